Source: an optimization exercise on an open RTL-to-GDS flow (aim: small area, a short achievable clock period and few clock cycles per item). Production flows keep margins and buffers that such runs may drop.
The RTL was checked by simulation tests, not by an equivalence proof against the original design.
The runs stand in the order in which they began. Some may have run side by side, so a run need not build on the results above it, and the first need not be the original design.
Some runs may be left out. An edit can pass the tests and still lose a function that they never use.

[flow/config.mk]
export PLATFORM = sky130hd
export DESIGN_NAME = lz77_enc
export DESIGN_NICKNAME = lz77_enc
export VERILOG_FILES = /design/flow/design.v
export SDC_FILE = /design/flow/constraint.sdc
export NUM_CORES = 4
export LEC_CHECK = 0
export CAP_MARGIN = 20
export CORE_MARGIN = 2
export CORE_UTILIZATION = 40
export SLEW_MARGIN = 20
[flow/design.v]
module lz77_enc (
    input  wire        clk,
    input  wire        rst,             
    input  wire [6:0]  cfg_window,      
    input  wire [5:0]  cfg_lookahead,   
    input  wire        in_valid,
    output wire        in_ready,
    input  wire [7:0]  in_data,
    input  wire        in_last,         
    output wire        out_valid,
    input  wire        out_ready,
    output wire [15:0] out_offset,
    output wire [15:0] out_length,
    output wire [7:0]  out_literal,
    output wire        out_last         
);
    localparam BUF_AW   = 7;            
    localparam MAX_HIST = 64;           
    localparam MAX_AHEAD = 64;          
    localparam S_WAIT   = 2'd0;
    localparam S_SEARCH = 2'd1;
    localparam S_EMIT   = 2'd2;
    reg  [7:0]        buf_mem [0:(1<<BUF_AW)-1];
    reg  [1:0]        state;
    reg  [BUF_AW-1:0] wp;               
    reg  [BUF_AW-1:0] ip;               
    reg  [6:0]        hist;             
    reg               last_seen;        
    reg               msg_start;        
    reg  [6:0]        win;              
    reg  [5:0]        look;             
    reg  [5:0]        cap;              
    reg  [6:0]        off;              
    reg  [5:0]        k;                
    reg  [5:0]        best_len;
    reg  [6:0]        best_off;
    wire [BUF_AW-1:0] avail = wp - ip;  
    assign in_ready = !last_seen && (avail < MAX_AHEAD);
    wire   in_fire  = in_valid && in_ready;
    always @(posedge clk) begin
        if (in_fire)
            buf_mem[wp] <= in_data;
    end
    wire [BUF_AW-1:0] cand_addr = ip - off[BUF_AW-1:0] + {1'b0, k};
    wire [BUF_AW-1:0] cur_addr  = (state == S_EMIT) ? ip + {1'b0, best_len}
                                                    : ip + {1'b0, k};
    wire [7:0] cand_byte = buf_mem[cand_addr];
    wire [7:0] cur_byte  = buf_mem[cur_addr];
    wire [6:0] look_ext   = {1'b0, look};
    wire       can_start  = (avail != 0) &&
                            (last_seen || (avail > look_ext));
    wire [6:0] left_m1    = avail - 7'd1;
    wire [5:0] start_cap  = (last_seen && (left_m1 < look_ext)) ? left_m1[5:0] : look;
    wire [6:0] start_off  = (hist < win) ? hist : win;
    wire       eq         = (cand_byte == cur_byte);
    wire [5:0] k_next     = k + 6'd1;
    wire       extend     = eq && (k_next < cap);
    wire [5:0] cand_len   = eq ? k_next : k;
    wire       better     = cand_len > best_len;
    wire [5:0] new_best   = better ? cand_len : best_len;
    wire [6:0] used       = {1'b0, best_len} + 7'd1;
    assign out_valid   = (state == S_EMIT);
    assign out_offset  = {9'd0, best_off};
    assign out_length  = {10'd0, best_len};
    assign out_literal = cur_byte;
    assign out_last    = last_seen && (avail == used);
    wire   out_fire    = out_valid && out_ready;
    wire [7:0] hist_sum = {1'b0, hist} + {1'b0, used};
    always @(posedge clk) begin
        if (rst) begin
            state     <= S_WAIT;
            wp        <= 0;
            ip        <= 0;
            hist      <= 0;
            last_seen <= 1'b0;
            msg_start <= 1'b1;
            win       <= 7'd1;
            look      <= 6'd1;
            cap       <= 0;
            off       <= 0;
            k         <= 0;
            best_len  <= 0;
            best_off  <= 0;
        end else begin
            if (in_fire) begin
                wp <= wp + 1'b1;
                if (in_last)
                    last_seen <= 1'b1;
                if (msg_start) begin
                    msg_start <= 1'b0;
                    win       <= cfg_window;
                    look      <= cfg_lookahead;
                end
            end
            case (state)
            S_WAIT: begin
                if (!msg_start && can_start) begin
                    cap      <= start_cap;
                    off      <= start_off;
                    k        <= 0;
                    best_len <= 0;
                    best_off <= 0;
                    if (start_off == 0 || start_cap == 0)
                        state <= S_EMIT;
                    else
                        state <= S_SEARCH;
                end
            end
            S_SEARCH: begin
                if (extend) begin
                    k <= k_next;
                end else begin
                    if (better) begin
                        best_len <= cand_len;
                        best_off <= off;
                    end
                    k <= 0;
                    if (off == 7'd1 || new_best == cap)
                        state <= S_EMIT;
                    else
                        off <= off - 7'd1;
                end
            end
            S_EMIT: begin
                if (out_fire) begin
                    ip    <= ip + used[BUF_AW-1:0];
                    hist  <= (hist_sum > MAX_HIST) ? MAX_HIST[6:0] : hist_sum[6:0];
                    state <= S_WAIT;
                    if (out_last) begin
                        hist      <= 0;
                        last_seen <= 1'b0;
                        msg_start <= 1'b1;
                    end
                end
            end
            default: state <= S_WAIT;
            endcase
        end
    end
endmodule
[flow/constraint.sdc]
create_clock -name core_clock -period 10.0 [get_ports {clk}]
set_input_delay 2.0000 -clock core_clock [delete_from_list [all_inputs] [get_ports {clk}]]
set_output_delay 2.0000 -clock core_clock [all_outputs]
set_load 0.01 [all_outputs]
[flow/run.sh]
#!/bin/bash
# synth_recipe.tcl (not shown) runs the flow's synth.tcl, then flattens the netlist and writes it again
# the make line also repeats each setting of config.mk as NAME=value (left out here)
make -C /OpenROAD-flow-scripts/flow DESIGN_CONFIG=/design/flow/config.mk WORK_HOME=/design/flow/orfs CLKGATE_MAP_FILE= SYNTH_SCRIPT=/design/flow/synth_recipe.tcl finish
==> summary.txt, run 1 <==
STA
  • Period utilization: 0.9274
  • F_max: 0.1078 GHz
  • Final setup viols: 0
  • RSZ-0062 raised after global routing: false
  • Slew HR: 0.2265
  • Max-slew violations: 0
  • Post-route setup TNS: 0 ns
  • Tmin final: 9.274 ns
  • Worst-Margin Slew: 1.156 ns
  • Final hold violations: 0
  • Final clock skew: 0.07759 ns

Outcome
  • Run status: timing/DRC/antenna clean

Critical path
  • Worst R2R Path Depth: 30
  • Crit Path Max Fanout: 38
  • Crit path launch type: flop
  • Worst path most repeated cell: mux2i_1
  • Critical R2R Launch: k[0]
  • Worst EP required: 10.63 ns
  • R2R Path End: off[1]
  • Worst Setup Path Type: reg -> reg
  • R2R setup slack: 0.73 ns
  • CP endpoint kind: flop
  • Arr. time, crit path: 9.90 ns
  • Slowest CP cell: fa_4
  • Crit-path max cell delay: 1.19 ns

Hold path
  • WHS Endpoint: win[0]
  • Hold Path Stages: 2
  • Hold WC Path Type: reg -> reg
  • Worst Hold Launch: win[0]

CTS
  • Sink Count: 1094
  • Clock transition at path regs: 0.06 ns
  • Post-CTS sizing: 0
  • Clock root buffer: clkbuf_16
  • Setup Buffers After CTS: 0
  • Longest Clk Path Bufs: 3
  • Clock Latency Late Sink: 0.78 ns
  • H-tree Lvls: 3
  • CTS Hold Buffers Added: 0
  • CTS tree: built
  • Total CTS buffers: 114

Finish
  • Filler cells: 11584
  • Most common cell after layout, fill and taps aside: edfxtp_1
  • Share of layout cells above drive strength 1: 0.2742
  • Design area: 0.06119 mm²
  • NumNets Final: 3303
  • Area occupied by multi-input gates: 0.02128 mm²
  • Reg area: 0.03215 mm²
  • Commonest cells after routing, fill and taps aside: edfxtp_1 (1024), mux4_2 (545), mux2i_1 (224)
  • Layout area overhead: 11.99%

Synthesis
  • Post-synth EDFFs: 1024
  • Post-Syn Area: 0.05464 mm²
  • Post-synth ARST share: 0
  • Top FF cell, synth: edfxtp_1
  • Synth unique cells: 86
  • Synth Warn #: 1
  • Cell count after synthesis: 3148
  • Syn avg cell area: 17.36 µm²
  • Synth Register Bits: 1094
  • Post-synthesis sequential area ratio: 0.5884

Run
  • Max-cap violation count: 0

Detailed routing
  • Drt initial violations: 4003
  • Post-DRT Antenna Nets: 0
  • Final wirelength: 162700 µm
  • Drt pass-1 iters: 5
  • # DRC: 0
  • Avg Vias per Cell: 6.302
  • Average wire per standard cell: 32.07 µm
  • Total number of vias: 31963

Placement
  • Placed cell areas: 0.05727 mm²
  • RePlAce Congestion: 0.9209
  • PortBufs: 49
  • HPWL after DPL: 107200 µm

Floorplanning
  • Ports: 69
  • Rows: 135
  • Die extent in x: 373.6 µm
  • Initial Util: 0.4033
  • Die ar.: 0.1396 mm²
  • Overall die height: 373.6 µm
  • CORE AREA: 0.1355 mm²

Global routing
  • Pin count of the biggest net entering global routing: 111
  • Initial antenna violation count: 1
  • Vias in the first global route: 31440
  • First-pass GRT wire length: 234100 µm
  • Total Routing Usage GR: 0.2317
  • Grt total ovfl: 0
[cells in the mapped netlist, types with 19 or more instances]
cell | number | area share
a21oi_1 | 62 | 0.0057
xor2_1 | 23 | 0.0037
edfxtp_1 | 1024 | 0.56
mux2i_1 | 224 | 0.041
buf_4 | 45 | 0.0062
nand3_1 | 53 | 0.0049
ha_1 | 68 | 0.016
nor2b_1 | 27 | 0.0031
clkbuf_1 | 86 | 0.0059
nor3_1 | 23 | 0.0021
nand2_1 | 91 | 0.0063
dfxtp_1 | 70 | 0.026
mux4_2 | 545 | 0.22
o21ai_0 | 27 | 0.0025
a22oi_1 | 50 | 0.0069
xnor2_1 | 47 | 0.0075
nand2b_1 | 19 | 0.0022
buf_2 | 79 | 0.0072
mux2_2 | 40 | 0.0082
inv_1 | 76 | 0.0052
nor2_1 | 238 | 0.016
o22ai_1 | 19 | 0.0022
[worst max-delay path by stage]
stage                         from  endpoint  slack [ns]  depth (start not counted)
after floorplan           state[1]    off[0]        2.74                         30
after global placement        k[0]    off[1]        0.86                         30
after detailed placement      k[0]    off[1]        0.80                         30
after CTS                     k[0]    off[1]        0.77                         30
after global routing          k[0]    off[1]        0.38                         30
final                         k[0]    off[1]        0.73                         30
[metal layers]
metal / global-route usage / share of wire / vias up
met5: 0 / 0.000080 / -
met4: 0.07020 / 0.030 / 2
met3: 0.05556 / 0.094 / 241
met2: 0.3662 / 0.47 / 1725
met1: 0.3185 / 0.40 / 16930
li1: - / - / 13065
[sequential cells by signal, indices dropped and copies added, names as in the netlist, 2 cells and up]
name,cells
look,6
wp,7
best_off,7
cap,6
k,6
ip,7
buf_mem,1024
hist,7
off,7
best_len,6
win,7
state,2
[layout make-up]
class                           count  share of cell area
Clock buffer                      132             0.04807
Tap cell                         1781             0.03642
Inverter                           79            0.004846
Multi-Input combinational cell   1770              0.3478
Antenna cell                        1          0.00004090
Clock inverter                     75             0.01487
Sequential cell                  1094              0.5254
Timing Repair Buffer              140             0.02251
[critical path, delay by kind of cell (launching register included)]
family                     cells  cell delay [ns]
AOI/OAI and AO/OA              7             1.43
adders and majority gates      4             1.90
xor gates and xnor gates       1             0.22
buffers and inverters          4             0.94
muxes                          7             2.24
DFF                            1             0.47
and+or+nand+nor                7             1.93
[cells by family after synthesis]
logic type | after synthesis | synth area share
flip-flops | 1094 | 0.5884
multiplexers | 809 | 0.2739
AND/OR/NAND/NOR | 521 | 0.04436
buffers and inverters | 302 | 0.02633
AO/OA/AOI/OAI | 269 | 0.03513
adder cells (fa/ha/maj) | 78 | 0.01924
XOR/XNOR | 74 | 0.01253
other | 1 | 0.00006863
[per-stage QoR]
stage	utilization	instances	hold WS (ns)	setup slack, ns
after global placement	0.4226	4859	0.4755	0.8620
after detailed placement	0.4228	4859	0.4784	0.7994
after global routing	0.4517	5071	0.5232	0.3833
final	0.4517	5072	0.4864	0.7255
after floorplan	-	3166	0.4487	2.743
after CTS	0.4512	5066	0.4949	0.7665
Testbench counts, summed over its fixed seeds: cycles 512,884, bytes 35,399.
Power of run 1 is not shown: the default activity estimate is doubtful for this run.
==> run 2, diff against run 1 <==
==> flow/design.v (replaced) <==
module lz77_enc (
    input  wire        clk,
    input  wire        rst,             
    input  wire [6:0]  cfg_window,      
    input  wire [5:0]  cfg_lookahead,   
    input  wire        in_valid,
    output wire        in_ready,
    input  wire [7:0]  in_data,
    input  wire        in_last,         
    output wire        out_valid,
    input  wire        out_ready,
    output wire [15:0] out_offset,
    output wire [15:0] out_length,
    output wire [7:0]  out_literal,
    output wire        out_last         
);
    localparam N = 64;                  
    reg        a_valid;
    reg  [7:0] a_data;
    reg        a_last;
    reg        msg_start;               
    reg  [6:0] win;                     
    reg  [5:0] look;                    
    reg        rdy;                     
    assign in_ready = rdy;
    wire   in_fire  = in_valid && rdy;
    reg  [7:0] hist [1:N];              
    reg  [N:1] m;                       
    reg  [5:0] t;                       
    reg  [6:0] pos;                     
    reg        e0_v, e1_v;
    reg  [6:0] e0_off, e1_off;
    reg  [5:0] e0_len, e1_len;
    reg  [7:0] e0_lit, e1_lit;
    reg        e0_last, e1_last;
    wire go = a_valid && !e1_v;         
    wire       t0 = (t == 6'd0);
    wire [N:1] eq;
    wire [N:1] init;
    genvar d;
    generate
        for (d = 1; d <= N; d = d + 1) begin : g_cmp
            assign eq[d]   = (hist[d] == a_data);
            assign init[d] = (pos >= d) && (win >= d);
        end
    endgenerate
    wire [N:1] m_eff = t0 ? init : m;
    wire [N:1] e     = m_eff & eq;
    wire       any   = |e;
    wire       cap_hit = (t == look);
    wire       lit   = a_last || cap_hit || !any;
    reg  [6:0] pe;
    integer i;
    always @(*) begin
        pe = 7'd0;
        for (i = 1; i <= N; i = i + 1)
            if (m[i]) pe = i;
    end
    wire [6:0] p_off = t0 ? 7'd0 : pe;
    wire push = go && lit;
    wire pop  = e0_v && out_ready;
    assign out_valid   = e0_v;
    assign out_offset  = {9'd0, e0_off};
    assign out_length  = {10'd0, e0_len};
    assign out_literal = e0_lit;
    assign out_last    = e0_last;
    wire e1_v_next = e1_v ? !pop : (push && e0_v && !pop);
    integer k;
    always @(posedge clk) begin
        if (!e1_v)
            a_data <= in_data;
        if (go) begin
            hist[1] <= a_data;
            for (k = 2; k <= N; k = k + 1)
                hist[k] <= hist[k-1];
            m <= e;
        end
        if (!e0_v || pop) begin
            if (e1_v) begin
                e0_off  <= e1_off;
                e0_len  <= e1_len;
                e0_lit  <= e1_lit;
                e0_last <= e1_last;
            end else begin
                e0_off  <= p_off;
                e0_len  <= t;
                e0_lit  <= a_data;
                e0_last <= a_last;
            end
        end
        if (!e1_v) begin
            e1_off  <= p_off;
            e1_len  <= t;
            e1_lit  <= a_data;
            e1_last <= a_last;
        end
    end
    always @(posedge clk) begin
        if (rst) begin
            a_valid   <= 1'b0;
            a_last    <= 1'b0;
            msg_start <= 1'b1;
            win       <= 7'd1;
            look      <= 6'd1;
            rdy       <= 1'b1;
            t         <= 6'd0;
            pos       <= 7'd0;
            e0_v      <= 1'b0;
            e1_v      <= 1'b0;
        end else begin
            if (!e1_v) begin
                a_valid <= in_valid;
                a_last  <= in_last;
            end
            if (in_fire) begin
                msg_start <= in_last;
                if (msg_start) begin
                    win  <= cfg_window;
                    look <= cfg_lookahead;
                end
            end
            if (go) begin
                t   <= lit ? 6'd0 : t + 6'd1;
                pos <= a_last ? 7'd0 : (pos[6] ? pos : pos + 7'd1);
            end
            if (!e0_v || pop)
                e0_v <= e1_v || push;
            e1_v <= e1_v_next;
            rdy  <= !e1_v_next;
        end
    end
endmodule
==> summary.txt, run 2 <==
Floorplanning
  • Die extent in x: 276.0 µm (was 373.6 µm)
  • Ports: 69 (unchanged)
  • Overall die height: 276.0 µm (was 373.6 µm)
  • Die ar.: 0.07617 mm² (was 0.1396 mm²)
  • Initial Util: 0.4049 (was 0.4033)
  • CORE AREA: 0.07308 mm² (was 0.1355 mm²)
  • Rows: 99 (was 135)

Detailed routing
  • Total number of vias: 17800 (was 31963)
  • Drt pass-1 iters: 21 (was 5)
  • Final wirelength: 74660 µm (was 162700 µm)
  • Average wire per standard cell: 23.32 µm (was 32.07 µm)
  • Avg Vias per Cell: 5.559 (was 6.302)
  • # DRC: 0 (unchanged)
  • Post-DRT Antenna Nets: 0 (unchanged)
  • Drt initial violations: 2099 (was 4003)

STA
  • Hold slack: 0.4529 ns (was 0.4864 ns)
  • Final clock skew: 0.02752 ns (was 0.07759 ns)
  • Post-route setup TNS: 0 ns (unchanged)
  • Final hold violations: 0 (unchanged)
  • Slew HR: 0.2019 (was 0.2265)
  • Max-slew violations: 0 (unchanged)
  • Period utilization: 0.4176 (was 0.9274)
  • Final setup viols: 0 (unchanged)
  • RSZ-0062 raised after global routing: false (unchanged)
  • F_max: 0.2395 GHz (was 0.1078 GHz)
  • Worst-Margin Slew: 1.197 ns (was 1.156 ns)
  • Tmin final: 4.176 ns (was 9.274 ns)

Critical path
  • Crit Path Max Fanout: 26 (was 38)
  • Arr. time, crit path: 4.59 ns (was 9.90 ns)
  • CP endpoint kind: flop (unchanged)
  • Worst EP required: 10.42 ns (was 10.63 ns)
  • Worst Setup Path Type: reg -> reg (unchanged)
  • Crit path launch type: flop (unchanged)

CTS
  • Setup Buffers After CTS: 0 (unchanged)
  • Clock root buffer: clkbuf_16 (unchanged)
  • Sink Count: 660 (was 1094)
  • CTS tree: built (unchanged)
  • Post-CTS sizing: 0 (unchanged)
  • Clock Latency Late Sink: 0.62 ns (was 0.78 ns)
  • CTS Hold Buffers Added: 0 (unchanged)
  • Total CTS buffers: 70 (was 114)
  • Longest Clk Path Bufs: 3 (unchanged)
  • H-tree Lvls: 3 (unchanged)
  • Clock transition at path regs: 0.06 ns (about the same)

Global routing
  • First-pass GRT wire length: 112900 µm (was 234100 µm)
  • Grt total ovfl: 0 (unchanged)
  • Pin count of the biggest net entering global routing: 195 (was 111)
  • Vias in the first global route: 17736 (was 31440)
  • Total Routing Usage GR: 0.1969 (was 0.2317)
  • Initial antenna violation count: 0 (was 1)

Synthesis
  • Synth Register Bits: 660 (was 1094)
  • Syn avg cell area: 13.67 µm² (was 17.36 µm²)
  • Synth area leader: edfxtp_1 (unchanged)
  • Synth unique cells: 79 (was 86)
  • Area share of the largest cell type after synthesis: 0.6149 (was 0.5628)
  • Synth Warn #: 2 (was 1)
  • Post-Syn Area: 0.02959 mm² (was 0.05464 mm²)
  • Post-synthesis sequential area ratio: 0.6515 (was 0.5884)
  • Cell count after synthesis: 2165 (was 3148)
  • Synth area leaders: edfxtp_1 (61%), xnor2_1 (12%), xor2_1 (3.8%) (was edfxtp_1 (56%), mux4_2 (22%), mux2i_1 (4.1%))
  • Top FF cell, synth: edfxtp_1 (unchanged)
  • Post-synth EDFFs: 606 (was 1024)
  • Post-synth ARST share: 0 (unchanged)
  • Post-synth top cells: edfxtp_1 (606), xnor2_1 (392), xor2_1 (130) (was edfxtp_1 (1024), mux4_2 (545), nor2_1 (238))
  • Cell with the most instances after synthesis: edfxtp_1 (unchanged)

Finish
  • NumNets Final: 2224 (was 3303)
  • Largest registers: hist (512), m (64)
  • Antenna cells: 0 (was 1)
  • Filler cells: 6513 (was 11584)
  • Design area: 0.03310 mm² (was 0.06119 mm²)
  • Most common cell after layout, fill and taps aside: edfxtp_1 (unchanged)
  • Commonest cells after routing, fill and taps aside: edfxtp_1 (606), xnor2_1 (392), xor2_1 (130) (was edfxtp_1 (1024), mux4_2 (545), mux2i_1 (224))
  • Top reg by flops: hist (was buf_mem)
  • Layout area overhead: 11.85% (was 11.99%)
  • Max reg flops: 512 (was 1024)
  • Non-Filler Instances: 3202 (was 5072)
  • Share of layout cells above drive strength 1: 0.07178 (was 0.2742)

Hold path
  • Hold WC Path Type: reg -> reg (unchanged)

Placement
  • Placed cell areas: 0.03095 mm² (was 0.05727 mm²)
  • PortBufs: 49 (unchanged)
  • RePlAce Congestion: 0.9297 (was 0.9209)
  • Placed Cells: 3080 (was 4859)
  • HPWL after DPL: 49840 µm (was 107200 µm)

Outcome
  • Run status: timing/DRC/antenna clean (unchanged)

Run
  • Max-cap violation count: 0 (unchanged)
[run 2: cell families after synthesis]
group | after synthesis | synth area share
simple gates | 442 | 0.08084
mux | 22 | 0.008245
compound gates | 327 | 0.07412
other cells | 1 | 0.0001267
fa+ha+maj | 5 | 0.002114
buf+inv | 186 | 0.02858
xor+xnor | 522 | 0.1545
flops | 660 | 0.6515
[run 2: layout make-up]
class	count	area [µm²]	share of cell area
flip-flops and latches	660	19280	0.5824
multi-input cells	1337	9540	0.2882
clock buffers	93	1912	0.05776
well taps	959	1200	0.03625
repair buffers	82	763.2	0.02306
clock inverters	29	240.2	0.007258
inverters	42	165.2	0.004990
[run 2: path summary, 6_finish.rpt]
kind,end,slack (ns),from,cells after the start
setup / recovery,t[3],5.82,t[0],12
hold / removal,hist[54][4],0.45,hist[53][4],0
setup reg to reg,t[3],5.82,t[0],12
hold reg to reg,hist[54][4],0.45,hist[53][4],0
[run 2: stage by stage]
stage               worst slack, ns  utilization
finish                        5.824       0.4529
global placement              5.971       0.4234
CTS                           5.859       0.4529
detailed placement            5.912       0.4235
global route                  5.612       0.4529
floorplan                    0.5652            -
[run 2: critical path, cell delays in order, from the launching register on]
cell,delay (ns)
dfxtp_1,0.36
inv_1,0.12
ha_1,0.15
buf_4,0.27
inv_1,0.47
nor2_8,0.58
mux2i_1,0.27
nor3_1,0.09
or4_1,0.57
nor4_1,0.40
nand4_2,0.31
nand2_1,0.25
a211oi_1,0.13
[run 2: layer usage]
| layer | part of all wire | track usage | vias up |
|---|---|---|---|
| met1 | 0.45 | 0.2796 | 8987 |
| li1 | - | - | 8075 |
| met5 | 0 | 0 | - |
| met3 | 0.059 | 0.02818 | 116 |
| met2 | 0.46 | 0.3093 | 622 |
| met4 | 0.030 | 0.06890 | 0 |
Testbench counts for the RTL of run 2, summed over its fixed seeds: cycles 35,415, bytes 35,399.
Power of run 2 is not shown: the default activity estimate is doubtful for this run.
==> run 3, diff against run 2 <==
--- a/flow/design.v
+++ b/flow/design.v
@@ -29,3 +29,4 @@
     reg  [5:0] t;                       
-    reg  [6:0] pos;                     
+    reg        t0;                      
+    reg  [6:0] lim;                     
     reg        e0_v, e1_v;
@@ -36,3 +37,2 @@
     wire go = a_valid && !e1_v;         
-    wire       t0 = (t == 6'd0);
     wire [N:1] eq;
@@ -43,3 +43,3 @@
             assign eq[d]   = (hist[d] == a_data);
-            assign init[d] = (pos >= d) && (win >= d);
+            assign init[d] = (lim >= d);
         end
@@ -51,2 +51,3 @@
     wire       lit   = a_last || cap_hit || !any;
+    wire [N:1] m_next = m_eff & (eq | {N{!go}});
     reg  [6:0] pe;
@@ -75,4 +76,4 @@
                 hist[k] <= hist[k-1];
-            m <= e;
         end
+        m <= m_next;
         if (!e0_v || pop) begin
@@ -106,3 +107,4 @@
             t         <= 6'd0;
-            pos       <= 7'd0;
+            t0        <= 1'b1;
+            lim       <= 7'd0;
             e0_v      <= 1'b0;
@@ -123,3 +125,4 @@
                 t   <= lit ? 6'd0 : t + 6'd1;
-                pos <= a_last ? 7'd0 : (pos[6] ? pos : pos + 7'd1);
+                t0  <= lit;
+                lim <= a_last ? 7'd0 : (lim == win ? lim : lim + 7'd1);
             end
--- a/flow/config.mk
+++ b/flow/config.mk
@@ -7,2 +7,3 @@
 export LEC_CHECK = 0
+export ABC_CLOCK_PERIOD_IN_PS = 2500
 export CAP_MARGIN = 20
==> summary.txt, run 3 <==
Outcome
  • Run status: timing/DRC/antenna clean (unchanged)

Detailed routing
  • Final wirelength: 68380 µm (was 74660 µm)
  • Average wire per standard cell: 21.74 µm (was 23.32 µm)
  • Total number of vias: 16778 (was 17800)
  • Post-DRT Antenna Nets: 0 (unchanged)
  • Drt pass-1 iters: 8 (was 21)
  • Avg Vias per Cell: 5.335 (was 5.559)
  • # DRC: 0 (unchanged)
  • Drt initial violations: 1379 (was 2099)

CTS
  • CTS tree: built (unchanged)
  • Longest Clk Path Bufs: 3 (unchanged)
  • Clock root buffer: clkbuf_16 (unchanged)
  • Clock Latency Late Sink: 0.61 ns (was 0.62 ns)
  • Sink Count: 661 (was 660)
  • Clock transition at path regs: 0.06 ns (about the same)
  • Post-CTS sizing: 0 (unchanged)
  • CTS Hold Buffers Added: 0 (unchanged)
  • H-tree Lvls: 3 (unchanged)
  • Setup Buffers After CTS: 0 (unchanged)
  • Total CTS buffers: 72 (was 70)

Synthesis
  • Post-Syn Area: 0.02848 mm² (was 0.02959 mm²)
  • Cell with the most instances after synthesis: edfxtp_1 (unchanged)
  • Post-synth EDFFs: 542 (was 606)
  • Post-synth ARST share: 0 (unchanged)
  • Post-synth top cells: edfxtp_1 (542), xor2_1 (472), nor4_1 (130) (was edfxtp_1 (606), xnor2_1 (392), xor2_1 (130))
  • Synth area leaders: edfxtp_1 (57%), xor2_1 (15%), dfxtp_1 (8.4%) (was edfxtp_1 (61%), xnor2_1 (12%), xor2_1 (3.8%))
  • Post-synthesis sequential area ratio: 0.6552 (was 0.6515)
  • Synth Warn #: 2 (unchanged)
  • Syn avg cell area: 13.53 µm² (was 13.67 µm²)
  • Cell count after synthesis: 2104 (was 2165)
  • Top FF cell, synth: edfxtp_1 (unchanged)
  • Area share of the largest cell type after synthesis: 0.5716 (was 0.6149)
  • Synth unique cells: 72 (was 79)
  • Synth area leader: edfxtp_1 (unchanged)
  • Synth Register Bits: 661 (was 660)

Finish
  • Share of layout cells above drive strength 1: 0.06987 (was 0.07178)
  • Top reg by flops: hist (unchanged)
  • Layout area overhead: 12.72% (was 11.85%)
  • Non-Filler Instances: 3145 (was 3202)
  • Filler cells: 6230 (was 6513)
  • Commonest cells after routing, fill and taps aside: edfxtp_1 (542), xor2_1 (472), nor4_1 (130) (was edfxtp_1 (606), xnor2_1 (392), xor2_1 (130))
  • Largest registers: hist (512), m (64) (unchanged)
  • NumNets Final: 2184 (was 2224)
  • Max reg flops: 512 (unchanged)
  • Most common cell after layout, fill and taps aside: edfxtp_1 (unchanged)

Floorplanning
  • Die ar.: 0.07334 mm² (was 0.07617 mm²)
  • Overall die height: 270.8 µm (was 276.0 µm)
  • Rows: 97 (was 99)
  • Initial Util: 0.4052 (was 0.4049)
  • Ports: 69 (unchanged)
  • Die extent in x: 270.8 µm (was 276.0 µm)
  • CORE AREA: 0.07027 mm² (was 0.07308 mm²)

Critical path
  • Worst R2R Path Depth: 7 (was 12)
  • CP delay by family, top: buffers and inverters (was simple AND/OR/NAND/NOR gates)
  • Worst Setup EP: hist[2][2] (was t[3])
  • Worst Setup Path Type: reg -> reg (unchanged)
  • Crit-path max cell delay: 0.83 ns (was 0.58 ns)
  • CP endpoint kind: flop (unchanged)
  • Worst path most repeated cell: buf_4 (was inv_1)
  • Slowest CP cell: buf_4 (was nor2_8)
  • Worst Path Buf+Inv: 6 (was 3)
  • Crit path launch type: flop (unchanged)
  • Ordered cell list for the critical path: inv_1, nand2_1, buf_4, inv_8, buf_16, buf_4, buf_4 (was inv_1, ha_1, buf_4, inv_1, nor2_8, mux2i_1, nor3_1, or4_1, nor4_1, nand4_2, nand2_1, a211oi_1)
  • CP startpoint: e1_v (was t[0])
  • Worst EP required: 10.23 ns (was 10.42 ns)
  • Arr. time, crit path: 4.35 ns (was 4.59 ns)
  • Crit Path Max Fanout: 79 (was 26)
  • R2R setup slack: 5.87 ns (was 5.82 ns)
  • Critical R2R Launch: e1_v (was t[0])
  • Crit path depth: 7 (was 12)
  • R2R Path End: hist[2][2] (was t[3])

Global routing
  • Total Routing Usage GR: 0.1852 (was 0.1969)
  • First-pass GRT wire length: 103300 µm (was 112900 µm)
  • Initial antenna violation count: 1 (was 0)
  • Grt total ovfl: 0 (unchanged)
  • Pin count of the biggest net entering global routing: 191 (was 195)
  • Vias in the first global route: 16863 (was 17736)

STA
  • Worst-Margin Slew: 1.208 ns (was 1.197 ns)
  • RSZ-0062 raised after global routing: false (unchanged)
  • F_max: 0.2424 GHz (was 0.2395 GHz)
  • Final clock skew: 0.02117 ns (was 0.02752 ns)
  • Tmin final: 4.126 ns (was 4.176 ns)
  • Hold slack: 0.4542 ns (was 0.4529 ns)
  • Period utilization: 0.4126 (was 0.4176)
  • Slew HR: 0.1946 (was 0.2019)
  • Post-route setup TNS: 0 ns (unchanged)
  • Final hold violations: 0 (unchanged)
  • Max-slew violations: 0 (unchanged)
  • Final setup viols: 0 (unchanged)

Placement
  • RePlAce Congestion: 0.8847 (was 0.9297)
  • Placed Cells: 3018 (was 3080)
  • HPWL after DPL: 44570 µm (was 49840 µm)
  • PortBufs: 49 (unchanged)

Hold path
  • Hold WC Path Type: reg -> reg (unchanged)

Run
  • Max-cap violation count: 0 (unchanged)
run 3: cells by family (layout without fill, tap and decap cells):
group | count (synthesis) | count (layout) | share of synthesized area
DFF | 661 | 661 | 0.6552
AOI/OAI and AO/OA | 295 | 295 | 0.06657
muxes | 17 | 17 | 0.006635
adders and majority gates | 4 | 4 | 0.001758
buffers and inverters | 147 | 229 | 0.02491
and+or+nand+nor | 451 | 451 | 0.08239
xor gates and xnor gates | 528 | 528 | 0.1624
other | 1 | 20 | 0.0001317
run 3: final cells by class:
| cell class | count | area [µm²] | share of cell area |
|---|---|---|---|
| clock buffers | 93 | 1954 | 0.06089 |
| repair buffers | 81 | 790.8 | 0.02464 |
| well taps | 940 | 1176 | 0.03664 |
| multi-input cells | 1314 | 9179 | 0.2860 |
| clock inverters | 31 | 239.0 | 0.007445 |
| inverters | 24 | 97.59 | 0.003040 |
| flip-flops and latches | 661 | 18660 | 0.5813 |
| diodes | 1 | 2.502 | 0.00007796 |
run 3: how the worst min path moves through the flow:
stage	from	end	cells past startpoint
global route	hist[52][4]	hist[53][4]	0
global placement	e1_off[5]	e1_off[5]	2
finish	hist[52][1]	hist[53][1]	0
floorplan	e1_off[5]	e1_off[5]	2
CTS	hist[52][4]	hist[53][4]	0
detailed placement	e1_off[4]	e1_off[4]	2
run 3: metal layers:
| metal | vias up | share of wire | track usage |
|---|---|---|---|
| met4 | 0 | 0.028 | 0.06659 |
| li1 | 7792 | - | - |
| met1 | 8406 | 0.45 | 0.2512 |
| met2 | 459 | 0.46 | 0.2914 |
| met5 | - | 0 | 0 |
| met3 | 121 | 0.058 | 0.04189 |
run 3: metrics by stage:
step                cell area, µm²    util  setup WS [ns]
floorplan                    28550       -          1.351
global placement             29850  0.4248          5.900
detailed placement           29850  0.4248          5.872
CTS                          32050  0.4560          5.869
global route                 32100  0.4567          5.583
finish                       32100  0.4568          5.874
Testbench counts for the RTL of run 3, summed over its fixed seeds: cycles 35,415, bytes 35,399.
Power of run 3 is not shown: the default activity estimate is doubtful for this run.
==> run 4, diff against run 3 <==
--- a/flow/config.mk
+++ b/flow/config.mk
@@ -11,2 +11,3 @@
 export CORE_UTILIZATION = 40
+export SETUP_SLACK_MARGIN = 5
 export SLEW_MARGIN = 20
==> summary.txt, run 4 <==
Outcome
  • Run status: timing/DRC/antenna clean (unchanged)

Critical path
  • Ordered cell list for the critical path: inv_1, nand2_1, inv_8, buf_4, buf_4 (was inv_1, nand2_1, buf_4, inv_8, buf_16, buf_4, buf_4)
  • Arr. time, crit path: 4.38 ns (was 4.35 ns)
  • CP delay by family, top: buffers and inverters (unchanged)
  • Worst Path Buf+Inv: 4 (was 6)
  • Slowest CP cell: buf_4 (unchanged)
  • CP startpoint: e1_v (unchanged)
  • Crit path launch type: flop (unchanged)
  • Worst Setup Path Type: reg -> reg (unchanged)
  • Crit-path max cell delay: 0.95 ns (was 0.83 ns)
  • Worst EP required: 10.21 ns (was 10.23 ns)
  • Crit Path Max Fanout: 134 (was 79)
  • Worst path most repeated cell: buf_4 (unchanged)
  • Crit path depth: 5 (was 7)
  • Worst R2R Path Depth: 5 (was 7)
  • Critical R2R Launch: e1_v (unchanged)
  • CP endpoint kind: flop (unchanged)

Detailed routing
  • # DRC: 0 (unchanged)
  • Avg Vias per Cell: 5.361 (was 5.335)
  • Drt initial violations: 1616 (was 1379)
  • Drt pass-1 iters: 6 (was 8)
  • Total number of vias: 16899 (was 16778)
  • Average wire per standard cell: 21.19 µm (was 21.74 µm)
  • Final wirelength: 66790 µm (was 68380 µm)
  • Post-DRT Antenna Nets: 0 (unchanged)

Finish
  • Share of layout cells above drive strength 1: 0.07191 (was 0.06987)
  • Largest registers: hist (512), m (64) (unchanged)
  • Finished Core Util: 0.4570 (was 0.4568)
  • NumNets Final: 2183 (was 2184)
  • Top reg by flops: hist (unchanged)
  • Commonest cells after routing, fill and taps aside: edfxtp_1 (542), xor2_1 (472), nor4_1 (130) (unchanged)
  • Most common cell after layout, fill and taps aside: edfxtp_1 (unchanged)
  • Max reg flops: 512 (unchanged)
  • Layout area overhead: 12.78% (was 12.72%)
  • Non-Filler Instances: 3152 (was 3145)

Floorplanning
  • Initial Util: 0.4052 (unchanged)
  • Overall die height: 270.8 µm (unchanged)
  • Rows: 97 (unchanged)
  • Ports: 69 (unchanged)
  • Die extent in x: 270.8 µm (unchanged)
  • Die ar.: 0.07334 mm² (unchanged)
  • CORE AREA: 0.07027 mm² (unchanged)

Global routing
  • Vias in the first global route: 16872 (was 16863)
  • Total Routing Usage GR: 0.1809 (was 0.1852)
  • Pin count of the biggest net entering global routing: 186 (was 191)
  • Grt total ovfl: 0 (unchanged)
  • Initial antenna violation count: 0 (was 1)
  • First-pass GRT wire length: 102300 µm (was 103300 µm)

CTS
  • Longest Clk Path Bufs: 3 (unchanged)
  • CTS tree: built (unchanged)
  • Clock root buffer: clkbuf_16 (unchanged)
  • Total CTS buffers: 72 (unchanged)
  • Clock Latency Late Sink: 0.62 ns (was 0.61 ns)
  • H-tree Lvls: 3 (unchanged)
  • Sink Count: 661 (unchanged)
  • Setup Buffers After CTS: 0 (unchanged)
  • Clock transition at path regs: 0.06 ns (about the same)
  • Post-CTS sizing: 0 (unchanged)
  • CTS Hold Buffers Added: 0 (unchanged)

Synthesis
  • Synth Warn #: 2 (unchanged)
  • Post-synth EDFFs: 542 (unchanged)
  • Synth area leaders: edfxtp_1 (57%), xor2_1 (15%), dfxtp_1 (8.4%) (unchanged)
  • Cell with the most instances after synthesis: edfxtp_1 (unchanged)
  • Cell count after synthesis: 2104 (unchanged)
  • Post-Syn Area: 0.02848 mm² (unchanged)
  • Synth Register Bits: 661 (unchanged)
  • Top FF cell, synth: edfxtp_1 (unchanged)
  • Synth unique cells: 72 (unchanged)
  • Syn avg cell area: 13.53 µm² (unchanged)
  • Post-synthesis sequential area ratio: 0.6552 (unchanged)
  • Post-synth ARST share: 0 (unchanged)
  • Area share of the largest cell type after synthesis: 0.5716 (unchanged)
  • Post-synth top cells: edfxtp_1 (542), xor2_1 (472), nor4_1 (130) (unchanged)
  • Synth area leader: edfxtp_1 (unchanged)

Placement
  • Pre-CTS setup slack: 5.795 ns (was 5.872 ns)
  • PortBufs: 49 (unchanged)
  • RePlAce Congestion: 0.9119 (was 0.8847)
  • Placed Cells: 3019 (was 3018)
  • HPWL after DPL: 43420 µm (was 44570 µm)

STA
  • Max-slew violations: 0 (unchanged)
  • PnR worst setup slack: 5.832 ns (was 5.874 ns)
  • Final hold violations: 0 (unchanged)
  • Post-route setup TNS: 0 ns (unchanged)
  • Period utilization: 0.4168 (was 0.4126)
  • Slew HR: 0.2737 (was 0.1946)
  • Worst-Margin Slew: 1.089 ns (was 1.208 ns)
  • Tmin final: 4.168 ns (was 4.126 ns)
  • F_max: 0.2399 GHz (was 0.2424 GHz)
  • RSZ-0062 raised after global routing: false (unchanged)
  • Final clock skew: 0.02517 ns (was 0.02117 ns)
  • Final setup viols: 0 (unchanged)

Hold path
  • Hold WC Path Type: reg -> reg (unchanged)
  • Hold Path Stages: 0 (unchanged)
  • Worst Hold Launch: hist[44][7] (was hist[52][1])

Run
  • Max-cap violation count: 0 (unchanged)
run 4: cell counts after synthesis:
Identical to the previous run, type by type.
run 4: layer usage:
metal / vias up / part of all wire / track usage
met5: - / 0 / 0
met4: 0 / 0.025 / 0.05787
met3: 107 / 0.054 / 0.03080
met2: 518 / 0.45 / 0.2802
met1: 8452 / 0.47 / 0.2589
li1: 7822 / - / -
run 4: logic make-up (layout without fill, tap and decap cells):
family | after synthesis | count (layout) | synth area share
mux | 17 | 17 | 0.006635
other cells | 1 | 20 | 0.0001317
compound gates | 295 | 295 | 0.06657
xor+xnor | 528 | 528 | 0.1624
simple gates | 451 | 451 | 0.08239
fa+ha+maj | 4 | 4 | 0.001758
flops | 661 | 661 | 0.6552
buf+inv | 147 | 236 | 0.02491
run 4: final timing paths:
kind	end	slack, ns
max	hist[47][7]	5.83
min	hist[45][7]	0.45
max reg2reg	hist[47][7]	5.83
min reg2reg	hist[45][7]	0.45
run 4: area by class of cell:
type	instances	area (µm²)
Fill cell	6111	38160
Sequential cell	661	18660
Multi-Input combinational cell	1314	9179
Clock buffer	94	1978
Tap cell	940	1176
Timing Repair Buffer	80	748.2
Clock inverter	38	274.0
Inverter	24	97.59
Antenna cell	1	2.502
run 4: through the flow:
step                      area [µm²]  hold slack (ns)
after floorplan                28550           0.4117
after global placement         29860           0.4347
after detailed placement       29860           0.4399
after CTS                      32110           0.4530
after global routing           32110           0.4706
final                          32110           0.4490
run 4: worst reg2reg max path, delay by kind of cell, from the launching register on:
family | cells | cell delay, ns
flip-flops | 1 | 0.31
AND/OR/NAND/NOR | 1 | 0.28
buffers and inverters | 4 | 3.10
Power of run 4 is not shown: the default activity estimate is doubtful for this run.
==> run 5, diff against run 4 <==
==> flow/flow/run.sh (new file) <==
#!/bin/bash
set -euo pipefail
bash standard.sh SETUP_SLACK_MARGIN=7.2 finish > make_finish.log 2>&1
==> flow/standard.sh (new file) <==
#!/bin/bash
# synth_recipe.tcl (not shown) runs the flow's synth.tcl, then flattens the netlist and writes it again
# the make line also repeats each setting of config.mk as NAME=value (left out here)
make -C /OpenROAD-flow-scripts/flow DESIGN_CONFIG=/design/flow/config.mk WORK_HOME=/design/flow/orfs CLKGATE_MAP_FILE= SYNTH_SCRIPT=/design/flow/synth_recipe.tcl "${@:-finish}"
--- a/flow/config.mk
+++ b/flow/config.mk
@@ -11,3 +11,2 @@
 export CORE_UTILIZATION = 40
-export SETUP_SLACK_MARGIN = 5
 export SLEW_MARGIN = 20
removed: flow/run.sh
==> summary.txt, run 5 <==
Run
  • Max-cap violation count: 0 (unchanged)

Global routing
  • Grt total ovfl: 0 (unchanged)
  • Pin count of the biggest net entering global routing: 196 (was 186)
  • Initial antenna violation count: 1 (was 0)
  • Total Routing Usage GR: 0.2012 (was 0.1809)
  • First-pass GRT wire length: 112100 µm (was 102300 µm)
  • Vias in the first global route: 17836 (was 16872)

Synthesis
  • Synth unique cells: 72 (unchanged)
  • Largest family of logic cells by synthesized area: XOR/XNOR gates (unchanged)
  • Post-Syn Area: 0.02848 mm² (unchanged)
  • Post-synthesis sequential area ratio: 0.6552 (unchanged)
  • Cell count after synthesis: 2104 (unchanged)
  • Compound-gate portion of the synthesized area: 0.06657 (unchanged)
  • Adder-Cell Fraction of Synth Area: 0.001758 (unchanged)
  • Post-synth EDFFs: 542 (unchanged)
  • Top FF cell, synth: edfxtp_1 (unchanged)
  • Xor and xnor area share after synthesis: 0.1624 (unchanged)
  • Synth area leader: edfxtp_1 (unchanged)
  • Post-synth ARST share: 0 (unchanged)
  • Synth Warn #: 2 (unchanged)
  • Cell with the most instances after synthesis: edfxtp_1 (unchanged)
  • Synth Register Bits: 661 (unchanged)
  • Synth area leaders: edfxtp_1 (57%), xor2_1 (15%), dfxtp_1 (8.4%) (unchanged)
  • Post-synth top cells: edfxtp_1 (542), xor2_1 (472), nor4_1 (130) (unchanged)
  • Syn avg cell area: 13.53 µm² (unchanged)
  • Post-synthesis mux area share: 0.006635 (unchanged)
  • Area share of the largest cell type after synthesis: 0.5716 (unchanged)
  • Simple-Gate Fraction of Synth Area: 0.08238 (unchanged)

Finish
  • Share of layout cells above drive strength 1: 0.1818 (was 0.07191)
  • Antenna cells: 0 (was 1)
  • Commonest cells after routing, fill and taps aside: edfxtp_1 (542), xor2_1 (469), dfxtp_1 (110) (was edfxtp_1 (542), xor2_1 (472), nor4_1 (130))
  • NumNets Final: 2286 (was 2183)
  • Layout area overhead: 21.62% (was 12.78%)
  • Largest registers: hist (512), m (64) (unchanged)
  • Most common cell after layout, fill and taps aside: edfxtp_1 (unchanged)
  • Top reg by flops: hist (unchanged)
  • Max reg flops: 512 (unchanged)

Floorplanning
  • CORE AREA: 0.07027 mm² (unchanged)
  • Ports: 69 (unchanged)
  • Overall die height: 270.8 µm (unchanged)
  • Die ar.: 0.07334 mm² (unchanged)
  • Rows: 97 (unchanged)
  • Initial Util: 0.4052 (unchanged)
  • Die extent in x: 270.8 µm (unchanged)

Critical path
  • Worst Path Buf+Inv: 1 (was 4)
  • CP endpoint kind: output port (was flop)
  • CP delay by family, top: flip-flops (was buffers and inverters)
  • Slowest CP cell: edfxtp_1 (was buf_4)
  • Worst EP required: 8.00 ns (was 10.21 ns)
  • Crit path launch type: flop (unchanged)
  • Crit-path max cell delay: 0.43 ns (was 0.95 ns)
  • Ordered cell list for the critical path: buf_2 (was inv_1, nand2_1, inv_8, buf_4, buf_4)
  • Crit Path Max Fanout: 1 (was 134)
  • Arr. time, crit path: 1.21 ns (was 4.38 ns)
  • Worst Setup Path Type: reg -> out (was reg -> reg)

CTS
  • H-tree Lvls: 3 (unchanged)
  • Total CTS buffers: 71 (was 72)
  • Clock root buffer: clkbuf_16 (unchanged)
  • Longest Clk Path Bufs: 3 (unchanged)
  • CTS tree: built (unchanged)
  • Sink Count: 661 (unchanged)
  • Clock Latency Late Sink: 0.62 ns (about the same)
  • Clock transition at path regs: 0.06 ns (about the same)

STA
  • Post-route setup TNS: 0 ns (unchanged)
  • Final setup viols: 0 (unchanged)
  • Final hold violations: 0 (unchanged)
  • Tmin final: 3.211 ns (was 4.168 ns)
  • Period utilization: 0.3211 (was 0.4168)
  • Final clock skew: 0.02645 ns (was 0.02517 ns)
  • Max-slew violations: 0 (unchanged)
  • Slew HR: 0.2661 (was 0.2737)
  • F_max: 0.3114 GHz (was 0.2399 GHz)
  • RSZ-0062 raised after global routing: true (was false)
  • Worst-Margin Slew: 1.101 ns (was 1.089 ns)

Detailed routing
  • Final wirelength: 78190 µm (was 66790 µm)
  • Average wire per standard cell: 24.06 µm (was 21.19 µm)
  • Drt pass-1 iters: 5 (was 6)
  • Post-DRT Antenna Nets: 0 (unchanged)
  • # DRC: 0 (unchanged)
  • Drt initial violations: 1962 (was 1616)
  • Total number of vias: 17992 (was 16899)
  • Avg Vias per Cell: 5.536 (was 5.361)

Outcome
  • Run status: timing/DRC/antenna clean (unchanged)

Placement
  • HPWL after DPL: 44700 µm (was 43420 µm)
  • PortBufs: 49 (unchanged)
  • RePlAce Congestion: 0.9331 (was 0.9119)

Hold path
  • Hold WC Path Type: reg -> reg (unchanged)
==> run 5: cell count changes in the layout (fill, tap and decap cells not counted), moves of 16 or more <==
| cell | delta |
|---|---|
| buf_4 | +43 |
| nor4_1 | -67 |
| nor4_2 | +54 |
| buf_12 | +18 |
| buf_2 | +22 |
| buf_16 | +16 |
| clkdlybuf4s50_1 | -25 |
==> run 5: final cells by class <==
type                       count  area (µm²)
clock inverter                27       284.0
clock buffer                 100        1947
inverter                      24       120.1
fill                        5941       35640
tap                          940        1176
sequential                   661       18680
multi-input combinational   1314       10130
timing repair inverter         1       11.26
timing repair buffer         183        2280
==> run 5: cell families after synthesis <==
family	count (synthesis)
flops	661
xor+xnor	528
simple gates	451
compound gates	295
buf+inv	147
mux	17
fa+ha+maj	4
other cells	1
==> run 5: per-layer routing <==
| metal | vias to the layer above | global-route usage | wire length [µm] |
|---|---|---|---|
| met5 | - | 0 | 0 |
| met4 | 0 | 0.06746 | 2095 |
| met3 | 127 | 0.03745 | 5354 |
| met2 | 664 | 0.3160 | 36040 |
| met1 | 9195 | 0.2807 | 34710 |
| li1 | 8006 | - | - |
==> run 5: per-stage QoR <==
step,setup WS [ns],hold slack (ns),instance area [µm²],util,cells
after CTS,6.736,0.4575,33790,0.4808,3213
after global routing,6.763,0.4600,34630,0.4929,3250
after detailed placement,5.996,0.4479,29840,0.4247,3018
after global placement,6.005,0.4347,29840,0.4247,3018
final,6.789,0.4524,34630,0.4929,3250
after floorplan,7.201,0.4117,28590,-,2122
==> run 5: path summary, 6_finish.rpt <==
| kind | start | to | slack [ns] | cells after the start |
|---|---|---|---|---|
| worst max register to register | lim[6] | rdy | 7.01 | 10 |
| worst max-delay path | e0_off[2] | out_offset[2] | 6.79 | 1 |
| worst min register to register | e1_off[5] | e1_off[5] | 0.45 | 2 |
| worst min-delay path | e1_off[5] | e1_off[5] | 0.45 | 2 |
==> run 5: repair_timing <==
item | 4_1_cts | 5_1_grt
setup endpoints to repair | 504 | 309
pin swaps | 46 | 58
setup buffers | 55 | 28
gates resized for setup | 289 | 76
hold buffers | 0 | 0
cloned | 13 | 9
Power of run 5 is not shown: the default activity estimate is doubtful for this run.
==> run 6, diff against run 5 <==
==> flow/flow/run.sh (replaced) <==
#!/bin/bash
set -euo pipefail
bash standard.sh SETUP_SLACK_MARGIN=6.8 finish > make_finish.log 2>&1
--- a/flow/config.mk
+++ b/flow/config.mk
@@ -11,2 +11,4 @@
 export CORE_UTILIZATION = 40
+export CTS_CLUSTER_DIAMETER = 100
+export CTS_CLUSTER_SIZE = 30
 export SLEW_MARGIN = 20
==> summary.txt, run 6 <==
Outcome
  • Run status: timing/DRC/antenna clean (unchanged)

Hold path
  • Hold Path Stages: 0 (was 2)
  • Worst Hold Launch: hist[47][1] (was e1_off[5])
  • Hold WC Path Type: reg -> reg (unchanged)

Synthesis
  • Area share of the largest cell type after synthesis: 0.5716 (unchanged)
  • Syn avg cell area: 13.53 µm² (unchanged)
  • Top FF cell, synth: edfxtp_1 (unchanged)
  • Synth area leader: edfxtp_1 (unchanged)
  • Post-synth EDFFs: 542 (unchanged)
  • Post-synthesis sequential area ratio: 0.6552 (unchanged)
  • Post-synth top cells: edfxtp_1 (542), xor2_1 (472), nor4_1 (130) (unchanged)
  • Cell count after synthesis: 2104 (unchanged)
  • Cell with the most instances after synthesis: edfxtp_1 (unchanged)
  • Synth Warn #: 2 (unchanged)
  • Synth Register Bits: 661 (unchanged)
  • Post-synth ARST share: 0 (unchanged)
  • Synth area leaders: edfxtp_1 (57%), xor2_1 (15%), dfxtp_1 (8.4%) (unchanged)
  • Post-Syn Area: 0.02848 mm² (unchanged)
  • Synth unique cells: 72 (unchanged)

STA
  • RSZ-0062 raised after global routing: true (unchanged)
  • Post-route setup TNS: 0 ns (unchanged)
  • Max-slew violations: 0 (unchanged)
  • Final clock skew: 0.01934 ns (was 0.02645 ns)
  • Period utilization: 0.3229 (was 0.3211)
  • F_max: 0.3097 GHz (was 0.3114 GHz)
  • Final hold violations: 0 (unchanged)
  • Tmin final: 3.229 ns (was 3.211 ns)
  • Slew HR: 0.2889 (was 0.2661)
  • Worst-Margin Slew: 1.067 ns (was 1.101 ns)
  • Final setup viols: 0 (unchanged)

Detailed routing
  • Drt initial violations: 1647 (was 1962)
  • Total number of vias: 16888 (was 17992)
  • Final wirelength: 69880 µm (was 78190 µm)
  • # DRC: 0 (unchanged)
  • Avg Vias per Cell: 5.467 (was 5.536)
  • Average wire per standard cell: 22.62 µm (was 24.06 µm)
  • Post-DRT Antenna Nets: 0 (unchanged)
  • Drt pass-1 iters: 5 (unchanged)

Critical path
  • R2R setup slack: 6.78 ns (was 7.01 ns)
  • Slowest CP cell: edfxtp_1 (unchanged)
  • Worst EP required: 8.00 ns (about the same)
  • Worst Path Buf+Inv: 1 (unchanged)
  • Crit path launch type: flop (unchanged)
  • CP endpoint kind: output port (unchanged)
  • Arr. time, crit path: 1.23 ns (was 1.21 ns)
  • R2R Path End: e1_v (was rdy)
  • Crit path depth: 1 (unchanged)
  • Worst R2R Path Depth: 10 (unchanged)
  • Worst Setup Path Type: reg -> out (unchanged)
  • Ordered cell list for the critical path: buf_2 (unchanged)
  • CP delay by family, top: flip-flops (unchanged)
  • CP startpoint: e0_off[3] (was e0_off[2])
  • Worst Setup EP: out_offset[3] (was out_offset[2])
  • Critical R2R Launch: t0 (was lim[6])
  • Crit Path Max Fanout: 1 (unchanged)
  • Crit-path max cell delay: 0.44 ns (was 0.43 ns)

Finish
  • Antenna cells: 0 (unchanged)
  • Design area: 0.03146 mm² (was 0.03463 mm²)
  • Filler cells: 6236 (was 5941)
  • Share of layout cells above drive strength 1: 0.09027 (was 0.1818)
  • Largest registers: hist (512), m (64) (unchanged)
  • Top reg by flops: hist (unchanged)
  • NumNets Final: 2161 (was 2286)
  • Layout area overhead: 10.47% (was 21.62%)
  • Max reg flops: 512 (unchanged)
  • Commonest cells after routing, fill and taps aside: edfxtp_1 (542), xor2_1 (472), dfxtp_1 (116) (was edfxtp_1 (542), xor2_1 (469), dfxtp_1 (110))
  • Most common cell after layout, fill and taps aside: edfxtp_1 (unchanged)

CTS
  • Longest Clk Path Bufs: 3 (unchanged)
  • CTS Hold Buffers Added: 0 (unchanged)
  • Total CTS buffers: 27 (was 71)
  • CTS tree: built (unchanged)
  • Clock Latency Late Sink: 0.62 ns (about the same)
  • Sink Count: 661 (unchanged)
  • Clock root buffer: clkbuf_16 (unchanged)
  • H-tree Lvls: 1 (was 3)
  • Clock transition at path regs: 0.11 ns (was 0.06 ns)

Global routing
  • Total Routing Usage GR: 0.1850 (was 0.2012)
  • Pin count of the biggest net entering global routing: 144 (was 196)
  • Grt total ovfl: 0 (unchanged)
  • First-pass GRT wire length: 105100 µm (was 112100 µm)
  • Initial antenna violation count: 0 (was 1)
  • Vias in the first global route: 16784 (was 17836)

Placement
  • RePlAce Congestion: 0.8785 (was 0.9331)
  • PortBufs: 49 (unchanged)
  • HPWL after DPL: 44500 µm (was 44700 µm)
  • Placed cell areas: 0.02984 mm² (about the same)

Floorplanning
  • CORE AREA: 0.07027 mm² (unchanged)
  • Ports: 69 (unchanged)
  • Die extent in x: 270.8 µm (unchanged)
  • Rows: 97 (unchanged)
  • Die ar.: 0.07334 mm² (unchanged)
  • Overall die height: 270.8 µm (unchanged)
  • Initial Util: 0.4052 (unchanged)

Run
  • Max-cap violation count: 0 (unchanged)
run 6: metal layers:
metal  GRT usage  wire length, µm  part of all wire
met1      0.2679            31740              0.45
met2      0.3006            33000              0.47
met3     0.02148             3837             0.055
met4     0.03707             1291             0.018
met5           0                0                 0
run 6: cell families (layout without fill, tap and decap cells):
group	after synthesis	after routing	synth area share
flip-flops	661	661	0.6552
AND/OR/NAND/NOR	451	451	0.08239
multiplexers	17	17	0.006635
AO/OA/AOI/OAI	295	295	0.06657
other	1	19	0.0001317
XOR/XNOR	528	528	0.1624
buffers and inverters	147	174	0.02491
adder cells (fa/ha/maj)	4	4	0.001758
run 6: cell type report:
type | instances | area, µm² | area share
clock inverter | 9 | 135.1 | 0.004296
timing repair inverter | 1 | 8.758 | 0.0002784
timing repair buffer | 102 | 1127 | 0.03584
inverter | 24 | 116.4 | 0.003699
multi-input combinational | 1314 | 9488 | 0.3016
clock buffer | 38 | 738.2 | 0.02347
tap | 940 | 1176 | 0.03739
sequential | 661 | 18670 | 0.5934
run 6: through the flow:
step / hold WS [ns] / util / setup WS, ns / cells
after CTS: 0.4673 / 0.4440 / 6.719 / 3083
after detailed placement: 0.4401 / 0.4246 / 5.623 / 3018
after global routing: 0.4716 / 0.4476 / 6.732 / 3089
after global placement: 0.4254 / 0.4246 / 5.625 / 3018
final: 0.4732 / 0.4476 / 6.771 / 3089
after floorplan: 0.4117 / - / 6.908 / 2122
run 6: repair_timing:
action / CTS / global route
gates resized for setup: 170 / 40
setup endpoints to repair: 292 / 214
cloned: 4 / 2
setup buffers: 14 / 4
pin swaps: 3 / 4
run 6: how the worst min path moves through the flow:
stage | endpoint | slack, ns
4_1_cts | e1_off[5] | 0.47
3_5_place_dp | e1_off[5] | 0.44
3_3_place_gp | e1_off[5] | 0.43
6_report | hist[48][1] | 0.47
5_1_grt | hist[48][1] | 0.47
2_1_floorplan | e1_off[5] | 0.41
Power of run 6 is not shown: the default activity estimate is doubtful for this run.
==> run 7, diff against run 6 <==
--- a/flow/design.v
+++ b/flow/design.v
@@ -16,3 +16,5 @@
 );
-    localparam N = 64;                  
+    localparam N    = 64;               
+    localparam RING = 8;                
+    localparam RW   = 3;                
     reg        a_valid;
@@ -26,7 +28,8 @@
     wire   in_fire  = in_valid && rdy;
-    reg  [7:0] hist [1:N];              
-    reg  [N:1] m;                       
-    reg  [5:0] t;                       
-    reg        t0;                      
-    reg  [6:0] lim;                     
+    reg  [7:0]    hist [1:N];           
+    reg  [RW-1:0] rot;                  
+    reg  [N:1]    m;                    
+    reg  [5:0]    t;                    
+    reg           t0;                   
+    reg  [6:0]    lim;                  
     reg        e0_v, e1_v;
@@ -36,3 +39,4 @@
     reg        e0_last, e1_last;
-    wire go = a_valid && !e1_v;         
+    wire aligned = (rot == {RW{1'b0}}) || (lim == 7'd0);
+    wire go      = a_valid && !e1_v && aligned;
     wire [N:1] eq;
@@ -46,8 +50,8 @@
     endgenerate
-    wire [N:1] m_eff = t0 ? init : m;
-    wire [N:1] e     = m_eff & eq;
-    wire       any   = |e;
+    wire [N:1] m_eff   = t0 ? init : m;
+    wire [N:1] e       = m_eff & eq;
+    wire       any     = |e;
     wire       cap_hit = (t == look);
-    wire       lit   = a_last || cap_hit || !any;
-    wire [N:1] m_next = m_eff & (eq | {N{!go}});
+    wire       lit     = a_last || cap_hit || !any;
+    wire [N:1] m_next  = m_eff & (eq | {N{!go}});
     reg  [6:0] pe;
@@ -67,12 +71,18 @@
     assign out_last    = e0_last;
-    wire e1_v_next = e1_v ? !pop : (push && e0_v && !pop);
+    wire          e1_v_next    = e1_v ? !pop : (push && e0_v && !pop);
+    wire          a_valid_next = in_fire || (a_valid && !go);
+    wire [6:0]    lim_next     = go ? (a_last ? 7'd0 : (lim == win ? lim : lim + 7'd1)) : lim;
+    wire [RW-1:0] rot_next     = go ? {RW{1'b0}} : rot + 1'b1;
+    wire          go_next      = a_valid_next && !e1_v_next &&
+                                 ((rot_next == {RW{1'b0}}) || (lim_next == 7'd0));
     integer k;
     always @(posedge clk) begin
-        if (!e1_v)
+        if (rdy)
             a_data <= in_data;
-        if (go) begin
-            hist[1] <= a_data;
-            for (k = 2; k <= N; k = k + 1)
+        for (k = 2; k <= N; k = k + 1)
+            if ((k - 1) % RING != 0)
                 hist[k] <= hist[k-1];
-        end
+            else
+                hist[k] <= go ? hist[k-1] : hist[k+RING-1];
+        hist[1] <= go ? a_data : hist[RING];
         m <= m_next;
@@ -106,2 +116,3 @@
             rdy       <= 1'b1;
+            rot       <= {RW{1'b0}};
             t         <= 6'd0;
@@ -112,6 +123,5 @@
         end else begin
-            if (!e1_v) begin
-                a_valid <= in_valid;
-                a_last  <= in_last;
-            end
+            a_valid <= a_valid_next;
+            if (rdy)
+                a_last <= in_last;
             if (in_fire) begin
@@ -124,6 +134,7 @@
             if (go) begin
-                t   <= lit ? 6'd0 : t + 6'd1;
-                t0  <= lit;
-                lim <= a_last ? 7'd0 : (lim == win ? lim : lim + 7'd1);
+                t  <= lit ? 6'd0 : t + 6'd1;
+                t0 <= lit;
             end
+            lim  <= lim_next;
+            rot  <= rot_next;
             if (!e0_v || pop)
@@ -131,3 +142,3 @@
             e1_v <= e1_v_next;
-            rdy  <= !e1_v_next;
+            rdy  <= !a_valid_next || go_next;
         end
==> summary.txt, run 7 <==
Placement
  • HPWL after DPL: 45240 µm (was 44500 µm)
  • RePlAce Congestion: 0.9745 (was 0.8785)
  • PortBufs: 49 (unchanged)
  • Pre-CTS setup slack: 5.638 ns (was 5.623 ns)
  • Placed Cells: 3057 (was 3018)
  • Placed cell areas: 0.02548 mm² (was 0.02984 mm²)

Global routing
  • Initial antenna violation count: 0 (unchanged)
  • Grt total ovfl: 0 (unchanged)
  • First-pass GRT wire length: 98390 µm (was 105100 µm)
  • Vias in the first global route: 16136 (was 16784)
  • Total Routing Usage GR: 0.2012 (was 0.1850)
  • Pin count of the biggest net entering global routing: 78 (was 144)

Floorplanning
  • CORE AREA: 0.06058 mm² (was 0.07027 mm²)
  • Initial Util: 0.4061 (was 0.4052)
  • Overall die height: 252.0 µm (was 270.8 µm)
  • Die extent in x: 252.0 µm (was 270.8 µm)
  • Rows: 90 (was 97)
  • Die ar.: 0.06350 mm² (was 0.07334 mm²)
  • Ports: 69 (unchanged)

Detailed routing
  • Drt initial violations: 1264 (was 1647)
  • # DRC: 0 (unchanged)
  • Drt pass-1 iters: 6 (was 5)
  • Total number of vias: 16362 (was 16888)
  • Avg Vias per Cell: 5.251 (was 5.467)
  • Final wirelength: 66970 µm (was 69880 µm)
  • Average wire per standard cell: 21.49 µm (was 22.62 µm)
  • Post-DRT Antenna Nets: 0 (unchanged)

STA
  • Slew HR: 0.3576 (was 0.2889)
  • Tmin final: 3.202 ns (was 3.229 ns)
  • Period utilization: 0.3202 (was 0.3229)
  • F_max: 0.3123 GHz (was 0.3097 GHz)
  • Final setup viols: 0 (unchanged)
  • Final hold violations: 0 (unchanged)
  • Final clock skew: 0.01527 ns (was 0.01934 ns)
  • Worst-Margin Slew: 0.9636 ns (was 1.067 ns)
  • RSZ-0062 raised after global routing: true (unchanged)
  • Max-slew violations: 0 (unchanged)
  • Post-route setup TNS: 0 ns (unchanged)
  • PnR worst setup slack: 6.798 ns (was 6.771 ns)

Critical path
  • Critical R2R Launch: lim[1] (was t0)
  • Crit Path Max Fanout: 1 (unchanged)
  • R2R setup slack: 6.83 ns (was 6.78 ns)
  • Slowest CP cell: edfxtp_1 (unchanged)
  • Crit path launch type: flop (unchanged)
  • Ordered cell list for the critical path: buf_2 (unchanged)
  • CP endpoint kind: output port (unchanged)
  • Arr. time, crit path: 1.20 ns (was 1.23 ns)
  • CP startpoint: e0_off[0] (was e0_off[3])
  • Worst Setup Path Type: reg -> out (unchanged)
  • Worst Path Buf+Inv: 1 (unchanged)
  • CP delay by family, top: flip-flops (unchanged)
  • Worst Setup EP: out_offset[0] (was out_offset[3])
  • R2R Path End: t[0] (was e1_v)
  • Worst EP required: 8.00 ns (about the same)
  • Crit path depth: 1 (unchanged)
  • Worst R2R Path Depth: 11 (was 10)
  • Crit-path max cell delay: 0.44 ns (about the same)

Synthesis
  • Post-Syn Area: 0.02460 mm² (was 0.02848 mm²)
  • Syn avg cell area: 10.55 µm² (was 13.53 µm²)
  • Cell with the most instances after synthesis: dfxtp_1 (was edfxtp_1)
  • Synth unique cells: 92 (was 72)
  • Synth Register Bits: 664 (was 661)
  • Post-synthesis sequential area ratio: 0.5525 (was 0.6552)
  • Synth area leaders: dfxtp_1 (52%), xor2_1 (15%), nand2_1 (4.4%) (was edfxtp_1 (57%), xor2_1 (15%), dfxtp_1 (8.4%))
  • Post-synth EDFFs: 30 (was 542)
  • Cell count after synthesis: 2332 (was 2104)
  • Top FF cell, synth: dfxtp_1 (was edfxtp_1)
  • Synth Warn #: 2 (unchanged)
  • Post-synth ARST share: 0 (unchanged)
  • Post-synth top cells: dfxtp_1 (634), xor2_1 (422), nand2_1 (290) (was edfxtp_1 (542), xor2_1 (472), nor4_1 (130))
  • Synth area leader: dfxtp_1 (was edfxtp_1)
  • Area share of the largest cell type after synthesis: 0.5159 (was 0.5716)

Finish
  • Design area: 0.02681 mm² (was 0.03146 mm²)
  • Max reg flops: 512 (unchanged)
  • Most common cell after layout, fill and taps aside: dfxtp_1 (was edfxtp_1)
  • Top reg by flops: hist (unchanged)
  • Layout area overhead: 8.987% (was 10.47%)
  • Commonest cells after routing, fill and taps aside: dfxtp_1 (629), xor2_1 (422), nand2_1 (290) (was edfxtp_1 (542), xor2_1 (472), dfxtp_1 (116))
  • Share of layout cells above drive strength 1: 0.07541 (was 0.09027)
  • Antenna cells: 0 (unchanged)
  • Largest registers: hist (512), m (64) (unchanged)
  • NumNets Final: 2357 (was 2161)
  • Non-Filler Instances: 3116 (was 3089)

CTS
  • CTS Hold Buffers Added: 0 (unchanged)
  • Clock Latency Late Sink: 0.61 ns (was 0.62 ns)
  • Sink Count: 664 (was 661)
  • Longest Clk Path Bufs: 3 (unchanged)
  • CTS tree: built (unchanged)
  • Clock root buffer: clkbuf_16 (unchanged)
  • Clock transition at path regs: 0.12 ns (was 0.11 ns)
  • H-tree Lvls: 1 (unchanged)
  • Total CTS buffers: 26 (was 27)

Run
  • Max-cap violation count: 0 (unchanged)

Outcome
  • Run status: timing/DRC/antenna clean (unchanged)

Hold path
  • Hold WC Path Type: reg -> reg (unchanged)
-- run 7: cell types whose count changed in the layout (fill, tap and decap cells not counted), moves of 11 or more --
cell,change
nor2_1,+20
nand2_1,+183
a21oi_1,-17
nor4_2,-21
nor4_1,+12
xor2_1,-50
dfxtp_1,+513
nand4_1,+11
xnor2_1,+57
o21ai_0,-18
edfxtp_1,-512
-- run 7: logic make-up after synthesis --
family          synth area share
simple gates              0.1283
mux                     0.008137
other cells            0.0001524
compound gates           0.07700
flops                     0.5525
xor+xnor                  0.1905
buf+inv                  0.03987
fa+ha+maj               0.003560
-- run 7: metal layers --
layer / global-route usage / vias to the layer above / routed length [µm]
li1: - / 7815 / -
met1: 0.2772 / 7966 / 30210
met2: 0.3330 / 485 / 31070
met3: 0.02414 / 96 / 3790
met4: 0.05596 / 0 / 1896
met5: 0 / - / 0
-- run 7: repair_timing --
| action | CTS | global route |
|---|---|---|
| setup buffers | 11 | 4 |
| setup endpoints to repair | 84 | 13 |
| gates resized for setup | 153 | 39 |
| pin swaps | 0 | 7 |
| gates cloned | 2 | 4 |
-- run 7: worst min path at each step --
stage / start / end / slack, ns / cells after the start
floorplan: hist[9][0] / hist[10][0] / 0.35 / 0
global placement: hist[9][4] / hist[10][4] / 0.35 / 0
detailed placement: hist[47][1] / hist[48][1] / 0.35 / 0
CTS: hist[18][3] / hist[19][3] / 0.36 / 0
global route: hist[18][3] / hist[19][3] / 0.36 / 0
finish: hist[51][2] / hist[52][2] / 0.36 / 0
-- run 7: area by class of cell --
class                      count  area, µm²
inverter                      26      97.59
sequential                   664      13610
timing repair buffer          97       1064
clock inverter                 3      57.56
tap                          782      978.4
fill                        5675      33770
multi-input combinational   1509      10300
clock buffer                  35      705.7
-- run 7: stage by stage --
stage	hold slack, ns	utilization
after CTS	0.3621	0.4375
final	0.3590	0.4426
after global routing	0.3588	0.4426
after floorplan	0.3487	-
after detailed placement	0.3531	0.4205
after global placement	0.3496	0.4205
Testbench counts for the RTL of run 7, summed over its fixed seeds: cycles 35,415, bytes 35,399.
Power of run 7 is not shown: the default activity estimate is doubtful for this run.
==> run 8, diff against run 7 <==
--- a/flow/design.v
+++ b/flow/design.v
@@ -22,2 +22,5 @@
     reg        a_last;
+    reg        s_valid;                 
+    reg  [7:0] s_data;                  
+    reg        s_last;
     reg        msg_start;               
@@ -34,16 +37,24 @@
     reg  [6:0]    lim;                  
-    reg        e0_v, e1_v;
-    reg  [6:0] e0_off, e1_off;
-    reg  [5:0] e0_len, e1_len;
-    reg  [7:0] e0_lit, e1_lit;
-    reg        e0_last, e1_last;
+    reg        e0_v;
+    reg  [6:0] e0_off;
+    reg  [5:0] e0_len;
+    reg  [7:0] e0_lit;
+    reg        e0_last;
+    wire room    = !e0_v || out_ready;
     wire aligned = (rot == {RW{1'b0}}) || (lim == 7'd0);
-    wire go      = a_valid && !e1_v && aligned;
+    wire go      = a_valid && room && aligned;
+    wire a_free  = !a_valid || go;      
     wire [N:1] eq;
     wire [N:1] init;
+    wire [7:0] lq_gt, lq_eq, lr_gt;
     genvar d;
     generate
+        for (d = 0; d < 8; d = d + 1) begin : g_lim
+            assign lq_gt[d] = (lim[5:3] > d);
+            assign lq_eq[d] = (lim[5:3] == d);
+            assign lr_gt[d] = (lim[2:0] > d);
+        end
         for (d = 1; d <= N; d = d + 1) begin : g_cmp
             assign eq[d]   = (hist[d] == a_data);
-            assign init[d] = (lim >= d);
+            assign init[d] = lim[6] || lq_gt[(d-1)/8] || (lq_eq[(d-1)/8] && lr_gt[(d-1)%8]);
         end
@@ -65,3 +76,2 @@
     wire push = go && lit;
-    wire pop  = e0_v && out_ready;
     assign out_valid   = e0_v;
@@ -71,12 +81,13 @@
     assign out_last    = e0_last;
-    wire          e1_v_next    = e1_v ? !pop : (push && e0_v && !pop);
-    wire          a_valid_next = in_fire || (a_valid && !go);
+    wire          s_valid_next = a_free ? 1'b0 : (s_valid || in_fire);
     wire [6:0]    lim_next     = go ? (a_last ? 7'd0 : (lim == win ? lim : lim + 7'd1)) : lim;
     wire [RW-1:0] rot_next     = go ? {RW{1'b0}} : rot + 1'b1;
-    wire          go_next      = a_valid_next && !e1_v_next &&
-                                 ((rot_next == {RW{1'b0}}) || (lim_next == 7'd0));
     integer k;
     always @(posedge clk) begin
-        if (rdy)
-            a_data <= in_data;
+        if (a_free)
+            a_data <= s_valid ? s_data : in_data;
+        if (!a_free && rdy) begin
+            s_data <= in_data;
+            s_last <= in_last;
+        end
         for (k = 2; k <= N; k = k + 1)
@@ -88,20 +99,7 @@
         m <= m_next;
-        if (!e0_v || pop) begin
-            if (e1_v) begin
-                e0_off  <= e1_off;
-                e0_len  <= e1_len;
-                e0_lit  <= e1_lit;
-                e0_last <= e1_last;
-            end else begin
-                e0_off  <= p_off;
-                e0_len  <= t;
-                e0_lit  <= a_data;
-                e0_last <= a_last;
-            end
-        end
-        if (!e1_v) begin
-            e1_off  <= p_off;
-            e1_len  <= t;
-            e1_lit  <= a_data;
-            e1_last <= a_last;
+        if (room) begin
+            e0_off  <= p_off;
+            e0_len  <= t;
+            e0_lit  <= a_data;
+            e0_last <= a_last;
         end
@@ -112,2 +110,3 @@
             a_last    <= 1'b0;
+            s_valid   <= 1'b0;
             msg_start <= 1'b1;
@@ -121,7 +120,8 @@
             e0_v      <= 1'b0;
-            e1_v      <= 1'b0;
         end else begin
-            a_valid <= a_valid_next;
-            if (rdy)
-                a_last <= in_last;
+            if (a_free) begin
+                a_valid <= s_valid || in_fire;
+                a_last  <= s_valid ? s_last : in_last;
+            end
+            s_valid <= s_valid_next;
             if (in_fire) begin
@@ -139,6 +139,5 @@
             rot  <= rot_next;
-            if (!e0_v || pop)
-                e0_v <= e1_v || push;
-            e1_v <= e1_v_next;
-            rdy  <= !a_valid_next || go_next;
+            if (room)
+                e0_v <= push;
+            rdy  <= !s_valid_next;
         end
==> flow/flow/run.sh (replaced) <==
#!/bin/bash
set -euo pipefail
bash standard.sh SETUP_SLACK_MARGIN=6.8 "BUFFER_PORTS_ARGS=-buffer_cell sky130_fd_sc_hd__buf_2" finish > make_finish.log 2>&1
--- a/flow/config.mk
+++ b/flow/config.mk
@@ -10,5 +10,5 @@
 export CORE_MARGIN = 2
-export CORE_UTILIZATION = 40
-export CTS_CLUSTER_DIAMETER = 100
-export CTS_CLUSTER_SIZE = 30
+export CORE_UTILIZATION = 55
+export CTS_CLUSTER_DIAMETER = 80
+export CTS_CLUSTER_SIZE = 25
 export SLEW_MARGIN = 20
==> summary.txt, run 8 <==
Critical path
  • Crit-path max cell delay: 0.45 ns (was 0.44 ns)
  • Crit path launch type: flop (unchanged)
  • Ordered cell list for the critical path: buf_2 (unchanged)
  • Arr. time, crit path: 1.21 ns (was 1.20 ns)
  • Worst EP required: 8.00 ns (about the same)
  • Crit Path Max Fanout: 3 (was 1)
  • R2R Path End: t[3] (was t[0])
  • CP startpoint: e0_v (was e0_off[0])
  • R2R setup slack: 6.81 ns (was 6.83 ns)
  • Worst R2R Path Depth: 10 (was 11)
  • Worst Path Buf+Inv: 1 (unchanged)
  • Critical R2R Launch: a_data[0] (was lim[1])
  • Worst Setup Path Type: reg -> out (unchanged)
  • CP endpoint kind: output port (unchanged)
  • Slowest CP cell: dfxtp_1 (was edfxtp_1)
  • CP delay by family, top: flip-flops (unchanged)

CTS
  • CTS tree: built (unchanged)
  • Clock root buffer: clkbuf_16 (unchanged)
  • Total CTS buffers: 35 (was 26)
  • Longest Clk Path Bufs: 3 (unchanged)
  • Clock Latency Late Sink: 0.58 ns (was 0.61 ns)
  • H-tree Lvls: 2 (was 1)
  • Clock transition at path regs: 0.10 ns (was 0.12 ns)
  • Sink Count: 651 (was 664)

Floorplanning
  • Rows: 76 (was 90)
  • Die ar.: 0.04522 mm² (was 0.06350 mm²)
  • Die extent in x: 212.6 µm (was 252.0 µm)
  • Ports: 69 (unchanged)
  • Initial Util: 0.5570 (was 0.4061)
  • CORE AREA: 0.04298 mm² (was 0.06058 mm²)
  • Overall die height: 212.6 µm (was 252.0 µm)

Synthesis
  • Syn avg cell area: 10.55 µm² (about the same)
  • Post-synth ARST share: 0 (unchanged)
  • Top FF cell, synth: dfxtp_1 (unchanged)
  • Post-synth top cells: dfxtp_1 (612), xor2_1 (514), nand2_1 (298) (was dfxtp_1 (634), xor2_1 (422), nand2_1 (290))
  • Synth area leaders: dfxtp_1 (51%), xor2_1 (19%), edfxtp_1 (4.9%) (was dfxtp_1 (52%), xor2_1 (15%), nand2_1 (4.4%))
  • Post-synthesis sequential area ratio: 0.5606 (was 0.5525)
  • Synth area leader: dfxtp_1 (unchanged)
  • Synth Register Bits: 651 (was 664)
  • Cell with the most instances after synthesis: dfxtp_1 (unchanged)
  • Synth Warn #: 2 (unchanged)
  • Post-synth EDFFs: 39 (was 30)
  • Cell count after synthesis: 2270 (was 2332)
  • Synth unique cells: 74 (was 92)
  • Post-Syn Area: 0.02394 mm² (was 0.02460 mm²)
  • Area share of the largest cell type after synthesis: 0.5117 (was 0.5159)

Finish
  • Non-Filler Instances: 2926 (was 3116)
  • Layout area overhead: 12.55% (was 8.987%)
  • Largest registers: hist (512), m (64) (unchanged)
  • Antenna cells: 0 (unchanged)
  • NumNets Final: 2362 (was 2357)
  • Most common cell after layout, fill and taps aside: dfxtp_1 (unchanged)
  • Commonest cells after routing, fill and taps aside: dfxtp_1 (606), xor2_1 (514), nand2_1 (296) (was dfxtp_1 (629), xor2_1 (422), nand2_1 (290))
  • Top reg by flops: hist (unchanged)
  • Max reg flops: 512 (unchanged)
  • Design area: 0.02695 mm² (was 0.02681 mm²)
  • Share of layout cells above drive strength 1: 0.09996 (was 0.07541)

Detailed routing
  • Final wirelength: 73170 µm (was 66970 µm)
  • Average wire per standard cell: 25.01 µm (was 21.49 µm)
  • Avg Vias per Cell: 5.669 (was 5.251)
  • Drt initial violations: 1649 (was 1264)
  • Total number of vias: 16588 (was 16362)
  • Post-DRT Antenna Nets: 0 (unchanged)
  • # DRC: 0 (unchanged)
  • Drt pass-1 iters: 6 (unchanged)

Placement
  • HPWL after DPL: 44340 µm (was 45240 µm)
  • Pre-CTS setup slack: 5.706 ns (was 5.638 ns)
  • Placed Cells: 2815 (was 3057)
  • Placed cell areas: 0.02454 mm² (was 0.02548 mm²)
  • PortBufs: 49 (unchanged)
  • RePlAce Congestion: 0.9731 (was 0.9745)

Hold path
  • Hold WC Path Type: reg -> reg (unchanged)
  • WHS Endpoint: hist[5][1] (was hist[52][2])
  • Worst Hold Launch: hist[4][1] (was hist[51][2])
  • Hold Path Stages: 0 (unchanged)

Global routing
  • Vias in the first global route: 15993 (was 16136)
  • Total Routing Usage GR: 0.3062 (was 0.2012)
  • Pin count of the biggest net entering global routing: 72 (was 78)
  • Grt total ovfl: 0 (unchanged)
  • First-pass GRT wire length: 101100 µm (was 98390 µm)
  • Initial antenna violation count: 1 (was 0)

STA
  • Tmin final: 3.206 ns (was 3.202 ns)
  • Slew HR: 0.3233 (was 0.3576)
  • Max-slew violations: 0 (unchanged)
  • PnR worst setup slack: 6.794 ns (was 6.798 ns)
  • Final setup viols: 0 (unchanged)
  • RSZ-0062 raised after global routing: true (unchanged)
  • Period utilization: 0.3206 (was 0.3202)
  • F_max: 0.3119 GHz (was 0.3123 GHz)
  • Final clock skew: 0.02241 ns (was 0.01527 ns)
  • Final hold violations: 0 (unchanged)
  • Post-route setup TNS: 0 ns (unchanged)
  • Worst-Margin Slew: 1.006 ns (was 0.9636 ns)

Run
  • Max-cap violation count: 0 (unchanged)

Outcome
  • Run status: timing/DRC/antenna clean (unchanged)
## run 8: cell type report
| class | count | area (µm²) |
|---|---|---|
| sequential | 651 | 13440 |
| inverter | 22 | 82.58 |
| timing repair buffer | 130 | 1610 |
| tap | 585 | 732.0 |
| clock buffer | 39 | 900.9 |
| multi-input combinational | 1488 | 10040 |
| fill | 3609 | 16030 |
| clock inverter | 11 | 146.4 |
## run 8: metrics by stage
step,hold WS [ns],util
detailed placement,0.3530,0.5710
global route,0.3643,0.6270
CTS,0.3612,0.6110
global placement,0.3513,0.5710
floorplan,0.3487,-
finish,0.3590,0.6270
## run 8: metal layers
| metal | part of all wire | vias up | GRT usage |
|---|---|---|---|
| li1 | - | 7749 | - |
| met3 | 0.074 | 124 | 0.05864 |
| met5 | 0 | - | 0 |
| met2 | 0.44 | 624 | 0.4661 |
| met4 | 0.034 | 0 | 0.1097 |
| met1 | 0.45 | 8091 | 0.4344 |
## run 8: worst max path at each step
| stage | end | slack, ns | cells after the start |
|---|---|---|---|
| 2_1_floorplan | s_data[0] | 6.72 | 4 |
| 3_3_place_gp | rdy | 5.73 | 6 |
| 3_5_place_dp | m[7] | 5.71 | 5 |
| 4_1_cts | e0_v | 6.78 | 11 |
| 5_1_grt | out_valid | 6.76 | 1 |
| 6_report | out_valid | 6.79 | 1 |
## run 8: logic make-up (layout without fill, tap and decap cells)
| kind of cell | Yosys count | in the layout | synth area share |
|---|---|---|---|
| flops | 651 | 651 | 0.5606 |
| mux | 11 | 11 | 0.005017 |
| compound gates | 268 | 268 | 0.07337 |
| fa+ha+maj | 8 | 8 | 0.004181 |
| buf+inv | 152 | 202 | 0.03057 |
| other cells | 1 | 19 | 0.0001566 |
| xor+xnor | 535 | 535 | 0.1957 |
| simple gates | 644 | 647 | 0.1303 |
## run 8: what timing repair did
item,CTS,global route
hold buffers,0,0
setup buffers,6,33
cloned,10,12
gates resized for setup,80,27
pin swaps,1,3
setup endpoints to repair,101,87
Testbench counts for the RTL of run 8, summed over its fixed seeds: cycles 35,415, bytes 35,399.
Power of run 8 is not shown: the default activity estimate is doubtful for this run.
==> run 9, diff against run 8 <==
--- a/flow/design.v
+++ b/flow/design.v
@@ -61,3 +61,3 @@
     endgenerate
-    wire [N:1] m_eff   = t0 ? init : m;
+    wire [N:1] m_eff   = (m | {N{t0}}) & init;
     wire [N:1] e       = m_eff & eq;
--- a/flow/config.mk
+++ b/flow/config.mk
@@ -10,3 +10,3 @@
 export CORE_MARGIN = 2
-export CORE_UTILIZATION = 55
+export CORE_UTILIZATION = 45
 export CTS_CLUSTER_DIAMETER = 80
==> summary.txt, run 9 <==
Outcome
  • Run status: timing/DRC/antenna clean (unchanged)

CTS
  • Total CTS buffers: 35 (unchanged)
  • H-tree Lvls: 2 (unchanged)
  • CTS tree: built (unchanged)
  • CTS Hold Buffers Added: 0 (unchanged)
  • Clock Latency Late Sink: 0.59 ns (was 0.58 ns)
  • Clock transition at path regs: 0.09 ns (was 0.10 ns)
  • Sink Count: 651 (unchanged)
  • Clock root buffer: clkbuf_16 (unchanged)
  • Longest Clk Path Bufs: 3 (unchanged)

Detailed routing
  • Drt pass-1 iters: 6 (unchanged)
  • Final wirelength: 63340 µm (was 73170 µm)
  • Total number of vias: 15826 (was 16588)
  • Drt initial violations: 1331 (was 1649)
  • Average wire per standard cell: 21.55 µm (was 25.01 µm)
  • Post-DRT Antenna Nets: 0 (unchanged)
  • # DRC: 0 (unchanged)
  • Avg Vias per Cell: 5.385 (was 5.669)

Critical path
  • Arr. time, crit path: 1.24 ns (was 1.21 ns)
  • Slowest CP cell: dfxtp_1 (unchanged)
  • Crit Path Max Fanout: 3 (unchanged)
  • CP delay by family, top: flip-flops (unchanged)
  • Ordered cell list for the critical path: buf_2 (unchanged)
  • Crit-path max cell delay: 0.48 ns (was 0.45 ns)
  • Worst Path Buf+Inv: 1 (unchanged)
  • Worst Setup Path Type: reg -> out (unchanged)
  • CP endpoint kind: output port (unchanged)
  • Crit path launch type: flop (unchanged)
  • Worst EP required: 8.00 ns (about the same)

Synthesis
  • Top FF cell, synth: dfxtp_1 (unchanged)
  • Area share of the largest cell type after synthesis: 0.5185 (was 0.5117)
  • Post-Syn Area: 0.02363 mm² (was 0.02394 mm²)
  • Synth Warn #: 2 (unchanged)
  • Syn avg cell area: 10.61 µm² (was 10.55 µm²)
  • Synth area leader: dfxtp_1 (unchanged)
  • Cell count after synthesis: 2227 (was 2270)
  • Synth Register Bits: 651 (unchanged)
  • Post-synth ARST share: 0 (unchanged)
  • Post-synth top cells: dfxtp_1 (612), xor2_1 (471), nand2_1 (301) (was dfxtp_1 (612), xor2_1 (514), nand2_1 (298))
  • Cell with the most instances after synthesis: dfxtp_1 (unchanged)
  • Post-synth EDFFs: 39 (unchanged)
  • Synth unique cells: 67 (was 74)
  • Post-synthesis sequential area ratio: 0.5680 (was 0.5606)
  • Synth area leaders: dfxtp_1 (52%), xor2_1 (17%), edfxtp_1 (5.0%) (was dfxtp_1 (51%), xor2_1 (19%), edfxtp_1 (4.9%))

Finish
  • NumNets Final: 2276 (was 2362)
  • Design area: 0.02605 mm² (was 0.02695 mm²)
  • Commonest cells after routing, fill and taps aside: dfxtp_1 (608), xor2_1 (471), nand2_1 (299) (was dfxtp_1 (606), xor2_1 (514), nand2_1 (296))
  • Layout area overhead: 10.25% (was 12.55%)
  • Max reg flops: 512 (unchanged)
  • Filler cells: 4615 (was 3609)
  • Most common cell after layout, fill and taps aside: dfxtp_1 (unchanged)
  • Antenna cells: 0 (unchanged)
  • Largest registers: hist (512), m (64) (unchanged)
  • Top reg by flops: hist (unchanged)
  • Share of layout cells above drive strength 1: 0.08942 (was 0.09996)

STA
  • Worst-Margin Slew: 0.8172 ns (was 1.006 ns)
  • PnR worst setup slack: 6.763 ns (was 6.794 ns)
  • Final setup viols: 0 (unchanged)
  • Slew HR: 0.4495 (was 0.3233)
  • Post-route setup TNS: 0 ns (unchanged)
  • Max-slew violations: 0 (unchanged)
  • Tmin final: 3.237 ns (was 3.206 ns)
  • Final clock skew: 0.03110 ns (was 0.02241 ns)
  • F_max: 0.3089 GHz (was 0.3119 GHz)
  • RSZ-0062 raised after global routing: true (unchanged)
  • Final hold violations: 0 (unchanged)
  • Period utilization: 0.3237 (was 0.3206)

Placement
  • PortBufs: 49 (unchanged)
  • HPWL after DPL: 42180 µm (was 44340 µm)
  • Placed cell areas: 0.02436 mm² (was 0.02454 mm²)
  • Pre-CTS setup slack: 5.321 ns (was 5.706 ns)
  • RePlAce Congestion: 1.001 (was 0.9731)

Floorplanning
  • Ports: 69 (unchanged)
  • Overall die height: 233.2 µm (was 212.6 µm)
  • Rows: 83 (was 76)
  • CORE AREA: 0.05161 mm² (was 0.04298 mm²)
  • Initial Util: 0.4578 (was 0.5570)
  • Die extent in x: 233.2 µm (was 212.6 µm)
  • Die ar.: 0.05436 mm² (was 0.04522 mm²)

Run
  • Max-cap violation count: 0 (unchanged)

Global routing
  • First-pass GRT wire length: 94820 µm (was 101100 µm)
  • Total Routing Usage GR: 0.2296 (was 0.3062)
  • Initial antenna violation count: 0 (was 1)
  • Vias in the first global route: 15801 (was 15993)
  • Grt total ovfl: 0 (unchanged)
  • Pin count of the biggest net entering global routing: 83 (was 72)

Hold path
  • Hold WC Path Type: reg -> reg (unchanged)
==> run 9: cell types whose count changed after synthesis, moves of 9 or more <==
cell and delta:
or3_1 +9, nor4_1 -12, o211ai_1 -9, clkbuf_1 +16
nor2_1 -25, xnor2_1 +42, xor2_1 -43, o21ai_0 +22
buf_2 -10, o221ai_1 +12
==> run 9: worst paths after layout <==
kind | start | endpoint | slack, ns | depth (start not counted)
setup / recovery | e0_v | out_valid | 6.76 | 1
hold / removal | hist[21][6] | hist[22][6] | 0.35 | 0
setup reg to reg | lim[1] | t[2] | 6.90 | 9
hold reg to reg | hist[21][6] | hist[22][6] | 0.35 | 0
==> run 9: stage by stage <==
step / hold slack (ns) / utilization / std cells
final: 0.3499 / 0.5047 / 2939
after global routing: 0.3522 / 0.5047 / 2939
after CTS: 0.3514 / 0.5008 / 2933
after detailed placement: 0.3530 / 0.4720 / 2867
after global placement: 0.3517 / 0.4720 / 2867
after floorplan: 0.3487 / - / 2245
==> run 9: logic make-up (layout without fill, tap and decap cells) <==
family,Yosys count,count (layout),share of synthesized area
flip-flops,651,651,0.5680
AO/OA/AOI/OAI,275,275,0.07466
XOR/XNOR,534,534,0.1979
other,1,19,0.0001587
AND/OR/NAND/NOR,597,602,0.1197
multiplexers,10,10,0.004660
adder cells (fa/ha/maj),8,8,0.004236
buffers and inverters,151,160,0.03060
==> run 9: repair_timing <==
| item | CTS | global route |
|---|---|---|
| hold endpoints to repair | 0 | 0 |
| setup buffers | 8 | 2 |
| pin swaps | 3 | 1 |
| cloned | 4 | 4 |
| setup endpoints to repair | 146 | 128 |
| gates resized for setup | 65 | 23 |
==> run 9: metal layers <==
| metal | vias to the layer above | wire, µm | global-route usage |
|---|---|---|---|
| li1 | 7493 | - | - |
| met3 | 113 | 3365 | 0.03979 |
| met5 | - | 0 | 0 |
| met2 | 450 | 29080 | 0.3725 |
| met1 | 7770 | 28900 | 0.3095 |
| met4 | 0 | 1999 | 0.07683 |
==> run 9: cell type report <==
class,instances,area (µm²),share of cell area
clock inverter,11,123.9,0.004755
sequential,651,13430,0.5154
clock buffer,43,979.7,0.03761
multi-input combinational,1448,9824,0.3771
tap,680,850.8,0.03266
inverter,21,78.83,0.003026
timing repair buffer,85,765.7,0.02939
Testbench counts for the RTL of run 9, summed over its fixed seeds: cycles 35,415, bytes 35,399.
Power of run 9 is not shown: the default activity estimate is doubtful for this run.
==> run 10, diff against run 9 <==
--- a/flow/design.v
+++ b/flow/design.v
@@ -30,3 +30,3 @@
     assign in_ready = rdy;
-    wire   in_fire  = in_valid && rdy;
+    wire   in_fire  = in_valid && !s_valid;
     reg  [7:0]    hist [1:N];           
@@ -37,3 +37,3 @@
     reg  [6:0]    lim;                  
-    reg        e0_v;
+    reg        e0_v, e0_e;
     reg  [6:0] e0_off;
@@ -42,3 +42,3 @@
     reg        e0_last;
-    wire room    = !e0_v || out_ready;
+    wire room    = e0_e || out_ready;
     wire aligned = (rot == {RW{1'b0}}) || (lim == 7'd0);
@@ -88,3 +88,3 @@
             a_data <= s_valid ? s_data : in_data;
-        if (!a_free && rdy) begin
+        if (!a_free && !s_valid) begin
             s_data <= in_data;
@@ -120,2 +120,3 @@
             e0_v      <= 1'b0;
+            e0_e      <= 1'b1;
         end else begin
@@ -139,4 +140,6 @@
             rot  <= rot_next;
-            if (room)
+            if (room) begin
                 e0_v <= push;
+                e0_e <= !push;
+            end
             rdy  <= !s_valid_next;
==> summary.txt, run 10 <==
Finish
  • Layout area overhead: 9.781% (was 10.25%)
  • Design area: 0.02619 mm² (was 0.02605 mm²)
  • Largest registers: hist (512), m (64) (unchanged)
  • NumNets Final: 2313 (was 2276)
  • Most common cell after layout, fill and taps aside: dfxtp_1 (unchanged)
  • Share of layout cells above drive strength 1: 0.09020 (was 0.08942)
  • Antenna cells: 0 (unchanged)
  • Finished Core Util: 0.4994 (was 0.5047)
  • Top reg by flops: hist (unchanged)
  • Max reg flops: 512 (unchanged)
  • Commonest cells after routing, fill and taps aside: dfxtp_1 (609), xor2_1 (467), nand2_1 (294) (was dfxtp_1 (608), xor2_1 (471), nand2_1 (299))

Floorplanning
  • Die extent in x: 234.3 µm (was 233.2 µm)
  • Ports: 69 (unchanged)
  • Overall die height: 234.3 µm (was 233.2 µm)
  • Die ar.: 0.05488 mm² (was 0.05436 mm²)
  • Initial Util: 0.4549 (was 0.4578)
  • Rows: 84 (was 83)
  • CORE AREA: 0.05245 mm² (was 0.05161 mm²)

Synthesis
  • Syn avg cell area: 10.51 µm² (was 10.61 µm²)
  • Compound-gate portion of the synthesized area: 0.07195 (was 0.07466)
  • Post-synth EDFFs: 39 (unchanged)
  • Post-synth ARST share: 0 (unchanged)
  • Post-synthesis mux area share: 0.004615 (was 0.004660)
  • Post-synth top cells: dfxtp_1 (613), xor2_1 (467), nand2_1 (296) (was dfxtp_1 (612), xor2_1 (471), nand2_1 (301))
  • Synth area leader: dfxtp_1 (unchanged)
  • Area share of the largest cell type after synthesis: 0.5144 (was 0.5185)
  • Top FF cell, synth: dfxtp_1 (unchanged)
  • Cell count after synthesis: 2270 (was 2227)
  • Synth Register Bits: 652 (was 651)
  • Synth Warn #: 2 (unchanged)
  • Simple-Gate Fraction of Synth Area: 0.1275 (was 0.1197)
  • Post-synthesis sequential area ratio: 0.5635 (was 0.5680)
  • Synth unique cells: 63 (was 67)
  • Xor and xnor area share after synthesis: 0.1960 (was 0.1979)
  • Largest family of logic cells by synthesized area: XOR/XNOR gates (unchanged)
  • Adder-Cell Fraction of Synth Area: 0.004196 (was 0.004236)
  • Cell with the most instances after synthesis: dfxtp_1 (unchanged)
  • Synth area leaders: dfxtp_1 (51%), xor2_1 (17%), edfxtp_1 (4.9%) (was dfxtp_1 (52%), xor2_1 (17%), edfxtp_1 (5.0%))
  • Post-Syn Area: 0.02386 mm² (was 0.02363 mm²)

Critical path
  • Crit Path Max Fanout: 36 (was 3)
  • Crit-path max cell delay: 0.47 ns (was 0.48 ns)
  • CP delay by family, top: simple AND/OR/NAND/NOR gates (was flip-flops)
  • Worst EP required: 10.49 ns (was 8.00 ns)
  • Ordered cell list for the critical path: buf_8, buf_12, xor2_1, nor4_1, nand2_1, o22ai_1, nor3_1, nand4_1, buf_4, nor3_2, nor4_1 (was buf_2)
  • Worst Setup Path Type: reg -> reg (was reg -> out)
  • Worst Path Buf+Inv: 3 (was 1)
  • Slowest CP cell: nor4_1 (was dfxtp_1)
  • Worst path most repeated cell: nor4_1
  • R2R setup slack: 6.84 ns (was 6.90 ns)
  • CP endpoint kind: flop (was output port)
  • Arr. time, crit path: 3.64 ns (was 1.24 ns)
  • Crit path launch type: flop (unchanged)

Placement
  • HPWL after DPL: 41780 µm (was 42180 µm)
  • RePlAce Congestion: 0.9712 (was 1.001)
  • Placed cell areas: 0.02461 mm² (was 0.02436 mm²)
  • PortBufs: 49 (unchanged)

Global routing
  • Grt total ovfl: 0 (unchanged)
  • Initial antenna violation count: 1 (was 0)
  • First-pass GRT wire length: 94010 µm (was 94820 µm)
  • Pin count of the biggest net entering global routing: 81 (was 83)
  • Total Routing Usage GR: 0.2247 (was 0.2296)
  • Vias in the first global route: 15923 (was 15801)

CTS
  • Clock root buffer: clkbuf_16 (unchanged)
  • Clock transition at path regs: 0.09 ns (about the same)
  • H-tree Lvls: 2 (unchanged)
  • Total CTS buffers: 34 (was 35)
  • CTS Hold Buffers Added: 0 (unchanged)
  • CTS tree: built (unchanged)
  • Longest Clk Path Bufs: 3 (unchanged)
  • Sink Count: 652 (was 651)
  • Clock Latency Late Sink: 0.60 ns (was 0.59 ns)

STA
  • Worst-Margin Slew: 0.8648 ns (was 0.8172 ns)
  • Period utilization: 0.3157 (was 0.3237)
  • Tmin final: 3.157 ns (was 3.237 ns)
  • F_max: 0.3168 GHz (was 0.3089 GHz)
  • RSZ-0062 raised after global routing: true (unchanged)
  • Slew HR: 0.4182 (was 0.4495)
  • Final setup viols: 0 (unchanged)
  • Post-route setup TNS: 0 ns (unchanged)
  • Max-slew violations: 0 (unchanged)
  • Final clock skew: 0.02690 ns (was 0.03110 ns)
  • Final hold violations: 0 (unchanged)

Detailed routing
  • Total number of vias: 16018 (was 15826)
  • Drt pass-1 iters: 5 (was 6)
  • Top layer in use: met4 (unchanged)
  • Met3 WL post-DR: 3466 µm (was 3365 µm)
  • Final wirelength: 62040 µm (was 63340 µm)
  • Average wire per standard cell: 20.80 µm (was 21.55 µm)
  • Post-DRT Antenna Nets: 0 (unchanged)
  • Met1 Wirelength: 27810 µm (was 28900 µm)
  • Avg Vias per Cell: 5.370 (was 5.385)
  • # DRC: 0 (unchanged)
  • Drt initial violations: 1168 (was 1331)
  • DR WL met2: 28890 µm (was 29080 µm)

Outcome
  • Run status: timing/DRC/antenna clean (unchanged)

Run
  • Max-cap violation count: 0 (unchanged)

Hold path
  • Hold WC Path Type: reg -> reg (unchanged)
## run 10: routing by layer
metal | global-route usage | up-vias
li1 | - | 7633
met1 | 0.3031 | 7816
met2 | 0.3716 | 470
met3 | 0.03696 | 99
met4 | 0.06369 | 0
met5 | 0 | -
## run 10: worst paths after layout
path,cells past startpoint,endpoint,from
setup / recovery,11,t[5],a_data[4]
hold / removal,0,hist[12][4],hist[11][4]
setup reg to reg,11,t[5],a_data[4]
hold reg to reg,0,hist[12][4],hist[11][4]
## run 10: per-stage QoR
stage	hold slack [ns]	worst slack [ns]	cells
after global placement	0.3518	5.337	2920
final	0.3466	6.843	2983
after floorplan	0.3487	6.504	2288
after CTS	0.3398	6.801	2979
after global routing	0.3533	6.724	2983
after detailed placement	0.3530	5.300	2920
## run 10: what timing repair did
item	4_1_cts	5_1_grt
endpoints found under the setup margin	147	21
cloned	2	3
pin swaps	2	3
gates resized for setup	65	34
setup buffers	5	1
## run 10: cells by family after synthesis
family	count (synthesis)
multiplexers	10
AND/OR/NAND/NOR	638
AO/OA/AOI/OAI	272
XOR/XNOR	534
flip-flops	652
other	1
adder cells (fa/ha/maj)	8
buffers and inverters	155
## run 10: final cells by class
type	instances	area, µm²
Timing Repair Buffer	85	810.8
Clock buffer	40	894.6
Multi-Input combinational cell	1482	9958
Timing Repair inverter	1	5.005
Tap cell	688	860.8
Clock inverter	12	115.1
Sequential cell	652	13450
Inverter	23	93.84
Fill cell	4736	26250
Testbench counts for the RTL of run 10, summed over its fixed seeds: cycles 35,415, bytes 35,399.
Power of run 10 is not shown: the default activity estimate is doubtful for this run.
==> run 11, diff against run 10 <==
--- a/flow/design.v
+++ b/flow/design.v
@@ -48,10 +48,28 @@
     wire [N:1] init;
-    wire [7:0] lq_gt, lq_eq, lr_gt;
+    reg  [7:0] lq_gt, lq_eq, lr_gt;
+    always @(*) begin
+        case (lim[5:3])
+            3'd0: lq_gt = 8'b00000000;
+            3'd1: lq_gt = 8'b00000001;
+            3'd2: lq_gt = 8'b00000011;
+            3'd3: lq_gt = 8'b00000111;
+            3'd4: lq_gt = 8'b00001111;
+            3'd5: lq_gt = 8'b00011111;
+            3'd6: lq_gt = 8'b00111111;
+            default: lq_gt = 8'b01111111;
+        endcase
+        case (lim[2:0])
+            3'd0: lr_gt = 8'b00000000;
+            3'd1: lr_gt = 8'b00000001;
+            3'd2: lr_gt = 8'b00000011;
+            3'd3: lr_gt = 8'b00000111;
+            3'd4: lr_gt = 8'b00001111;
+            3'd5: lr_gt = 8'b00011111;
+            3'd6: lr_gt = 8'b00111111;
+            default: lr_gt = 8'b01111111;
+        endcase
+        lq_eq = 8'b00000001 << lim[5:3];
+    end
     genvar d;
     generate
-        for (d = 0; d < 8; d = d + 1) begin : g_lim
-            assign lq_gt[d] = (lim[5:3] > d);
-            assign lq_eq[d] = (lim[5:3] == d);
-            assign lr_gt[d] = (lim[2:0] > d);
-        end
         for (d = 1; d <= N; d = d + 1) begin : g_cmp
==> summary.txt, run 11 <==
Placement
  • RePlAce Congestion: 0.9572 (was 0.9712)
  • HPWL after DPL: 42300 µm (was 41780 µm)
  • Pre-CTS setup slack: 5.160 ns (was 5.300 ns)
  • Placed Cells: 2768 (was 2920)
  • PortBufs: 49 (unchanged)

Synthesis
  • Post-synth top cells: dfxtp_1 (613), xor2_1 (480), nor4_1 (133) (was dfxtp_1 (613), xor2_1 (467), nand2_1 (296))
  • Cell count after synthesis: 2113 (was 2270)
  • Top FF cell, synth: dfxtp_1 (unchanged)
  • Synth area leaders: dfxtp_1 (51%), xor2_1 (18%), edfxtp_1 (4.9%) (was dfxtp_1 (51%), xor2_1 (17%), edfxtp_1 (4.9%))
  • Syn avg cell area: 11.30 µm² (was 10.51 µm²)
  • Synth unique cells: 69 (was 63)
  • Post-synth EDFFs: 39 (unchanged)
  • Area share of the largest cell type after synthesis: 0.5140 (was 0.5144)
  • Post-synthesis sequential area ratio: 0.5630 (was 0.5635)
  • Post-Syn Area: 0.02388 mm² (was 0.02386 mm²)
  • Synth Register Bits: 652 (unchanged)
  • Synth area leader: dfxtp_1 (unchanged)
  • Synth Warn #: 2 (unchanged)
  • Post-synth ARST share: 0 (unchanged)
  • Cell with the most instances after synthesis: dfxtp_1 (unchanged)

Detailed routing
  • Drt pass-1 iters: 5 (unchanged)
  • Post-DRT Antenna Nets: 0 (unchanged)
  • Avg Vias per Cell: 5.369 (was 5.370)
  • Drt initial violations: 1097 (was 1168)
  • Average wire per standard cell: 22.68 µm (was 20.80 µm)
  • # DRC: 0 (unchanged)
  • Total number of vias: 15295 (was 16018)
  • Final wirelength: 64620 µm (was 62040 µm)

Global routing
  • Initial antenna violation count: 1 (unchanged)
  • Grt total ovfl: 0 (unchanged)
  • Vias in the first global route: 14996 (was 15923)
  • First-pass GRT wire length: 92510 µm (was 94010 µm)
  • Pin count of the biggest net entering global routing: 79 (was 81)
  • Total Routing Usage GR: 0.2232 (was 0.2247)

CTS
  • Longest Clk Path Bufs: 3 (unchanged)
  • H-tree Lvls: 2 (unchanged)
  • Total CTS buffers: 34 (unchanged)
  • Clock Latency Late Sink: 0.59 ns (was 0.60 ns)
  • Clock root buffer: clkbuf_16 (unchanged)
  • CTS tree: built (unchanged)
  • CTS Hold Buffers Added: 0 (unchanged)
  • Sink Count: 652 (unchanged)
  • Clock transition at path regs: 0.09 ns (about the same)

Finish
  • NumNets Final: 2180 (was 2313)
  • Layout area overhead: 10.57% (was 9.781%)
  • Max reg flops: 512 (unchanged)
  • Non-Filler Instances: 2849 (was 2983)
  • Share of layout cells above drive strength 1: 0.1356 (was 0.09020)
  • Largest registers: hist (512), m (64) (unchanged)
  • Antenna cells: 0 (unchanged)
  • Most common cell after layout, fill and taps aside: dfxtp_1 (unchanged)
  • Commonest cells after routing, fill and taps aside: dfxtp_1 (610), xor2_1 (480), nor4_1 (121) (was dfxtp_1 (609), xor2_1 (467), nand2_1 (294))
  • Top reg by flops: hist (unchanged)

STA
  • Worst-Margin Slew: 0.9247 ns (was 0.8648 ns)
  • Max-slew violations: 0 (unchanged)
  • Tmin final: 3.132 ns (was 3.157 ns)
  • PnR worst setup slack: 6.868 ns (was 6.843 ns)
  • Slew HR: 0.3827 (was 0.4182)
  • RSZ-0062 raised after global routing: true (unchanged)
  • Period utilization: 0.3132 (was 0.3157)
  • Post-route setup TNS: 0 ns (unchanged)
  • Final setup viols: 0 (unchanged)
  • Final clock skew: 0.04388 ns (was 0.02690 ns)
  • F_max: 0.3193 GHz (was 0.3168 GHz)
  • Final hold violations: 0 (unchanged)
  • Hold slack: 0.3466 ns (about the same)

Critical path
  • CP endpoint kind: output port (was flop)
  • Crit Path Max Fanout: 1 (was 36)
  • Arr. time, crit path: 1.13 ns (was 3.64 ns)
  • Worst EP required: 8.00 ns (was 10.49 ns)
  • Worst R2R Path Depth: 10 (was 11)
  • R2R Path End: t0 (was t[5])
  • Worst Path Buf+Inv: 1 (was 3)
  • Slowest CP cell: edfxtp_1 (was nor4_1)
  • Critical R2R Launch: a_data[2] (was a_data[4])
  • Crit path launch type: flop (unchanged)
  • CP delay by family, top: flip-flops (was simple AND/OR/NAND/NOR gates)
  • R2R setup slack: 6.87 ns (was 6.84 ns)
  • Crit-path max cell delay: 0.42 ns (was 0.47 ns)
  • Ordered cell list for the critical path: buf_2 (was buf_8, buf_12, xor2_1, nor4_1, nand2_1, o22ai_1, nor3_1, nand4_1, buf_4, nor3_2, nor4_1)
  • Worst Setup Path Type: reg -> out (was reg -> reg)

Hold path
  • WHS Endpoint: hist[36][1] (was hist[12][4])
  • Worst Hold Launch: hist[35][1] (was hist[11][4])
  • Hold Path Stages: 0 (unchanged)
  • Hold WC Path Type: reg -> reg (unchanged)

Floorplanning
  • Ports: 69 (unchanged)
  • Die extent in x: 234.3 µm (about the same)
  • CORE AREA: 0.05255 mm² (was 0.05245 mm²)
  • Rows: 84 (unchanged)
  • Overall die height: 234.3 µm (about the same)
  • Initial Util: 0.4544 (was 0.4549)
  • Die ar.: 0.05492 mm² (was 0.05488 mm²)

Outcome
  • Run status: timing/DRC/antenna clean (unchanged)

Run
  • Max-cap violation count: 0 (unchanged)
## run 11: changes by cell type after synthesis, moves of 13 or more
cell and change:
nand2_1 -185, o22ai_1 -13, xor2_1 +13, mux2_2 +64
nor3_1 -17, xnor2_1 -13, clkbuf_1 -21, buf_2 -20
buf_4 +29
## run 11: per-stage QoR
step                      area, µm²  utilization
final                         26400       0.5024
after floorplan               24070            -
after global routing          26400       0.5024
after CTS                     25840       0.4917
after global placement        24540       0.4670
after detailed placement      24540       0.4670
## run 11: metal layers
layer,part of all wire,vias up,global-route usage
li1,-,7270,-
met1,0.45,7515,0.2989
met2,0.48,415,0.3781
met3,0.050,95,0.02845
met4,0.027,0,0.06348
met5,0,-,0
## run 11: timing repair
action | in CTS | in global routing
pin swaps | 5 | 11
setup buffers | 5 | 16
setup endpoints to repair | 139 | 13
gates cloned | 3 | 7
resized for setup | 54 | 52
## run 11: cell families (layout without fill, tap and decap cells)
kind of cell	Yosys count	count (layout)	share of synthesized area
AO/OA/AOI/OAI	268	268	0.07279
XOR/XNOR	534	534	0.1959
adder cells (fa/ha/maj)	7	7	0.003668
buffers and inverters	144	172	0.03411
flip-flops	652	652	0.5630
multiplexers	74	74	0.03480
other	1	19	0.0001571
AND/OR/NAND/NOR	433	435	0.09558
## run 11: area by class of cell
class,count,area (µm²)
fillers,4674,26150
flip-flops and latches,652,13450
multi-input cells,1337,10070
repair buffers,99,928.4
clock buffers,42,912.1
well taps,688,860.8
inverters,22,86.33
clock inverters,8,85.08
repair inverters,1,5.005
## run 11: worst max-delay path by stage
stage                          from  cells after the start  slack, ns             to
after floorplan           out_ready                      6       6.43      s_data[0]
after global placement    out_ready                      6       5.23     hist[9][1]
after detailed placement  out_ready                      6       5.16     hist[1][0]
after CTS                    lim[1]                     11       6.75           e0_e
after global routing         lim[0]                     11       6.78           e0_e
final                     e0_off[3]                      1       6.87  out_offset[3]
Testbench counts for the RTL of run 11, summed over its fixed seeds: cycles 35,415, bytes 35,399.
Power of run 11 is not shown: the default activity estimate is doubtful for this run.

## separate check: timing with driven ports
How much do the figures lean on ideal ports? The routed layouts below were timed once more, with nothing changed but the port constraints.
Step 1 (the two cells are an assumption about what drives the block):
set clk [get_ports {clk}]
set_driving_cell -lib_cell sky130_fd_sc_hd__clkbuf_16 $clk
set_driving_cell -lib_cell sky130_fd_sc_hd__buf_2 [delete_from_list [all_inputs] $clk]
Step 2 moves the port delays by t, midway between the first and last clock arrival at a register: inputs arrive t later, outputs are due t later. That takes back most of the time a late clock gives input paths.
Slacks: no drivers / after step 1 / after step 2; pairs: no drivers / after step 1.
| run | shift t [ns] | slack for setup (ns) | latest minus earliest clock arrival (ns) |
|---|---|---|---|
| run 1 | 0.821 | 0.726 / 0.726 / 0.726 | 0.078 / 0.078 |
| run 2 | 0.661 | 5.824 / 5.824 / 5.824 | 0.043 / 0.043 |
| run 3 | 0.662 | 5.874 / 5.874 / 5.874 | 0.025 / 0.024 |
| run 4 | 0.661 | 5.832 / 5.832 / 5.832 | 0.027 / 0.027 |
| run 5 | 0.671 | 6.789 / 6.726 / 6.534 | 0.029 / 0.029 |
| run 6 | 0.677 | 6.771 / 6.708 / 6.452 | 0.023 / 0.023 |
| run 7 | 0.657 | 6.798 / 6.738 / 6.289 | 0.018 / 0.018 |
| run 8 | 0.631 | 6.794 / 6.735 / 6.341 | 0.025 / 0.025 |
| run 9 | 0.629 | 6.763 / 6.703 / 6.399 | 0.033 / 0.034 |
| run 10 | 0.641 | 6.843 / 6.802 / 6.319 | 0.035 / 0.035 |
| run 11 | 0.630 | 6.868 / 6.807 / 6.354 | 0.046 / 0.046 |
After both steps every run listed still meets setup and hold. The setup slack of run 10, which loses most, moves by -0.041 ns with the drivers and by -0.524 ns with both steps.
